Context: an optimization exercise on an open-source flow, tuned for small area, a short achievable clock period and few clock cycles. The choices shown serve that exercise and are no tape-out recipe. The RTL was checked by simulation tests, not by an equivalence proof against the original design. The runs stand in the order in which they began. Some may have run side by side, so a run need not build on the results above it, and the first need not be the original design. The series may have gaps, and a smaller design here may also do less where the tests do not look. No activity file was given, so power comes from the tool's default toggle rates.

### flow/config.mk
export PLATFORM = sky130hd
export DESIGN_NAME = rsdec
export DESIGN_NICKNAME = rsdec
export VERILOG_FILES = /design/flow/design.v
export SDC_FILE = /design/flow/constraint.sdc
export NUM_CORES = 4
export LEC_CHECK = 0
export CAP_MARGIN = 20
export CORE_MARGIN = 2
export CORE_UTILIZATION = 30
export PLACE_DENSITY = 0.45
export SLEW_MARGIN = 20
### flow/constraint.sdc
create_clock -name core_clock -period 18.0 [get_ports {clk}]
set_input_delay 3.6000 -clock core_clock [delete_from_list [all_inputs] [get_ports {clk}]]
set_output_delay 3.6000 -clock core_clock [all_outputs]
set_load 0.01 [all_outputs]
### flow/design.v
module rsdec (
    input  wire        clk,
    input  wire        rst,
    input  wire        in_valid,
    input  wire [7:0]  in_data,
    input  wire        in_last,
    output wire        in_ready,
    output wire        res_valid,
    input  wire        res_ready,
    output wire        res_fail,
    output wire [3:0]  res_nerr,
    output wire [79:0] res_pos,
    output wire [79:0] res_val
);
    localparam NSYM = 20;
    localparam T    = 10;
    function [7:0] gf_mul(input [7:0] a, input [7:0] b);
        integer k;
        reg [7:0] p, aa;
        begin
            p  = 8'h00;
            aa = a;
            for (k = 0; k < 8; k = k + 1) begin
                if (b[k]) p = p ^ aa;
                aa = aa[7] ? ((aa << 1) ^ 8'h1D) : (aa << 1);
            end
            gf_mul = p;
        end
    endfunction
    function [7:0] gf_pow(input integer e);
        integer k;
        reg [7:0] p;
        begin
            p = 8'h01;
            for (k = 0; k < e; k = k + 1)
                p = p[7] ? ((p << 1) ^ 8'h1D) : (p << 1);
            gf_pow = p;
        end
    endfunction
    function [7:0] gf_inv(input [7:0] x);
        integer k;
        reg [7:0] sq, r;
        begin
            sq = x;
            r  = 8'h01;
            for (k = 1; k < 8; k = k + 1) begin
                sq = gf_mul(sq, sq);
                r  = gf_mul(r, sq);
            end
            gf_inv = r;
        end
    endfunction
    localparam S_IN    = 3'd0;
    localparam S_BMD   = 3'd1;    
    localparam S_BMU   = 3'd2;    
    localparam S_OMEGA = 3'd3;    
    localparam S_CHIEN = 3'd4;    
    localparam S_OUT   = 3'd5;    
    reg  [2:0] state;
    reg  [7:0] nbytes;            
    reg  [4:0] r;                 
    reg  [7:0] p;                 
    reg  [4:0] L;                 
    reg  [3:0] found;             
    reg        fail;
    reg  [7:0] S   [0:NSYM-1];    
    reg  [7:0] lam [0:T];         
    reg  [7:0] bb  [0:T];         
    reg  [7:0] om  [0:T-1];       
    reg  [7:0] gam;               
    reg  [7:0] d;                 
    reg  [7:0] rpos [0:T-1];
    reg  [7:0] rval [0:T-1];
    wire in_fire = in_valid && in_ready;
    assign in_ready  = (state == S_IN);
    assign res_valid = (state == S_OUT);
    assign res_fail  = fail;
    assign res_nerr  = fail ? 4'd0 : L[3:0];
    genvar gi;
    generate
        for (gi = 0; gi < T; gi = gi + 1) begin : g_res
            assign res_pos[8*gi +: 8] = rpos[gi];
            assign res_val[8*gi +: 8] = rval[gi];
        end
    endgenerate
    reg [7:0] hist [0:T-1];
    reg [7:0] disc;
    integer di;
    always @* begin
        disc = gf_mul(lam[0], S[0]);
        for (di = 1; di <= T; di = di + 1)
            disc = disc ^ gf_mul(lam[di], hist[di-1]);
    end
    reg [7:0] lam_sum, odd_sum, om_sum;
    integer ci;
    always @* begin
        lam_sum = 8'h00;
        odd_sum = 8'h00;
        om_sum  = 8'h00;
        for (ci = 0; ci <= T; ci = ci + 1) begin
            lam_sum = lam_sum ^ lam[ci];
            if (ci % 2 == 1) odd_sum = odd_sum ^ lam[ci];
        end
        for (ci = 0; ci < T; ci = ci + 1)
            om_sum = om_sum ^ om[ci];
    end
    wire [7:0] err_mag = gf_mul(om_sum, gf_inv(odd_sum));
    wire       is_root = (lam_sum == 8'h00);
    wire [3:0] slot    = L[3:0] - 4'd1 - found;
    integer k;
    always @(posedge clk) begin
        if (rst) begin
            state  <= S_IN;
            nbytes <= 8'd0;
            r      <= 5'd0;
            p      <= 8'd0;
            L      <= 5'd0;
            found  <= 4'd0;
            fail   <= 1'b0;
            gam    <= 8'h01;
            d      <= 8'h00;
            for (k = 0; k < NSYM; k = k + 1) S[k] <= 8'h00;
            for (k = 0; k < T; k = k + 1) hist[k] <= 8'h00;
            for (k = 0; k <= T; k = k + 1) begin
                lam[k] <= (k == 0) ? 8'h01 : 8'h00;
                bb[k]  <= (k == 0) ? 8'h01 : 8'h00;
            end
            for (k = 0; k < T; k = k + 1) begin
                om[k]   <= 8'h00;
                rpos[k] <= 8'h00;
                rval[k] <= 8'h00;
            end
        end else begin
            case (state)
                S_IN: begin
                    if (in_fire) begin
                        for (k = 0; k < NSYM; k = k + 1)
                            S[k] <= gf_mul(S[k], gf_pow(k)) ^ in_data;
                        nbytes <= nbytes + 8'd1;
                        if (in_last) begin
                            r     <= 5'd0;
                            L     <= 5'd0;
                            gam   <= 8'h01;
                            found <= 4'd0;
                            fail  <= 1'b0;
                            for (k = 0; k < T; k = k + 1) hist[k] <= 8'h00;
                            for (k = 0; k <= T; k = k + 1) begin
                                lam[k] <= (k == 0) ? 8'h01 : 8'h00;
                                bb[k]  <= (k == 0) ? 8'h01 : 8'h00;
                            end
                            for (k = 0; k < T; k = k + 1) begin
                                rpos[k] <= 8'h00;
                                rval[k] <= 8'h00;
                            end
                            if (nbytes + 8'd1 < NSYM) begin
                                fail  <= 1'b1;
                                state <= S_OUT;
                            end else begin
                                state <= S_BMD;
                            end
                        end
                    end
                end
                S_BMD: begin
                    d     <= disc;
                    state <= S_BMU;
                end
                S_BMU: begin
                    for (k = 0; k <= T; k = k + 1)
                        lam[k] <= gf_mul(gam, lam[k]) ^
                                  ((k == 0) ? 8'h00 : gf_mul(d, bb[k-1]));
                    if (d != 8'h00 && {L, 1'b0} <= {1'b0, r}) begin
                        for (k = 0; k <= T; k = k + 1) bb[k] <= lam[k];
                        L   <= r + 5'd1 - L;
                        gam <= d;
                    end else begin
                        for (k = 0; k <= T; k = k + 1)
                            bb[k] <= (k == 0) ? 8'h00 : bb[k-1];
                    end
                    for (k = 0; k < NSYM; k = k + 1) S[k] <= S[(k + 1) % NSYM];
                    hist[0] <= S[0];
                    for (k = 1; k < T; k = k + 1) hist[k] <= hist[k-1];
                    if (r == NSYM - 1) begin
                        for (k = 0; k < T; k = k + 1) hist[k] <= 8'h00;
                        r     <= 5'd0;
                        state <= S_OMEGA;
                    end else begin
                        r     <= r + 5'd1;
                        state <= S_BMD;
                    end
                end
                S_OMEGA: begin
                    om[r] <= disc;
                    for (k = 0; k < NSYM; k = k + 1) S[k] <= S[(k + 1) % NSYM];
                    hist[0] <= S[0];
                    for (k = 1; k < T; k = k + 1) hist[k] <= hist[k-1];
                    if (r == T - 1) begin
                        if (L > T) begin
                            fail  <= 1'b1;
                            state <= S_OUT;
                        end else begin
                            p     <= nbytes - 8'd1;
                            state <= S_CHIEN;
                        end
                    end else begin
                        r <= r + 5'd1;
                    end
                end
                S_CHIEN: begin
                    if (is_root) begin
                        if (found < L[3:0]) begin
                            rpos[slot] <= p;
                            rval[slot] <= err_mag;
                        end
                        found <= found + 4'd1;
                    end
                    for (k = 1; k <= T; k = k + 1)
                        lam[k] <= gf_mul(lam[k], gf_pow(255 - k));
                    for (k = 1; k < T; k = k + 1)
                        om[k] <= gf_mul(om[k], gf_pow(255 - k));
                    if (p == 8'd0) begin
                        if ((found + (is_root ? 4'd1 : 4'd0)) != L[3:0]) begin
                            fail <= 1'b1;
                            for (k = 0; k < T; k = k + 1) begin
                                rpos[k] <= 8'h00;
                                rval[k] <= 8'h00;
                            end
                        end
                        state <= S_OUT;
                    end else begin
                        p <= p - 8'd1;
                    end
                end
                S_OUT: begin
                    if (res_ready) begin
                        nbytes <= 8'd0;
                        for (k = 0; k < NSYM; k = k + 1) S[k] <= 8'h00;
                        state <= S_IN;
                    end
                end
                default: state <= S_IN;
            endcase
        end
    end
endmodule
### flow/run.sh
#!/bin/bash
# synth_recipe.tcl (not shown) runs the flow's synth.tcl, then flattens the netlist and writes it again
# the make line also repeats each setting of config.mk as NAME=value (left out here)
make -C /OpenROAD-flow-scripts/flow DESIGN_CONFIG=/design/flow/config.mk WORK_HOME=/design/flow/orfs CLKGATE_MAP_FILE= SYNTH_SCRIPT=/design/flow/synth_recipe.tcl finish
==> out/summary.txt, run 1 <==
status: no timing/DRC/antenna violations
Post-synth EDFFs: 240
Final min period: 16.99 ns
vias in the first global route: 71800
row cnt: 190
Detail Placement HPWL: 249 mm
Worst Clk Skew: 0.0680 ns
fmax: 58.9 MHz
first-pass GRT wire length: 522 mm
initial antenna violation count: 11
Seq/Total Area, Yosys: 20.3%
Max-Cap Viols: 0
routed len/inst: 25.9 um
Main synth FF type: dfxtp_1
CP dominant cell by count: xnor3_1
Cell Area, Synth: 80500 um^2
Hold WC Path Type: reg -> reg
Port Buffers: 179
hold depth: 2
core area: 267000 um^2
DR iter-0 viols: 8967
drt drc: 0
GPL Wtd Cong: 1.01
Die H: 522 um
Syn. warnings: 5
DR vias: 74900
syn nets: 10700
CTS sink cnt: 698
final worst path period share: 94.4%
final setup vio count: 0
Syn Area/Cell: 7.54 um^2
metal3 WL: 31.3 mm
CP Data Arrival Time: 17.45 ns
grt ovf: 0
worst reg2reg startpoint: lam[9][6]
largest net degree at the start of global routing: 177
Worst setup startpoint: lam[9][6]
maximum fanout along the worst path: 22
worst-skew pair later-pin latency: 0.78 ns
die area: 273000 um^2
Cell Area, Placed: 86200 um^2
Max clock buf depth: 3
Worst-Margin Slew: 1.31 ns
slew margin rel.: 11.9%
post-route met1 wirelength: 156 mm
Unique masters post-synth: 104
RSZ-0062 raised after global routing: no
metal2 WL: 158 mm
Routed WL: 362 mm
Total GRT Usage: 25.6%
slowest stage cell, crit path: or4_1
CTS Buf Count: 90
fin util: 33.5%
startpoint of the worst hold path: r[4]
Post-synth ARST share: 0%
synthesized flop and latch total: 698
endpoints failing hold: 0
CP required: 18.46 ns
Critical Path End Type: flop
vias per cell: 5.35
Worst-path clk slew: 0.06 ns
Finished Cell Area: 89600 um^2
layout overhead on the synthesized area: 11.2%
most common cell after layout, fill and taps aside: xnor2_1
H-tree levels: 3
critical path class: reg -> reg
Hold Worst Slack: 0.477 ns
largest stage delay on the critical path: 0.75 ns
Initial Util: 30.1%
CP Launch Type: flop
top routing layer in use: met4
most frequent cells in the layout: xnor2_1, nand2_1, nor2_1
Horiz. Die Dim: 522 um
Ports: 180
fin. max-slew vios: 0
CTS tree: built
drt pass-1 iters: 9
clk root buf: clkbuf_16
final antenna-violating net count: 0
R2R cell count: 48
share of layout cells above drive strength 1: 6.89%
Mapped Cells: 10700
post-route setup TNS: 0 ns
Final #Nets: 10400
## worst max-delay path: cells and delay by family, from the launching register on
kind | cells | cell delay [ns]
xor+xnor | 23 | 10.26
simple gates | 10 | 2.74
compound gates | 9 | 2.02
buf+inv | 3 | 0.56
mux | 2 | 0.38
flops | 1 | 0.33
fa+ha+maj | 1 | 0.32
## cells in the mapped netlist, types with 75 or more instances
cell type / instances / share of area, %
a21oi_1: 345 / 2.1
nor2_1: 886 / 4.1
o22ai_1: 75 / 0.58
a22oi_1: 173 / 1.6
nand2_1: 2398 / 11
o21ai_0: 254 / 1.6
xnor2_1: 2658 / 29
dfxtp_1: 458 / 11
and3_1: 79 / 0.61
xnor3_1: 116 / 3.2
inv_1: 76 / 0.35
clkbuf_1: 749 / 3.5
nand3_1: 76 / 0.47
nor3_1: 259 / 1.6
buf_1: 152 / 0.71
edfxtp_1: 240 / 8.9
xor2_1: 760 / 8.3
a221oi_1: 154 / 1.7
## worst paths after layout
kind / to / slack, ns
hold reg to reg: r[4] / 0.48
setup / recovery: rval[1][4] / 1.01
setup reg to reg: rval[1][4] / 1.01
hold / removal: r[4] / 0.48
## per-stage QoR
stage / std cells / setup slack, ns
floorplan: 10700 / 2.22
global placement: 13800 / 0.197
detailed placement: 13800 / 0.445
CTS: 14000 / 0.372
global route: 14000 / 0.0224
finish: 14000 / 1.01
## metal layers
metal / vias to the layer above / global-route usage (%)
met5: - / 0
met4: 0 / 10.3
met3: 783 / 4.48
met2: 3564 / 39.8
met1: 36600 / 35.0
li1: 34000 / -
## final cells by class
class,instances,area (um^2)
multi-input combinational,8943,60700
sequential,698,16400
tap,3552,4440
antenna,9,22.5
timing repair buffer,535,4530
clock buffer,131,2640
inverter,89,338
fill,28200,178000
clock inverter,37,483
## timing repair
action / CTS / global route
hold buffers: 0 / 0
endpoints found under the setup margin: 0 / 80
setup buffers: 0 / 0
resized for setup: 0 / 21
## cell families after synthesis
kind of cell	share of synthesized area, %
AO/OA/AOI/OAI	10.6
XOR/XNOR	42.5
adder cells (fa/ha/maj)	0.594
buffers and inverters	5.02
flip-flops	20.3
multiplexers	1.22
AND/OR/NAND/NOR	19.7
## registers in the layout (all words and copies together) (netlist names)
register,cells
gam,8
p,8
nbytes,8
hist,80
lam,88
rval,80
found,4
r,5
d,8
fail,1
state,3
om,80
bb,80
S,160
rpos,80
L,5
Testbench counts, summed over its fixed seeds: cycles 62,502.
Power of run 1 is not shown: default switching activity piles up to over one toggle a cycle in this logic, so the estimate is an artifact.
==> inputs of run 2 (changes only) <==
==> flow/design.v (replaced) <==
module rsdec (
    input  wire        clk,
    input  wire        rst,
    input  wire        in_valid,
    input  wire [7:0]  in_data,
    input  wire        in_last,
    output wire        in_ready,
    output wire        res_valid,
    input  wire        res_ready,
    output wire        res_fail,
    output wire [3:0]  res_nerr,
    output wire [79:0] res_pos,
    output wire [79:0] res_val
);
    localparam NSYM = 20;
    localparam T    = 10;
    function [7:0] gf_mul(input [7:0] a, input [7:0] b);
        integer k;
        reg [7:0] p, aa;
        begin
            p  = 8'h00;
            aa = a;
            for (k = 0; k < 8; k = k + 1) begin
                if (b[k]) p = p ^ aa;
                aa = aa[7] ? ((aa << 1) ^ 8'h1D) : (aa << 1);
            end
            gf_mul = p;
        end
    endfunction
    function [7:0] gf_pow(input integer e);
        integer k;
        reg [7:0] p;
        begin
            p = 8'h01;
            for (k = 0; k < e; k = k + 1)
                p = p[7] ? ((p << 1) ^ 8'h1D) : (p << 1);
            gf_pow = p;
        end
    endfunction
    function [3:0] m16(input [3:0] a, input [3:0] b);
        reg [6:0] p;
        integer i;
        begin
            p = 7'd0;
            for (i = 0; i < 4; i = i + 1) if (b[i]) p = p ^ ({3'd0, a} << i);
            for (i = 6; i > 3; i = i - 1) if (p[i]) p = p ^ (7'h13 << (i - 4));
            m16 = p[3:0];
        end
    endfunction
    function [3:0] i16(input [3:0] a);
        integer k;
        begin
            i16 = 4'd0;
            for (k = 1; k < 16; k = k + 1) if (m16(a, k) == 4'd1) i16 = k;
        end
    endfunction
    function [7:0] gf_inv(input [7:0] x);
        reg [7:0] t, u;
        reg [3:0] a1, a0, dd, di;
        begin
            t[0] = x[0] ^ x[1] ^ x[2] ^ x[3] ^ x[4] ^ x[6] ^ x[7];
            t[1] = x[2] ^ x[3] ^ x[6] ^ x[7];
            t[2] = x[2] ^ x[4] ^ x[6];
            t[3] = x[3] ^ x[4] ^ x[5] ^ x[6];
            t[4] = x[4] ^ x[7];
            t[5] = x[1] ^ x[3] ^ x[4];
            t[6] = x[2] ^ x[5] ^ x[6];
            t[7] = x[5];
            a1 = t[7:4];
            a0 = t[3:0];
            dd = m16(a0, a0) ^ m16(a0, a1) ^ m16(4'd8, m16(a1, a1));
            di = i16(dd);
            u  = {m16(a1, di), m16(a0 ^ a1, di)};
            gf_inv[0] = u[0] ^ u[2] ^ u[4] ^ u[5];
            gf_inv[1] = u[1] ^ u[4] ^ u[5] ^ u[6] ^ u[7];
            gf_inv[2] = u[1] ^ u[3] ^ u[4] ^ u[7];
            gf_inv[3] = u[1] ^ u[2] ^ u[4];
            gf_inv[4] = u[2] ^ u[6] ^ u[7];
            gf_inv[5] = u[7];
            gf_inv[6] = u[1] ^ u[3] ^ u[4] ^ u[6];
            gf_inv[7] = u[2] ^ u[4] ^ u[6] ^ u[7];
        end
    endfunction
    integer k;
    reg        rdy;               
    reg        iv, il;            
    reg  [7:0] id;
    reg        a_first;           
    reg        a_full;            
    reg  [7:0] nb;                
    reg  [7:0] S [0:NSYM-1];      
    wire in_fire = in_valid & rdy;
    assign in_ready = rdy;
    localparam D_IDLE  = 3'd0;    
    localparam D_DISC  = 3'd1;    
    localparam D_UPD   = 3'd2;    
    localparam D_OMEGA = 3'd3;    
    localparam D_WAITC = 3'd4;    
    localparam D_CHIEN = 3'd5;    
    localparam D_FIN   = 3'd6;    
    reg  [2:0] ds;
    reg  [4:0] r;                 
    reg  [4:0] L;
    reg  [7:0] lam [1:T];         
    reg  [7:0] bb  [0:T-1];       
    reg  [7:0] d;                 
    reg  [7:0] binv;              
    reg  [7:0] c;                 
    reg  [3:0] found;
    reg        root_r;
    reg        succ;
    reg        rv, rf;
    reg  [3:0] rn;
    reg  [7:0] rpos [0:T-1];
    reg  [7:0] rval [0:T-1];
    assign res_valid = rv;
    assign res_fail  = rf;
    assign res_nerr  = rn;
    genvar gi;
    generate
        for (gi = 0; gi < T; gi = gi + 1) begin : g_res
            assign res_pos[8*gi +: 8] = rpos[gi];
            assign res_val[8*gi +: 8] = rval[gi];
        end
    endgenerate
    wire st_idle  = (ds == D_IDLE);
    wire st_disc  = (ds == D_DISC);
    wire st_upd   = (ds == D_UPD);
    wire st_omega = (ds == D_OMEGA);
    wire st_waitc = (ds == D_WAITC);
    wire st_chien = (ds == D_CHIEN);
    wire st_fin   = (ds == D_FIN);
    wire [7:0] q  = gf_mul(d, binv);
    wire [7:0] qc = st_chien ? 8'h01 : q;
    wire       sel_ring = st_disc | st_omega;
    wire       sel_bb   = st_upd | st_chien;
    reg  [7:0] mo [1:T];
    reg  [7:0] dsum;
    integer j;
    always @* begin
        dsum = st_chien ? 8'h00 : S[0];
        for (j = 1; j <= T; j = j + 1) begin
            mo[j] = gf_mul(((st_disc | (st_omega & (j <= r))) ? lam[j] : 8'h00) |
                           (sel_bb ? bb[j-1] : 8'h00),
                           sel_ring ? S[NSYM - j] : qc);
            dsum = dsum ^ mo[j];
        end
    end
    reg [7:0] lsum, osum;
    always @* begin
        lsum = 8'h00;
        osum = 8'h00;
        for (j = 1; j <= T; j = j + 1) begin
            lsum = lsum ^ lam[j];
            if (j % 2 == 1) osum = osum ^ lam[j];
        end
    end
    wire       is_root = (lsum == 8'h01);
    wire [7:0] inv_o   = gf_inv(st_chien ? osum : d);
    wire       change  = (d != 8'h00) && ({L, 1'b0} <= {1'b0, r});
    wire       out_free = !rv | res_ready;
    wire [3:0] found_n = found + {3'd0, is_root};
    wire       c_stop  = (is_root && (found_n == L[3:0])) || (c == 8'd1);
    always @(posedge clk) begin
        iv <= in_fire & ~rst;
        id <= in_data;
        il <= in_last;
        if (rst)
            rdy <= 1'b1;
        else if (in_fire & in_last)
            rdy <= 1'b0;
        else if (st_omega && r == T - 1)
            rdy <= 1'b1;
        if (rst) begin
            a_first <= 1'b1;
            a_full  <= 1'b0;
        end else begin
            if (iv) begin
                a_first <= il;
                if (il) a_full <= 1'b1;
            end
            if (st_omega && r == T - 1) a_full <= 1'b0;
        end
        if (iv) begin
            for (k = 0; k < NSYM; k = k + 1)
                S[k] <= (a_first ? 8'h00 : gf_mul(S[k], gf_pow(k))) ^ id;
            nb <= a_first ? 8'd1 : nb + 8'd1;
        end else if (st_upd | st_omega) begin
            for (k = 0; k < NSYM; k = k + 1) S[k] <= S[(k + 1) % NSYM];
        end
        d <= dsum;
        if (st_idle)
            binv <= 8'h01;
        else if ((st_upd & change) | st_chien)
            binv <= inv_o;
        for (k = 1; k <= T; k = k + 1) begin
            if (st_idle)
                lam[k] <= 8'h00;
            else if (st_upd)
                lam[k] <= lam[k] ^ mo[k];
            else if (st_chien)
                lam[k] <= gf_mul(lam[k], gf_pow(255 - k));
        end
        for (k = 0; k < T; k = k + 1) begin
            if (st_idle)
                bb[k] <= (k == 0) ? 8'h01 : 8'h00;
            else if (st_upd & change)
                bb[k] <= (k == 0) ? 8'h01 : lam[k];
            else if (st_upd | st_omega)
                bb[k] <= (k == 0) ? (st_omega ? dsum : 8'h00) : bb[k-1];
            else if (st_chien)
                bb[k] <= gf_mul(bb[k], gf_pow((255 - (T - 1 - k)) % 255));
        end
        if (st_idle) begin
            L <= 5'd0;
            r <= 5'd0;
        end else if (st_upd) begin
            if (change) L <= r + 5'd1 - L;
            r <= (r == NSYM - 1) ? 5'd0 : r + 5'd1;
        end else if (st_omega) begin
            r <= r + 5'd1;
        end
        if (st_idle & a_full)
            c <= nb;
        else if (st_chien)
            c <= c - 8'd1;
        if (st_waitc)
            found <= 4'd0;
        else if (st_chien)
            found <= found_n;
        root_r <= st_chien & is_root;
        if (st_chien) succ <= (found_n == L[3:0]);
        if ((st_waitc & out_free) | (st_fin & ~succ)) begin
            for (k = 0; k < T; k = k + 1) begin
                rpos[k] <= 8'h00;
                rval[k] <= 8'h00;
            end
        end else if (root_r) begin
            rpos[0] <= c;
            rval[0] <= q;
            for (k = 1; k < T; k = k + 1) begin
                rpos[k] <= rpos[k-1];
                rval[k] <= rval[k-1];
            end
        end
        if (rst) begin
            ds <= D_IDLE;
            rv <= 1'b0;
        end else begin
            if (rv & res_ready) rv <= 1'b0;
            case (ds)
                D_IDLE:  if (a_full) ds <= D_UPD;
                D_DISC:  ds <= D_UPD;
                D_UPD:   ds <= (r == NSYM - 1) ? D_OMEGA : D_DISC;
                D_OMEGA: if (r == T - 1) ds <= D_WAITC;
                D_WAITC: if (out_free) begin
                    if (c < NSYM || L > T || L == 5'd0) begin
                        rv <= 1'b1;
                        rf <= (L != 5'd0) || (c < NSYM);
                        rn <= 4'd0;
                        ds <= D_IDLE;
                    end else begin
                        ds <= D_CHIEN;
                    end
                end
                D_CHIEN: if (c_stop) ds <= D_FIN;
                D_FIN: begin
                    rv <= 1'b1;
                    rf <= ~succ;
                    rn <= succ ? L[3:0] : 4'd0;
                    ds <= D_IDLE;
                end
                default: ds <= D_IDLE;
            endcase
        end
    end
endmodule
==> run 2 against run 1 <==
Sequential share of layout area increased by 5.0 points. Critical endpoint is now binv[0]. Final area shrank 38%. Routed wire length down 50%.
==> out/summary.txt, run 2 <==
first-pass GRT wire length: 272 mm
row cnt: 148
family with the most delay on the worst path: simple AND/OR/NAND/NOR gates
initial antenna violation count: 3
global route hottest layer: met2
core area: 163000 um^2
Finished Layout Cells: 8358
drt pass-1 iters: 5
PnR worst setup slack: 9.46 ns
Syn Area/Cell: 7.79 um^2
vias per cell: 5.21
drt drc: 0
Top reg by flops: S
CTS tree: built
Hold WC Path Type: reg -> reg
final worst path period share: 47.4%
Mapped Cells: 6293
Main synth FF type: dfxtp_1
Yosys top cell area share: 22.2%
Worst-Margin Slew: 1.18 ns
Final #Nets: 6157
critical path class: reg -> reg
Hold-fix buffers, CTS: 0
Critical Path End Type: flop
fmax: 117 MHz
DR vias: 43500
Die H: 408 um
Initial Util: 30.2%
layout overhead on the synthesized area: 12.4%
Worst-path clk slew: 0.07 ns
slowest stage cell, crit path: dfxtp_4
Synth area leader: xnor2_1
Post-synth EDFFs: 182
Routed WL: 181 mm
endpoints failing hold: 0
largest net degree at the start of global routing: 209
worst-skew pair later-pin latency: 0.70 ns
Max-Cap Viols: 0
Cell Area, Synth: 49000 um^2
post-CTS sizing: 0
M3 GR Usage: 2.85%
Detail Placement HPWL: 127 mm
final setup vio count: 0
Horiz. Die Dim: 408 um
CTS sink cnt: 550
Post-synth ARST share: 0%
Seq/Total Area, Yosys: 26.2%
Largest register FFs: 160
Register Area: 12900 um^2
die area: 167000 um^2
grt ovf: 0
# fillers: 17400
maximum fanout along the worst path: 54
Area contributors post-synth: xnor2_1, dfxtp_1, edfxtp_1
most frequent cells in the layout: xnor2_1, nor2_1, nand2_1
vias in the first global route: 41000
Final min period: 8.54 ns
Cell Chain, Critical Path: nand3b_1, buf_4, nand2_1, nand2_1, ha_1, xor2_2, xnor3_1, and3_4, or3b_1, nand2_1, inv_1, ha_1, xnor3_1, mux2i_1, a41oi_1, nand4_1, a21oi_1, a211oi_2, xnor2_2, xnor3_1, xnor3_1, nor2_1, nor2_1
GPL Wtd Cong: 0.865
top post-synthesis cells by count: xnor2_1, nor2_1, nand2_1
CP required: 18.57 ns
Syn. warnings: 7
CP Launch Type: flop
routed len/inst: 21.6 um
Placed Instances: 8219
CTS Buf Count: 74
CP dominant cell by count: xnor3_1
final antenna-violating net count: 0
pre-CTS WS: 9.64 ns
Port Buffers: 179
GR Layer Usage met2: 32.8%
share of layout cells above drive strength 1: 5.06%
slew margin rel.: 21.1%
fin util: 33.9%
Post-CTS Setup Bufs: 0
CP Data Arrival Time: 9.11 ns
most common cell after layout, fill and taps aside: xnor2_1
H-tree levels: 3
Worst Clk Skew: 0.0443 ns
Max clock buf depth: 3
largest stage delay on the critical path: 0.74 ns
Total GRT Usage: 21.0%
Ports: 180
DR iter-0 viols: 3874
RSZ-0062 raised after global routing: no
syn nets: 6329
met1 usage: 30.1%
synthesized flop and latch total: 550
clk root buf: clkbuf_16
most used standard cell by instance count after synthesis: xnor2_1
Buf+Inv Stages, Crit Path: 2
area of the multi-input gates: 34100 um^2
status: no timing/DRC/antenna violations
Unique masters post-synth: 95
post-route setup TNS: 0 ns
fin. max-slew vios: 0
## run 2: changes by cell type in the layout (fill, tap and decap cells not counted), sizes merged, moves of 96 or more
cell    previous run  this run
buf              361       106
a21oi            349       445
a22oi            173        75
nor3             259       125
xnor2           2702      1257
mux2i             72       174
xnor3            132        34
a221oi           155        17
nand2           2398       640
xor2             779       379
## run 2: cell families (layout without fill, tap and decap cells)
| kind of cell | after synthesis | after routing | synth area share [%] |
|---|---|---|---|
| buffers and inverters | 581 | 468 | 4.60 |
| flip-flops | 550 | 550 | 26.2 |
| XOR/XNOR | 1672 | 1672 | 31.2 |
| AO/OA/AOI/OAI | 1310 | 1310 | 16.9 |
| other | 0 | 3 | 0 |
| multiplexers | 179 | 179 | 3.67 |
| AND/OR/NAND/NOR | 1978 | 1978 | 16.9 |
| adder cells (fa/ha/maj) | 23 | 23 | 0.602 |
## run 2: metal layers
layer	vias up	wire, um
met5	-	0
met4	0	4790
met3	208	11200
met2	1330	80300
met1	21100	84600
li1	20900	-
## run 2: final timing paths
check,to,slack (ns),startpoint,cells past startpoint
hold reg to reg,found[0],0.46,found[0],2
hold / removal,found[0],0.46,found[0],2
setup / recovery,binv[0],9.46,ds[1],23
setup reg to reg,binv[0],9.46,ds[1],23
## run 2: cell type report
class / count / area share (%)
Antenna cell: 3 / 0.0136
Clock buffer: 97 / 3.79
Clock inverter: 38 / 1.06
Inverter: 47 / 0.322
Multi-Input combinational cell: 5162 / 61.8
Sequential cell: 550 / 23.3
Tap cell: 2175 / 4.94
Timing Repair Buffer: 286 / 4.75
## run 2: worst reg2reg max path: cells and delay by family, from the launching register on
family                   cells  cell delay, ns
AO/OA/AOI/OAI                3            1.06
AND/OR/NAND/NOR              9            2.56
adder cells (fa/ha/maj)      2            0.84
flip-flops                   1            0.74
XOR/XNOR                     6            2.25
buffers and inverters        2            0.76
multiplexers                 1            0.19
## run 2: stage by stage
step                      hold slack [ns]  cell area [um^2]
after floorplan                     0.436             49000
after global placement              0.449             52400
after detailed placement            0.456             52400
after CTS                           0.465             55100
after global routing                0.510             55100
final                               0.462             55100
Testbench counts for the RTL of run 2, summed over its fixed seeds: cycles 38,595.
Power of run 2 is left out for the same reason.
==> inputs of run 3 (changes only) <==
==> flow/design.v (replaced) <==
module rsdec (
    input  wire        clk,
    input  wire        rst,
    input  wire        in_valid,
    input  wire [7:0]  in_data,
    input  wire        in_last,
    output wire        in_ready,
    output wire        res_valid,
    input  wire        res_ready,
    output wire        res_fail,
    output wire [3:0]  res_nerr,
    output wire [79:0] res_pos,
    output wire [79:0] res_val
);
    localparam NSYM = 20;
    localparam T    = 10;
    function [7:0] gf_mul(input [7:0] a, input [7:0] b);
        integer k;
        reg [7:0] p, aa;
        begin
            p  = 8'h00;
            aa = a;
            for (k = 0; k < 8; k = k + 1) begin
                if (b[k]) p = p ^ aa;
                aa = aa[7] ? ((aa << 1) ^ 8'h1D) : (aa << 1);
            end
            gf_mul = p;
        end
    endfunction
    function [7:0] gf_pow(input integer e);
        integer k;
        reg [7:0] p;
        begin
            p = 8'h01;
            for (k = 0; k < e; k = k + 1)
                p = p[7] ? ((p << 1) ^ 8'h1D) : (p << 1);
            gf_pow = p;
        end
    endfunction
    function [3:0] m16(input [3:0] a, input [3:0] b);
        reg [6:0] p;
        integer i;
        begin
            p = 7'd0;
            for (i = 0; i < 4; i = i + 1) if (b[i]) p = p ^ ({3'd0, a} << i);
            for (i = 6; i > 3; i = i - 1) if (p[i]) p = p ^ (7'h13 << (i - 4));
            m16 = p[3:0];
        end
    endfunction
    function [3:0] i16(input [3:0] a);
        integer k;
        begin
            i16 = 4'd0;
            for (k = 1; k < 16; k = k + 1) if (m16(a, k) == 4'd1) i16 = k;
        end
    endfunction
    function [11:0] inv_a(input [7:0] x);
        reg [7:0] t;
        begin
            t[0] = x[0] ^ x[1] ^ x[2] ^ x[3] ^ x[4] ^ x[6] ^ x[7];
            t[1] = x[2] ^ x[3] ^ x[6] ^ x[7];
            t[2] = x[2] ^ x[4] ^ x[6];
            t[3] = x[3] ^ x[4] ^ x[5] ^ x[6];
            t[4] = x[4] ^ x[7];
            t[5] = x[1] ^ x[3] ^ x[4];
            t[6] = x[2] ^ x[5] ^ x[6];
            t[7] = x[5];
            inv_a = {t, m16(t[3:0], t[3:0]) ^ m16(t[3:0], t[7:4]) ^
                        m16(4'd8, m16(t[7:4], t[7:4]))};
        end
    endfunction
    function [7:0] inv_b(input [11:0] h);
        reg [7:0] u;
        reg [3:0] di;
        begin
            di = i16(h[3:0]);
            u  = {m16(h[11:8], di), m16(h[7:4] ^ h[11:8], di)};
            inv_b[0] = u[0] ^ u[2] ^ u[4] ^ u[5];
            inv_b[1] = u[1] ^ u[4] ^ u[5] ^ u[6] ^ u[7];
            inv_b[2] = u[1] ^ u[3] ^ u[4] ^ u[7];
            inv_b[3] = u[1] ^ u[2] ^ u[4];
            inv_b[4] = u[2] ^ u[6] ^ u[7];
            inv_b[5] = u[7];
            inv_b[6] = u[1] ^ u[3] ^ u[4] ^ u[6];
            inv_b[7] = u[2] ^ u[4] ^ u[6] ^ u[7];
        end
    endfunction
    integer k, j;
    reg        rdy;               
    reg        iv, il;            
    reg  [7:0] id;
    reg        a_first;           
    reg        a_full;            
    reg  [7:0] nb;                
    reg  [7:0] S [0:NSYM-1];      
    wire in_fire = in_valid & rdy;
    assign in_ready = rdy;
    reg st_idle;                  
    reg st_disc;                  
    reg st_upd;                   
    reg st_omega;                 
    reg st_waitc;                 
    reg st_chien;                 
    reg st_fin1, st_fin2;         
    reg  [T:1] m_lam;             
    reg        m_bb;              
    reg        m_ring;            
    reg        m_one;             
    reg  [4:0] r;                 
    reg  [4:0] L;
    reg  [7:0] lam [1:T];         
    reg  [7:0] bb  [0:T-1];       
    reg  [7:0] d;                 
    reg  [7:0] f1;                
    reg  [7:0] binv;              
    reg [11:0] ih;                
    reg        chg;               
    reg        chg1;              
    reg  [7:0] c;                 
    reg  [3:0] found;
    reg        lastr;             
    reg        root1, root2;
    reg        succ;
    reg        rv, rf;
    reg  [3:0] rn;
    reg  [7:0] rpos [0:T-1];
    reg  [7:0] rval [0:T-1];
    assign res_valid = rv;
    assign res_fail  = rf;
    assign res_nerr  = rn;
    genvar gi;
    generate
        for (gi = 0; gi < T; gi = gi + 1) begin : g_res
            assign res_pos[8*gi +: 8] = rpos[gi];
            assign res_val[8*gi +: 8] = rval[gi];
        end
    endgenerate
    wire [7:0] q  = gf_mul(d, binv);
    wire [7:0] qc = m_one ? 8'h01 : q;
    reg  [7:0] mo [1:T];
    reg  [7:0] dsum;
    always @* begin
        dsum = st_chien ? 8'h00 : S[0];
        for (j = 1; j <= T; j = j + 1) begin
            mo[j] = gf_mul((m_lam[j] ? lam[j] : 8'h00) | (m_bb ? bb[j-1] : 8'h00),
                           m_ring ? S[NSYM - j] : qc);
            dsum = dsum ^ mo[j];
        end
    end
    reg [7:0] lsum, osum;
    always @* begin
        lsum = 8'h00;
        osum = 8'h00;
        for (j = 1; j <= T; j = j + 1) begin
            lsum = lsum ^ lam[j];
            if (j % 2 == 1) osum = osum ^ lam[j];
        end
    end
    wire       is_root = (lsum == 8'h01);
    wire [3:0] found_n = found + {3'd0, is_root};
    wire       c_stop  = (is_root & lastr) | (c == 8'd1);
    wire go_bm   = st_idle & a_full;
    wire r_last  = (r == NSYM - 1);
    wire o_last  = (r == T - 1);
    wire c_ok    = !rv;
    wire c_dir   = (c < NSYM) || (L > T) || (L == 5'd0);
    wire c_start = st_waitc & c_ok & ~c_dir;
    wire c_skip  = st_waitc & c_ok & c_dir;
    wire ns_disc  = st_upd & ~r_last;
    wire ns_upd   = go_bm | st_disc;
    wire ns_omega = (st_upd & r_last) | (st_omega & ~o_last);
    wire ns_waitc = (st_omega & o_last) | (st_waitc & ~c_ok);
    wire ns_chien = c_start | (st_chien & ~c_stop);
    wire ns_fin1  = st_chien & c_stop;
    wire ns_fin2  = st_fin1;
    wire ns_idle  = (st_idle & ~a_full) | c_skip | st_fin2;
    always @(posedge clk) begin
        iv <= in_fire & ~rst;
        id <= in_data;
        il <= in_last;
        if (rst)
            rdy <= 1'b1;
        else if (in_fire & in_last)
            rdy <= 1'b0;
        else if (st_omega & o_last)
            rdy <= 1'b1;
        if (rst) begin
            a_first <= 1'b1;
            a_full  <= 1'b0;
        end else begin
            if (iv) begin
                a_first <= il;
                if (il) a_full <= 1'b1;
            end
            if (st_omega & o_last) a_full <= 1'b0;
        end
        if (iv) begin
            for (k = 0; k < NSYM; k = k + 1)
                S[k] <= (a_first ? 8'h00 : gf_mul(S[k], gf_pow(k))) ^ id;
            nb <= a_first ? 8'd1 : nb + 8'd1;
        end else if (st_upd | st_omega) begin
            for (k = 0; k < NSYM; k = k + 1) S[k] <= S[(k + 1) % NSYM];
        end
        if (rst) begin
            st_idle  <= 1'b1;
            st_disc  <= 1'b0;
            st_upd   <= 1'b0;
            st_omega <= 1'b0;
            st_waitc <= 1'b0;
            st_chien <= 1'b0;
            st_fin1  <= 1'b0;
            st_fin2  <= 1'b0;
            m_lam    <= {T{1'b0}};
            m_bb     <= 1'b0;
            m_ring   <= 1'b0;
            m_one    <= 1'b0;
        end else begin
            st_idle  <= ns_idle;
            st_disc  <= ns_disc;
            st_upd   <= ns_upd;
            st_omega <= ns_omega;
            st_waitc <= ns_waitc;
            st_chien <= ns_chien;
            st_fin1  <= ns_fin1;
            st_fin2  <= ns_fin2;
            if (ns_disc)
                m_lam <= {T{1'b1}};
            else if (st_omega)
                m_lam <= {m_lam[T-1:1], 1'b1};
            else
                m_lam <= {T{1'b0}};
            m_bb   <= ns_upd | ns_chien;
            m_ring <= ns_disc | ns_omega;
            m_one  <= ns_chien;
        end
        f1 <= dsum;
        d  <= (st_chien | st_fin1) ? f1 : dsum;
        chg  <= (dsum != 8'h00) && (st_idle || ({L, 1'b0} <= {1'b0, r}));
        chg1 <= st_upd & chg;
        ih   <= inv_a(st_chien ? osum : d);
        if (st_idle)
            binv <= 8'h01;
        else if (chg1 | st_chien | st_fin1)
            binv <= inv_b(ih);
        for (k = 1; k <= T; k = k + 1) begin
            if (st_idle)
                lam[k] <= 8'h00;
            else if (st_upd)
                lam[k] <= lam[k] ^ mo[k];
            else if (st_chien)
                lam[k] <= gf_mul(lam[k], gf_pow(255 - k));
        end
        for (k = 0; k < T; k = k + 1) begin
            if (st_idle)
                bb[k] <= (k == 0) ? 8'h01 : 8'h00;
            else if (st_upd & chg)
                bb[k] <= (k == 0) ? 8'h01 : lam[k];
            else if (st_upd | st_omega)
                bb[k] <= (k == 0) ? (st_omega ? dsum : 8'h00) : bb[k-1];
            else if (st_chien)
                bb[k] <= gf_mul(bb[k], gf_pow((255 - (T - 1 - k)) % 255));
        end
        if (st_idle) begin
            L <= 5'd0;
            r <= 5'd0;
        end else if (st_upd) begin
            if (chg) L <= r + 5'd1 - L;
            r <= r_last ? 5'd0 : r + 5'd1;
        end else if (st_omega) begin
            r <= r + 5'd1;
        end
        if (go_bm)
            c <= nb;
        else if (st_chien | st_fin1)
            c <= c - 8'd1;
        if (st_waitc) begin
            found <= 4'd0;
            lastr <= (L == 5'd1);
        end else if (st_chien) begin
            found <= found_n;
            lastr <= ({1'b0, found_n} + 5'd1 == L);
        end
        root1 <= st_chien & is_root;
        root2 <= root1;
        if (st_chien) succ <= (found_n == L[3:0]);
        if ((st_waitc & c_ok) | (st_fin2 & ~succ)) begin
            for (k = 0; k < T; k = k + 1) begin
                rpos[k] <= 8'h00;
                rval[k] <= 8'h00;
            end
        end else if (root2) begin
            rpos[0] <= c + 8'd1;
            rval[0] <= q;
            for (k = 1; k < T; k = k + 1) begin
                rpos[k] <= rpos[k-1];
                rval[k] <= rval[k-1];
            end
        end
        if (rst) begin
            rv <= 1'b0;
        end else if (c_skip) begin
            rv <= 1'b1;
            rf <= (L != 5'd0) || (c < NSYM);
            rn <= 4'd0;
        end else if (st_fin2) begin
            rv <= 1'b1;
            rf <= ~succ;
            rn <= succ ? L[3:0] : 4'd0;
        end else if (res_ready) begin
            rv <= 1'b0;
        end
    end
endmodule
==> run 3 against run 2 <==
Final area rose by 2.9%. Count of clock-buffer cells in the layout rose by 11. Maximum frequency rose by 28%. Clock skew rose by 0.010 ns. Final cell count rose by 1.7%. Utilization fell by 0.34 points.
==> out/summary.txt, run 3 <==
Routed WL: 194 mm
DR vias: 44600
Finished Cell Area: 56700 um^2
Cell Area, Placed: 54200 um^2
Synth area leader: xnor2_1
Main synth FF type: dfxtp_1
drt pass-1 iters: 6
first-pass GRT wire length: 288 mm
DR iter-0 viols: 4045
Die H: 416 um
syn nets: 6462
Horiz. Die Dim: 416 um
GPL Wtd Cong: 0.936
Placed Instances: 8363
leakage: 19.1 nW
Hold Worst Slack: 0.330 ns
CP required: 18.56 ns
fin. max-slew vios: 0
row cnt: 151
Cell Chain, Critical Path: xor3_1, nand2_1, xnor2_1, xor2_1, buf_4, o21ai_0, nand2_1, xor2_1, xnor2_1, xnor3_1, xnor2_1, xor2_1, xnor2_1, xnor3_1, nor4_1, a31oi_1
most common cell after layout, fill and taps aside: xnor2_1
final antenna-violating net count: 0
vias in the first global route: 42300
Finished Layout Cells: 8504
Post-synth EDFFs: 183
Total GRT Usage: 21.8%
Post-CTS Setup Bufs: 0
worst-skew pair later-pin latency: 0.71 ns
most frequent cells in the layout: xnor2_1, nor2_1, nand2_1
Final min period: 6.68 ns
Register Area: 13700 um^2
final setup vio count: 0
H-tree levels: 3
routed len/inst: 22.9 um
largest stage delay on the critical path: 1.00 ns
pwr dens: 134 nW/um^2
endpoints failing hold: 0
Mapped Cells: 6422
clk root buf: clkbuf_16
fin util: 33.6%
Syn. warnings: 7
Buf+Inv Stages, Crit Path: 1
Worst Clk Skew: 0.0545 ns
fmax: 150 MHz
final worst path period share: 37.1%
share of layout cells above drive strength 1: 5.43%
post-route setup TNS: 0 ns
CTS sink cnt: 591
die area: 173000 um^2
Yosys top cell area share: 19.7%
Max-Cap Viols: 0
Detail Placement HPWL: 141 mm
status: no timing/DRC/antenna violations
RSZ-0062 raised after global routing: no
family with the most delay on the worst path: XOR/XNOR gates
Worst-Margin Slew: 1.20 ns
CP Data Arrival Time: 7.24 ns
slew margin rel.: 19.4%
Syn Area/Cell: 7.92 um^2
maximum fanout along the worst path: 14
# fillers: 17900
largest net degree at the start of global routing: 146
Worst-path clk slew: 0.06 ns
Cell Area, Synth: 50800 um^2
critical path class: reg -> reg
CP Launch Type: flop
top post-synthesis cells by count: xnor2_1, nor2_1, nand2_1
Ports: 180
Initial Util: 30.1%
core area: 169000 um^2
layout overhead on the synthesized area: 11.5%
area of the multi-input gates: 34700 um^2
Critical Path End Type: flop
slowest stage cell, crit path: dfxtp_1
Hold-fix buffers, CTS: 0
CTS Buf Count: 77
CP dominant cell by count: xnor2_1
Seq/Total Area, Yosys: 26.9%
Top reg by flops: S
Port Buffers: 179
drt drc: 0
most used standard cell by instance count after synthesis: xnor2_1
Hold WC Path Type: reg -> reg
Largest register FFs: 160
Max clock buf depth: 3
CTS tree: built
Final #Nets: 6264
initial antenna violation count: 6
vias per cell: 5.25
Unique masters post-synth: 95
Area contributors post-synth: xnor2_1, dfxtp_1, edfxtp_1
grt ovf: 0
worst-case vdd ir drop: 0.362 mV
Post-synth ARST share: 0%
post-CTS sizing: 0
synthesized flop and latch total: 591
[run 3: cell count changes after synthesis, moves of 79 or more]
cell,previous run,this run
xnor2_1,1245,1144
o211ai_1,101,22
o21ai_0,255,172
a21oi_1,443,523
nand2_1,639,543
nor2_1,935,1074
[run 3: final timing paths]
check / depth (start not counted) / endpoint / slack, ns / start
max: 16 / chg / 11.32 / d[6]
min: 0 / root2 / 0.33 / root1
max reg2reg: 16 / chg / 11.32 / d[6]
min reg2reg: 0 / root2 / 0.33 / root1
[run 3: kinds of logic after synthesis]
logic type,Yosys count,synth area share (%)
and+or+nand+nor,2013,16.6
xor gates and xnor gates,1627,30.1
AOI/OAI and AO/OA,1287,16.3
buffers and inverters,660,5.13
DFF,591,26.9
muxes,216,4.30
adders and majority gates,28,0.699
[run 3: cell type report]
cell class / instances / area share, %
Timing Repair Buffer: 297 / 4.74
Multi-Input combinational cell: 5171 / 61.2
Clock buffer: 108 / 3.78
Tap cell: 2218 / 4.89
Inverter: 86 / 0.569
Clock inverter: 32 / 0.644
Sequential cell: 591 / 24.2
Antenna cell: 1 / 0.00441
[run 3: per-layer routing]
layer	share of wire [%]	vias up	GRT usage (%)
li1	-	21300	-
met1	45	21500	28.7
met2	45	1514	35.3
met3	5.8	313	3.46
met4	4.2	6	8.73
met5	0.024	-	0
[run 3: where the power goes]
group	switching [W]	internal, W	total, W	leakage [nW]
Combinational	0.00254	0.00176	0.00430	12.9
Sequential	0.000201	0.00152	0.00172	5.07
Clock	0.000670	0.000909	0.00158	1.22
Total	0.00341	0.00419	0.00760	19.1
[run 3: metrics by stage]
stage               power [W]  setup WS, ns
floorplan             0.00488         12.82
global placement      0.00601         11.45
detailed placement    0.00603         11.46
CTS                   0.00764         11.43
global route          0.00809         11.06
finish                0.00760         11.32
Testbench counts for the RTL of run 3, summed over its fixed seeds: cycles 38,641.
==> inputs of run 4 (changes only) <==
==> flow/flow/run.sh (new file) <==
#!/bin/bash
set -e
export SETUP_SLACK_MARGIN=13.2
bash standard.sh > standard_flow.log 2>&1
==> flow/standard.sh (new file) <==
#!/bin/bash
# synth_recipe.tcl (not shown) runs the flow's synth.tcl, then flattens the netlist and writes it again
# the make line also repeats each setting of config.mk as NAME=value (left out here)
make -C /OpenROAD-flow-scripts/flow DESIGN_CONFIG=/design/flow/config.mk WORK_HOME=/design/flow/orfs CLKGATE_MAP_FILE= SYNTH_SCRIPT=/design/flow/synth_recipe.tcl "${@:-finish}"
removed: flow/run.sh
==> run 4 against run 3 <==
Die area is the same. Combinational power grew 23%. Maximum frequency grew 36%. Total power grew 13%. Hold slack gained 0.028 ns. Non-clock buffer count grew 281. Critical path depth grew 1. Via count grew 4.0%. Clock skew shrank 0.014 ns. Clock power is essentially flat. Critical endpoint is now d[3].
==> out/summary.txt, run 4 <==
drt drc: 0
maximum fanout along the worst path: 29
worst-case vdd ir drop: 0.308 mV
CTS tree: built
clk root buf: clkbuf_16
die area: 173000 um^2
critical path class: reg -> reg
syn nets: 6462
Hold-fix buffers, CTS: 0
Routed WL: 206 mm
routed len/inst: 23.4 um
vias in the first global route: 43600
final setup vio count: 0
most frequent cells in the layout: nor2_1, xnor2_1, nand2_1
H-tree levels: 3
Port Buffers: 179
CTS sink cnt: 591
largest net degree at the start of global routing: 112
largest stage delay on the critical path: 0.54 ns
overall power: 0.00860 W
global route hottest layer: met2
Initial Util: 30.1%
Buf+Inv Stages, Crit Path: 3
met1 usage: 30.9%
Worst Clk Skew: 0.0409 ns
GR Layer Usage met2: 36.0%
Horiz. Die Dim: 416 um
DR iter-0 viols: 4095
pwr dens: 139 nW/um^2
Placed Instances: 8348
grt ovf: 0
status: no timing/DRC/antenna violations
final worst path period share: 27.4%
fin. max-slew vios: 0
CP dominant cell by count: xnor2_2
pre-CTS WS: 11.51 ns
family with the most delay on the worst path: XOR/XNOR gates
Post-synth EDFFs: 183
vias per cell: 5.28
fmax: 203 MHz
GPL Wtd Cong: 0.950
Synth area leader: xnor2_1
CP Data Arrival Time: 5.53 ns
CP Launch Type: flop
layout overhead on the synthesized area: 22.0%
synthesized flop and latch total: 591
DR vias: 46400
core area: 169000 um^2
initial antenna violation count: 2
Max-Cap Viols: 0
Critical Path End Type: flop
Syn Area/Cell: 7.92 um^2
Area contributors post-synth: xnor2_1, dfxtp_1, edfxtp_1
Worst-path clk slew: 0.06 ns
endpoints failing hold: 0
CP required: 18.60 ns
post-route setup TNS: 0 ns
Die H: 416 um
M3 GR Usage: 3.17%
Final #Nets: 6546
Ports: 180
worst-skew pair later-pin latency: 0.72 ns
Worst-Margin Slew: 1.11 ns
Unique masters post-synth: 95
Syn. warnings: 7
drt pass-1 iters: 6
Yosys top cell area share: 19.7%
slowest stage cell, crit path: xnor3_2
slew margin rel.: 25.7%
RSZ-0062 raised after global routing: yes
most common cell after layout, fill and taps aside: nor2_1
most used standard cell by instance count after synthesis: xnor2_1
Cell Area, Synth: 50800 um^2
Max clock buf depth: 3
Largest register FFs: 160
CTS Buf Count: 77
Hold WC Path Type: reg -> reg
Reg2Reg Setup Slack: 13.08 ns
row cnt: 151
Cell Chain, Critical Path: buf_4, xnor2_2, xnor2_2, a21oi_1, or3_1, a211o_1, buf_12, and3_4, nor2_1, xnor3_2, xnor2_4, xor2_4, xnor2_2, xnor2_2, xnor3_2, buf_6, mux2_4
Main synth FF type: dfxtp_1
share of layout cells above drive strength 1: 19.4%
PnR worst setup slack: 13.08 ns
Detail Placement HPWL: 142 mm
Mapped Cells: 6422
final antenna-violating net count: 0
leakage: 21.9 nW
Finished Layout Cells: 8787
Post-synth ARST share: 0%
Final min period: 4.92 ns
Top reg by flops: S
Total GRT Usage: 22.8%
first-pass GRT wire length: 300 mm
Seq/Total Area, Yosys: 26.9%
top post-synthesis cells by count: xnor2_1, nor2_1, nand2_1
[run 4: cell count changes in the layout (fill, tap and decap cells not counted), sizes merged]
cell | previous run | this run
inv | 87 | 88
clkbuf | 108 | 107
clkdlybuf4s50 | 179 | 12
a21boi | 17 | 18
buf | 118 | 562
bufbuf | 0 | 1
clkinv | 24 | 30
bufinv | 5 | 3
[run 4: routing by layer]
metal	wire [um]	part of all wire (%)	vias up
met2	92400	45	1677
met1	91200	44	22500
met3	12700	6.2	356
li1	-	-	21800
met5	41	0.020	-
met4	9380	4.6	2
[run 4: kinds of logic after synthesis]
| family | count (synthesis) | synth area share (%) |
|---|---|---|
| adder cells (fa/ha/maj) | 28 | 0.699 |
| AND/OR/NAND/NOR | 2013 | 16.6 |
| flip-flops | 591 | 26.9 |
| buffers and inverters | 660 | 5.13 |
| multiplexers | 216 | 4.30 |
| XOR/XNOR | 1627 | 30.1 |
| AO/OA/AOI/OAI | 1287 | 16.3 |
[run 4: area by class of cell]
| class | instances | area (um^2) |
|---|---|---|
| fillers | 17500 | 107000 |
| multi-input cells | 5172 | 37000 |
| flip-flops and latches | 591 | 14000 |
| repair buffers | 578 | 5380 |
| well taps | 2218 | 2780 |
| clock buffers | 104 | 2160 |
| clock inverters | 37 | 378 |
| inverters | 86 | 327 |
| diodes | 1 | 2.50 |
[run 4: worst paths after layout]
kind	start	endpoint	cells after the start
setup reg to reg	d[4]	d[3]	17
setup / recovery	d[4]	d[3]	17
hold / removal	root1	root2	0
hold reg to reg	root1	root2	0
[run 4: per-stage QoR]
stage	util, %	hold slack, ns	instance area (um^2)
5_1_grt	36.7	0.358	62000
3_3_place_gp	32.0	0.350	54000
3_5_place_dp	32.0	0.344	54100
4_1_cts	35.7	0.354	60300
6_report	36.7	0.358	62000
2_1_floorplan	-	0.310	50800
[run 4: power by group]
part / total (W) / internal (W) / switching [W] / leakage (nW)
clock: 0.00158 / 0.000895 / 0.000689 / 1.25
combinational: 0.00528 / 0.00236 / 0.00293 / 15.6
sequential: 0.00173 / 0.00154 / 0.000193 / 5.08
[run 4: timing repair]
item,4_1_cts,5_1_grt
resized for setup,1378,165
gates cloned,4,4
pin swaps,121,91
setup endpoints to repair,278,65
setup buffers,204,84
==> inputs of run 5 (changes only) <==
--- a/flow/design.v
+++ b/flow/design.v
@@ -98,6 +98,7 @@
     reg st_idle;                  
     reg st_disc;                  
     reg st_upd;                   
+    reg st_scale;                 
     reg st_omega;                 
     reg st_waitc;                 
     reg st_chien;                 
@@ -106,12 +107,15 @@
     reg        m_bb;              
     reg        m_ring;            
     reg        m_one;             
+    reg        m_step;            
+    reg        m_binv;            
+    reg        m_s0;              
     reg  [4:0] r;                 
     reg  [4:0] L;
     reg  [7:0] lam [1:T];         
     reg  [7:0] bb  [0:T-1];       
     reg  [7:0] d;                 
-    reg  [7:0] f1;                
+    reg  [7:0] f1, f2;            
     reg  [7:0] binv;              
     reg [11:0] ih;                
     reg        chg;               
@@ -135,15 +139,17 @@
             assign res_val[8*gi +: 8] = rval[gi];
         end
     endgenerate
-    wire [7:0] q  = gf_mul(d, binv);
-    wire [7:0] qc = m_one ? 8'h01 : q;
+    wire [7:0] q = gf_mul(d, binv);
     reg  [7:0] mo [1:T];
     reg  [7:0] dsum;
     always @* begin
-        dsum = st_chien ? 8'h00 : S[0];
+        dsum = m_s0 ? S[0] : 8'h00;
         for (j = 1; j <= T; j = j + 1) begin
             mo[j] = gf_mul((m_lam[j] ? lam[j] : 8'h00) | (m_bb ? bb[j-1] : 8'h00),
-                           m_ring ? S[NSYM - j] : qc);
+                           m_ring ? S[NSYM - j] :
+                           m_step ? gf_pow((255 - (T - j)) % 255) :
+                           m_one  ? 8'h01 :
+                           m_binv ? binv : d);
             dsum = dsum ^ mo[j];
         end
     end
@@ -167,7 +173,8 @@
     wire c_start = st_waitc & c_ok & ~c_dir;
     wire c_skip  = st_waitc & c_ok & c_dir;
     wire ns_disc  = st_upd & ~r_last;
-    wire ns_upd   = go_bm | st_disc;
+    wire ns_scale = st_disc & chg1;
+    wire ns_upd   = go_bm | (st_disc & ~chg1) | st_scale;
     wire ns_omega = (st_upd & r_last) | (st_omega & ~o_last);
     wire ns_waitc = (st_omega & o_last) | (st_waitc & ~c_ok);
     wire ns_chien = c_start | (st_chien & ~c_stop);
@@ -205,6 +212,7 @@
             st_idle  <= 1'b1;
             st_disc  <= 1'b0;
             st_upd   <= 1'b0;
+            st_scale <= 1'b0;
             st_omega <= 1'b0;
             st_waitc <= 1'b0;
             st_chien <= 1'b0;
@@ -214,10 +222,14 @@
             m_bb     <= 1'b0;
             m_ring   <= 1'b0;
             m_one    <= 1'b0;
+            m_step   <= 1'b0;
+            m_binv   <= 1'b0;
+            m_s0     <= 1'b1;
         end else begin
             st_idle  <= ns_idle;
             st_disc  <= ns_disc;
             st_upd   <= ns_upd;
+            st_scale <= ns_scale;
             st_omega <= ns_omega;
             st_waitc <= ns_waitc;
             st_chien <= ns_chien;
@@ -225,17 +237,23 @@
             st_fin2  <= ns_fin2;
             if (ns_disc)
                 m_lam <= {T{1'b1}};
-            else if (st_omega)
+            else if (st_omega & ~o_last)
                 m_lam <= {m_lam[T-1:1], 1'b1};
             else
                 m_lam <= {T{1'b0}};
-            m_bb   <= ns_upd | ns_chien;
+            m_bb   <= ns_upd | ns_scale | ns_chien | ns_waitc;
+            m_binv <= ns_scale;
             m_ring <= ns_disc | ns_omega;
-            m_one  <= ns_chien;
+            m_one  <= ns_waitc;
+            m_step <= ns_chien;
+            m_s0   <= ns_idle | ns_disc | ns_omega;
         end
         f1 <= dsum;
-        d  <= (st_chien | st_fin1) ? f1 : dsum;
-        chg  <= (dsum != 8'h00) && (st_idle || ({L, 1'b0} <= {1'b0, r}));
+        f2 <= f1;
+        if (!st_scale) begin
+            d   <= (st_chien | st_fin1) ? f2 : dsum;
+            chg <= (dsum != 8'h00) && (st_idle || ({L, 1'b0} <= {1'b0, r}));
+        end
         chg1 <= st_upd & chg;
         ih   <= inv_a(st_chien ? osum : d);
         if (st_idle)
@@ -257,8 +275,8 @@
                 bb[k] <= (k == 0) ? 8'h01 : lam[k];
             else if (st_upd | st_omega)
                 bb[k] <= (k == 0) ? (st_omega ? dsum : 8'h00) : bb[k-1];
-            else if (st_chien)
-                bb[k] <= gf_mul(bb[k], gf_pow((255 - (T - 1 - k)) % 255));
+            else if (st_chien | st_scale)
+                bb[k] <= mo[k+1];
         end
         if (st_idle) begin
             L <= 5'd0;
==> run 5 against run 4 <==
Synthesized cell count rose by 0.22%. Hold slack lost 0.035 ns. Count of clock-buffer cells in the layout is 2 lower. Critical path depth down 16. Area after synthesis grew 0.64%. Die area increased by 0.64%. Clock power up 6%. Combinational power is 23% lower. Critical path type is now reg -> out. Largest cell class unchanged. Largest power group unchanged.
==> out/summary.txt, run 5 <==
maximum fanout along the worst path: 1
status: no timing/DRC/antenna violations
Port Buffers: 179
Detail Placement HPWL: 141 mm
most common cell after layout, fill and taps aside: xnor2_1
most used standard cell by instance count after synthesis: xnor2_1
top post-synthesis cells by count: xnor2_1, nor2_1, nand2_1
most frequent cells in the layout: xnor2_1, nor2_1, nand2_1
Largest register FFs: 160
Ports: 180
worst-skew pair later-pin latency: 0.72 ns
antenna fix cells: 0
Area contributors post-synth: xnor2_1, dfxtp_1, edfxtp_1
clock group share of total power: 22.4%
sequential share of power: 23.2%
Worst-Margin Slew: 1.19 ns
Sw Share: 43.5%
die area: 174000 um^2
Yosys top cell area share: 18.5%
Initial Util: 30.2%
Hold WC Path Type: reg -> reg
critical path class: reg -> out
Total GRT Usage: 22.5%
pwr dens: 125 nW/um^2
Routed WL: 203 mm
Cell Area, Synth: 51200 um^2
layout overhead on the synthesized area: 17.3%
Synth area leader: xnor2_1
fmax: 205 MHz
Worst Clk Skew: 0.0350 ns
Critical Path End Type: output port
grt ovf: 0
drt drc: 0
final setup vio count: 0
CP required: 14.40 ns
Hold-fix buffers, CTS: 0
fin util: 35.4%
fin. max-slew vios: 0
CTS Buf Count: 78
worst-case vdd ir drop: 0.399 mV
logic gate share of total power: 54.4%
CP Launch Type: flop
Main synth FF type: dfxtp_1
CTS sink cnt: 601
first-pass GRT wire length: 299 mm
RSZ-0062 raised after global routing: yes
Cell Chain, Critical Path: buf_6
Mapped Cells: 6436
Post-synth ARST share: 0%
Syn Area/Cell: 7.95 um^2
vias per cell: 5.25
clk root buf: clkbuf_16
Seq/Total Area, Yosys: 27.3%
core area: 169000 um^2
DR iter-0 viols: 4178
CP Data Arrival Time: 1.28 ns
Placed Instances: 8422
Max-Cap Viols: 0
Max clock buf depth: 3
GPL Wtd Cong: 0.933
Hold Worst Slack: 0.323 ns
overall power: 0.00748 W
initial antenna violation count: 2
Worst-path clk slew: 0.06 ns
Post-synth EDFFs: 192
drt pass-1 iters: 5
leakage: 20.5 nW
Buf+Inv Stages, Crit Path: 1
row cnt: 151
DR vias: 46000
synthesized flop and latch total: 601
vias in the first global route: 43800
slew margin rel.: 20.3%
Finished Layout Cells: 8767
Final min period: 4.88 ns
Top reg by flops: S
largest stage delay on the critical path: 0.43 ns
share of layout cells above drive strength 1: 15.5%
final worst path period share: 27.1%
syn nets: 6476
slowest stage cell, crit path: edfxtp_1
Die H: 417 um
family with the most delay on the worst path: flip-flops
routed len/inst: 23.1 um
final antenna-violating net count: 0
Unique masters post-synth: 95
largest net degree at the start of global routing: 102
Syn. warnings: 7
Horiz. Die Dim: 417 um
post-route setup TNS: 0 ns
H-tree levels: 3
Net Sw Power: 0.00325 W
endpoints failing hold: 0
internal power: 0.00423 W
Final #Nets: 6523
CTS tree: built
run 5: changes by cell type after synthesis, sizes merged, moves of 58 or more:
cell    before  now
o211ai      22   93
nand2      543  751
nor2b       67  125
nand3       59  117
clkbuf     478  376
nor2      1074  887
run 5: through the flow:
stage | instance area, um^2 | setup slack [ns]
3_5_place_dp | 54400 | 11.96
4_1_cts | 59300 | 13.05
5_1_grt | 60000 | 13.06
2_1_floorplan | 51200 | 13.43
6_report | 60000 | 13.12
3_3_place_gp | 54400 | 12.03
run 5: kinds of logic after synthesis:
kind of cell	count (synthesis)	synth area share [%]
flops	601	27.3
fa+ha+maj	27	0.675
simple gates	2124	17.7
xor+xnor	1548	28.5
mux	240	4.76
buf+inv	573	4.54
compound gates	1323	16.5
run 5: layer usage:
layer | global-route usage (%) | wire (um) | vias to the layer above
met4 | 9.14 | 9140 | 0
met2 | 35.4 | 90200 | 1654
met1 | 30.8 | 90400 | 22300
li1 | - | - | 21800
met3 | 3.18 | 12900 | 327
met5 | 0 | 0 | -
run 5: what timing repair did:
| item | in CTS | in global routing |
|---|---|---|
| endpoints found under the setup margin | 209 | 62 |
| gates cloned | 2 | 1 |
| pin swaps | 9 | 15 |
| gates resized for setup | 1121 | 84 |
| setup buffers | 161 | 34 |
run 5: power by group through the flow:
| stage | sequential, W | clock (W) | combinational [W] |
|---|---|---|---|
| 4_1_cts | 0.00174 | 0.00171 | 0.00392 |
| 6_report | 0.00174 | 0.00168 | 0.00407 |
| 2_1_floorplan | 0.00165 | 0 | 0.00281 |
| 5_1_grt | 0.00175 | 0.00176 | 0.00438 |
| 3_3_place_gp | 0.00179 | 0 | 0.00374 |
| 3_5_place_dp | 0.00179 | 0 | 0.00373 |
run 5: worst paths after layout:
check                           depth (start not counted)     endpoint  slack [ns]  startpoint
worst max-delay path                                    1  res_nerr[1]       13.12       rn[1]
worst min-delay path                                    0        f2[1]        0.32       f1[1]
worst max register to register                         14         d[2]       13.23    st_scale
worst min register to register                          0        f2[1]        0.32       f1[1]
run 5: cell type report:
type                            instances  area [um^2]
Fill cell                           17600       109000
Clock inverter                         44          500
Tap cell                             2218         2780
Timing Repair Buffer                  458         4220
Inverter                               81          314
Clock buffer                          102         2180
Sequential cell                       601        14300
Multi-Input combinational cell       5263        35800
Testbench counts for the RTL of run 5, summed over its fixed seeds: cycles 39,417.
==> inputs of run 6 (changes only) <==
==> flow/flow/run.sh (replaced) <==
#!/bin/bash
set -e
export SETUP_SLACK_MARGIN=12.8
bash standard.sh > standard_flow.log 2>&1
--- a/flow/config.mk
+++ b/flow/config.mk
@@ -7,6 +7,6 @@
 export LEC_CHECK = 0
 export CAP_MARGIN = 20
 export CORE_MARGIN = 2
-export CORE_UTILIZATION = 30
-export PLACE_DENSITY = 0.45
+export CORE_UTILIZATION = 50
+export PLACE_DENSITY = 0.65
 export SLEW_MARGIN = 20
==> run 6 against run 5 <==
Still clean. Hold slack better by 0.00089 ns. Register-to-register slack worse by 0.38 ns. Area after synthesis unchanged. Die area down 40%. Combinational power down 8.8%. Final cell count down 12%. Sequential power about the same. Total power down 6.6%. Final area down 6.4%. Maximum frequency down 5.4%. Critical endpoint is now res_pos[23]. Largest power group unchanged.
==> out/summary.txt, run 6 <==
status: no timing/DRC/antenna violations
post-synthesis xor/xnor area fraction: 28.5%
Horiz. Die Dim: 324 um
syn nets: 6476
Port Buffers: 179
most frequent cells in the layout: xnor2_1, nor2_1, nand2_1
CTS tree: built
routed len/inst: 22.5 um
die area: 105000 um^2
global route hottest layer: met2
Max clock buf depth: 3
Post-synth EDFFs: 192
Buf+Inv Stages, Crit Path: 1
family with the most delay on the worst path: buffers and inverters
met1 usage: 43.4%
H-tree levels: 3
Cell Chain, Critical Path: clkdlybuf4s50_1
Routed WL: 173 mm
Cell Area, Synth: 51200 um^2
CTS sink cnt: 601
Unique masters post-synth: 95
slew margin rel.: 21.5%
pwr dens: 124 nW/um^2
CP Launch Type: flop
largest family of logic cells by synthesized area: XOR/XNOR gates
Hold-fix buffers, CTS: 0
worst-case vdd ir drop: 0.492 mV
maximum fanout along the worst path: 3
Detail Placement HPWL: 123 mm
Hold WC Path Type: reg -> reg
final setup vio count: 0
multiplexer share of the synthesized area: 4.76%
layout overhead on the synthesized area: 9.87%
Syn. warnings: 7
clk root buf: clkbuf_16
vias per cell: 5.91
grt ovf: 0
worst-skew pair later-pin latency: 0.65 ns
post-route setup TNS: 0 ns
Synth area leader: xnor2_1
RSZ-0062 raised after global routing: no
largest stage delay on the critical path: 0.57 ns
drt drc: 0
DR iter-0 viols: 5395
fmax: 194 MHz
CTS Buf Count: 74
Yosys top cell area share: 18.5%
fin. max-slew vios: 0
first-pass GRT wire length: 260 mm
Final min period: 5.16 ns
most used standard cell by instance count after synthesis: xnor2_1
final worst path period share: 28.7%
area share of fa/ha/maj cells after synthesis: 0.675%
Register Area: 14000 um^2
Top reg by flops: S
share of layout cells above drive strength 1: 5.99%
Net Sw Power: 0.00301 W
Total GRT Usage: 32.0%
vias in the first global route: 42000
Initial Util: 50.4%
final antenna-violating net count: 0
largest net degree at the start of global routing: 107
Main synth FF type: dfxtp_1
simple-gate area share of the yosys netlist: 17.7%
compound-cell area share of the yosys netlist: 16.5%
clock group share of total power: 22.1%
synthesized flop and latch total: 601
PnR worst setup slack: 12.84 ns
area of the multi-input gates: 35200 um^2
Sw Share: 43.0%
GR Layer Usage met2: 48.8%
endpoints failing hold: 0
logic gate share of total power: 53.1%
slowest stage cell, crit path: clkdlybuf4s50_1
core area: 102000 um^2
# fillers: 9512
critical path class: reg -> out
Area contributors post-synth: xnor2_1, dfxtp_1, edfxtp_1
top post-synthesis cells by count: xnor2_1, nor2_1, nand2_1
Syn Area/Cell: 7.95 um^2
sequential share of power: 24.8%
Largest register FFs: 160
pre-CTS WS: 12.22 ns
Ports: 180
CP required: 14.40 ns
Mapped Cells: 6436
M3 GR Usage: 5.54%
CP Data Arrival Time: 1.56 ns
Worst Clk Skew: 0.0228 ns
Worst-path clk slew: 0.05 ns
Critical Path End Type: output port
GPL Wtd Cong: 1.00
row cnt: 117
internal power: 0.00398 W
Post-synth ARST share: 0%
Die H: 324 um
leakage: 19.1 nW
Seq/Total Area, Yosys: 27.3%
DR vias: 45600
initial antenna violation count: 2
Final #Nets: 6328
Max-Cap Viols: 0
Worst-Margin Slew: 1.17 ns
drt pass-1 iters: 6
most common cell after layout, fill and taps aside: xnor2_1
## run 6: cell families after synthesis
family | Yosys count
AOI/OAI and AO/OA | 1323
and+or+nand+nor | 2124
adders and majority gates | 27
buffers and inverters | 573
muxes | 240
xor gates and xnor gates | 1548
DFF | 601
## run 6: cell type report
| class | instances | share of cell area (%) |
|---|---|---|
| timing repair buffer | 268 | 4.60 |
| clock buffer | 94 | 3.65 |
| multi-input combinational | 5262 | 62.6 |
| inverter | 81 | 0.541 |
| clock inverter | 39 | 0.712 |
| sequential | 601 | 24.9 |
| antenna | 1 | 0.00445 |
| tap | 1368 | 3.04 |
## run 6: timing repair
| action | 4_1_cts | 5_1_grt |
|---|---|---|
| resized for setup | 51 | 70 |
| endpoints found under the setup margin | 53 | 55 |
| pin swaps | 1 | 6 |
| endpoints found under the hold margin | 0 | 0 |
| setup buffers | 2 | 12 |
## run 6: metrics by stage
step	cell area [um^2]	utilization (%)	std cells	hold WS, ns	total power [W]
2_1_floorplan	51200	-	6436	0.310	0.00446
5_1_grt	56200	55.3	7713	0.327	0.00736
6_report	56200	55.3	7714	0.324	0.00699
3_5_place_dp	53300	52.5	7565	0.312	0.00536
3_3_place_gp	53300	52.5	7565	0.311	0.00534
4_1_cts	55800	54.9	7700	0.325	0.00693
## run 6: final timing paths
path               from          end  slack [ns]  depth (start not counted)
max reg2reg   lam[9][0]        lastr       12.85                         14
min reg2reg       root1        root2        0.32                          0
max          rpos[2][7]  res_pos[23]       12.84                          1
min               root1        root2        0.32                          0
## run 6: power by group through the flow
stage                     Clock [W]  Sequential, W  Combinational [W]
after global placement            0        0.00175            0.00358
final                       0.00154        0.00173            0.00371
after detailed placement          0        0.00176            0.00361
after floorplan                   0        0.00165            0.00281
after CTS                   0.00156        0.00173            0.00364
after global routing        0.00162        0.00175            0.00400
## run 6: metal layers
| layer | vias to the layer above | part of all wire, % |
|---|---|---|
| met1 | 21600 | 42 |
| met4 | 2 | 5.3 |
| met2 | 2251 | 44 |
| met3 | 371 | 9.2 |
| li1 | 21400 | - |
| met5 | - | 0.011 |
==> inputs of run 7 (changes only) <==
--- a/flow/design.v
+++ b/flow/design.v
@@ -92,7 +92,11 @@
     reg        a_first;           
     reg        a_full;            
     reg  [7:0] nb;                
+    reg  [7:0] SA [0:NSYM-1];     
+    reg        b_full;            
+    reg  [7:0] nB;                
     reg  [7:0] S [0:NSYM-1];      
+    wire handoff = a_full & ~b_full;
     wire in_fire = in_valid & rdy;
     assign in_ready = rdy;
     reg st_idle;                  
@@ -165,7 +169,7 @@
     wire       is_root = (lsum == 8'h01);
     wire [3:0] found_n = found + {3'd0, is_root};
     wire       c_stop  = (is_root & lastr) | (c == 8'd1);
-    wire go_bm   = st_idle & a_full;
+    wire go_bm   = st_idle & b_full;
     wire r_last  = (r == NSYM - 1);
     wire o_last  = (r == T - 1);
     wire c_ok    = !rv;
@@ -180,31 +184,40 @@
     wire ns_chien = c_start | (st_chien & ~c_stop);
     wire ns_fin1  = st_chien & c_stop;
     wire ns_fin2  = st_fin1;
-    wire ns_idle  = (st_idle & ~a_full) | c_skip | st_fin2;
+    wire ns_idle  = (st_idle & ~b_full) | c_skip | st_fin2;
     always @(posedge clk) begin
         iv <= in_fire & ~rst;
         id <= in_data;
         il <= in_last;
         if (rst)
             rdy <= 1'b1;
-        else if (in_fire & in_last)
+        else if (in_fire & in_last & (a_full | b_full | (iv & il)))
             rdy <= 1'b0;
-        else if (st_omega & o_last)
+        else if (handoff & ~(iv & il))
             rdy <= 1'b1;
         if (rst) begin
             a_first <= 1'b1;
             a_full  <= 1'b0;
+            b_full  <= 1'b0;
         end else begin
-            if (iv) begin
-                a_first <= il;
-                if (il) a_full <= 1'b1;
-            end
-            if (st_omega & o_last) a_full <= 1'b0;
+            if (iv) a_first <= il;
+            if (iv & il)
+                a_full <= 1'b1;
+            else if (handoff)
+                a_full <= 1'b0;
+            if (handoff)
+                b_full <= 1'b1;
+            else if (st_omega & o_last)
+                b_full <= 1'b0;
         end
         if (iv) begin
             for (k = 0; k < NSYM; k = k + 1)
-                S[k] <= (a_first ? 8'h00 : gf_mul(S[k], gf_pow(k))) ^ id;
+                SA[k] <= (a_first ? 8'h00 : gf_mul(SA[k], gf_pow(k))) ^ id;
             nb <= a_first ? 8'd1 : nb + 8'd1;
+        end
+        if (handoff) begin
+            for (k = 0; k < NSYM; k = k + 1) S[k] <= SA[k];
+            nB <= nb;
         end else if (st_upd | st_omega) begin
             for (k = 0; k < NSYM; k = k + 1) S[k] <= S[(k + 1) % NSYM];
         end
@@ -288,7 +301,7 @@
             r <= r + 5'd1;
         end
         if (go_bm)
-            c <= nb;
+            c <= nB;
         else if (st_chien | st_fin1)
             c <= c - 8'd1;
         if (st_waitc) begin
==> flow/flow/run.sh (replaced) <==
#!/bin/bash
set -e
export SETUP_SLACK_MARGIN=13.2
bash standard.sh > standard_flow.log 2>&1
--- a/flow/config.mk
+++ b/flow/config.mk
@@ -7,6 +7,6 @@
 export LEC_CHECK = 0
 export CAP_MARGIN = 20
 export CORE_MARGIN = 2
-export CORE_UTILIZATION = 50
-export PLACE_DENSITY = 0.65
+export CORE_UTILIZATION = 30
+export PLACE_DENSITY = 0.45
 export SLEW_MARGIN = 20
==> run 7 against run 6 <==
Still clean. Final area up 17%. Global-route usage fell by 11 points. Via count grew 3.5%. Sequential share of layout area grew 4.4 points. Maximum frequency is 6.8% higher. Count of clock-buffer cells in the layout increased by 28. Clock power is 34% higher. Flip-flop and latch count grew 169. Critical path type unchanged. Largest cell class unchanged. Largest power group unchanged.
==> out/summary.txt, run 7 <==
slew margin rel.: 25.7%
most used standard cell by instance count after synthesis: nand2_1
final antenna-violating net count: 0
pre-CTS WS: 12.08 ns
DR vias: 47200
Yosys top cell area share: 19.3%
Worst-Margin Slew: 1.11 ns
most frequent cells in the layout: nand2_1, xnor2_1, nor2_1
Detail Placement HPWL: 143 mm
critical path class: reg -> out
Worst-path clk slew: 0.06 ns
RSZ-0062 raised after global routing: yes
die area: 190000 um^2
Cell Area, Synth: 56000 um^2
post-route setup TNS: 0 ns
Main synth FF type: dfxtp_1
metal3 WL: 12.7 mm
PnR worst setup slack: 13.17 ns
syn nets: 6649
family with the most delay on the worst path: flip-flops
Unique masters post-synth: 96
Ports: 180
Max-Cap Viols: 0
Buf+Inv Stages, Crit Path: 1
Die H: 436 um
CTS sink cnt: 770
Syn Area/Cell: 8.47 um^2
maximum fanout along the worst path: 1
largest stage delay on the critical path: 0.39 ns
status: no timing/DRC/antenna violations
final worst path period share: 26.8%
largest net degree at the start of global routing: 113
Area contributors post-synth: edfxtp_1, xnor2_1, dfxtp_1
initial antenna violation count: 3
grt ovf: 0
Synth area leader: edfxtp_1
CP Launch Type: flop
metal2 WL: 91.7 mm
fmax: 207 MHz
slowest stage cell, crit path: edfxtp_1
Seq/Total Area, Yosys: 34.0%
Total GRT Usage: 20.8%
Hold-fix buffers, CTS: 0
Routed WL: 206 mm
drt pass-1 iters: 6
post-route met1 wirelength: 94.0 mm
biggest regs: SA: 160 flops, S: 160 flops
worst reg2reg path endpoint: bb[0][4]
final setup vio count: 0
vias per cell: 5.08
startpoint of the worst hold path: root1
Hold WC Path Type: reg -> reg
Worst Clk Skew: 0.0662 ns
Critical Path End Type: output port
most common cell after layout, fill and taps aside: nand2_1
vias in the first global route: 45000
synthesized flop and latch total: 770
GPL Wtd Cong: 0.907
# fillers: 19300
Horiz. Die Dim: 436 um
Cell Chain, Critical Path: buf_2
drt drc: 0
Post-synth ARST share: 0%
endpoints failing hold: 0
worst-skew pair later-pin latency: 0.75 ns
Mapped Cells: 6609
Syn. warnings: 8
Final min period: 4.83 ns
Hold Path End: root2
first-pass GRT wire length: 304 mm
Final #Nets: 6768
CTS Buf Count: 96
DR iter-0 viols: 3972
R2R cell count: 14
clk root buf: clkbuf_16
CP Data Arrival Time: 1.23 ns
row cnt: 158
hold depth: 0
Post-synth EDFFs: 360
Max clock buf depth: 3
share of layout cells above drive strength 1: 15.3%
pwr dens: 117 nW/um^2
core area: 185000 um^2
fin. max-slew vios: 0
layout overhead on the synthesized area: 17.9%
H-tree levels: 3
Port Buffers: 179
top routing layer in use: met4
CTS tree: built
CP required: 14.40 ns
WP depth: 1
Reg2Reg Setup Slack: 13.28 ns
Initial Util: 30.2%
worst-case vdd ir drop: 0.373 mV
worst reg2reg startpoint: m_bb
routed len/inst: 22.1 um
top post-synthesis cells by count: nand2_1, xnor2_1, nor2_1
leakage: 23.2 nW
run 7: cell types whose count changed after synthesis, moves of 19 or more:
cell and change:
a21oi_1 -245, a22oi_1 -25, buf_1 -19, clkbuf_1 -23, edfxtp_1 +168, nand2_1 +500, nand2b_1 +26, nor2_1 -186
nor2b_1 -43, xnor2_1 -62, xor2_1 +94
run 7: area by class of cell:
cell class	instances	area (um^2)	share of cell area [%]
Clock inverter	59	721	1.09
Tap cell	2480	3100	4.70
Inverter	84	332	0.502
Sequential cell	770	19300	29.3
Multi-Input combinational cell	5302	35600	53.8
Timing Repair Buffer	474	4380	6.63
Antenna cell	3	7.51	0.0114
Clock buffer	122	2620	3.97
run 7: kinds of logic after synthesis:
family | synth area share (%)
buf+inv | 4.02
fa+ha+maj | 0.617
simple gates | 18.0
mux | 4.04
flops | 34.0
xor+xnor | 26.5
compound gates | 12.9
run 7: metal layers:
layer / track usage [%] / vias to the layer above
li1: - / 22400
met3: 3.01 / 292
met5: 0 / -
met1: 29.3 / 22900
met4: 7.04 / 0
met2: 32.3 / 1575
run 7: how the worst max path moves through the flow:
stage	start	endpoint	slack (ns)
floorplan	rst	rf	13.41
global placement	m_bb	bb[0][4]	12.11
detailed placement	m_bb	bb[0][4]	12.08
CTS	rpos[1][7]	res_pos[15]	13.11
global route	rn[0]	res_nerr[0]	13.10
finish	rn[3]	res_nerr[3]	13.17
run 7: where the power goes:
group	switching, W	internal, W	total, W	leakage (nW)
Sequential	0.000146	0.00199	0.00213	6.71
Combinational	0.00202	0.00148	0.00350	14.9
Clock	0.000863	0.00120	0.00206	1.62
Total	0.00303	0.00467	0.00770	23.2
run 7: what timing repair did:
action                                   CTS  global route
pin swaps                                  8            16
gates cloned                               0             3
endpoints found under the setup margin   201           183
setup buffers                            150            62
gates resized for setup                 1146            74
run 7: per-stage QoR:
stage	utilization, %	cell area (um^2)	total power, W	hold WS, ns	instances
5_1_grt	35.6	66000	0.00814	0.330	9291
4_1_cts	35.1	65100	0.00770	0.327	9226
6_report	35.6	66000	0.00770	0.325	9294
3_3_place_gp	32.2	59700	0.00544	0.312	8895
2_1_floorplan	-	56000	0.00459	0.310	6609
3_5_place_dp	32.2	59700	0.00547	0.314	8895
Testbench counts for the RTL of run 7, summed over its fixed seeds: cycles 33,120.
==> inputs of run 8 (changes only) <==
--- a/flow/design.v
+++ b/flow/design.v
@@ -169,7 +169,8 @@
     wire       is_root = (lsum == 8'h01);
     wire [3:0] found_n = found + {3'd0, is_root};
     wire       c_stop  = (is_root & lastr) | (c == 8'd1);
-    wire go_bm   = st_idle & b_full;
+    wire st_init = st_idle | st_fin2;
+    wire go_bm   = st_init & b_full;
     wire r_last  = (r == NSYM - 1);
     wire o_last  = (r == T - 1);
     wire c_ok    = !rv;
@@ -184,7 +185,7 @@
     wire ns_chien = c_start | (st_chien & ~c_stop);
     wire ns_fin1  = st_chien & c_stop;
     wire ns_fin2  = st_fin1;
-    wire ns_idle  = (st_idle & ~b_full) | c_skip | st_fin2;
+    wire ns_idle  = (st_init & ~b_full) | c_skip;
     always @(posedge clk) begin
         iv <= in_fire & ~rst;
         id <= in_data;
@@ -259,22 +260,22 @@
             m_ring <= ns_disc | ns_omega;
             m_one  <= ns_waitc;
             m_step <= ns_chien;
-            m_s0   <= ns_idle | ns_disc | ns_omega;
+            m_s0   <= ns_idle | ns_fin2 | ns_disc | ns_omega;
         end
         f1 <= dsum;
         f2 <= f1;
         if (!st_scale) begin
             d   <= (st_chien | st_fin1) ? f2 : dsum;
-            chg <= (dsum != 8'h00) && (st_idle || ({L, 1'b0} <= {1'b0, r}));
+            chg <= (dsum != 8'h00) && (st_init || ({L, 1'b0} <= {1'b0, r}));
         end
         chg1 <= st_upd & chg;
         ih   <= inv_a(st_chien ? osum : d);
-        if (st_idle)
+        if (st_init)
             binv <= 8'h01;
         else if (chg1 | st_chien | st_fin1)
             binv <= inv_b(ih);
         for (k = 1; k <= T; k = k + 1) begin
-            if (st_idle)
+            if (st_init)
                 lam[k] <= 8'h00;
             else if (st_upd)
                 lam[k] <= lam[k] ^ mo[k];
@@ -282,7 +283,7 @@
                 lam[k] <= gf_mul(lam[k], gf_pow(255 - k));
         end
         for (k = 0; k < T; k = k + 1) begin
-            if (st_idle)
+            if (st_init)
                 bb[k] <= (k == 0) ? 8'h01 : 8'h00;
             else if (st_upd & chg)
                 bb[k] <= (k == 0) ? 8'h01 : lam[k];
@@ -291,7 +292,7 @@
             else if (st_chien | st_scale)
                 bb[k] <= mo[k+1];
         end
-        if (st_idle) begin
+        if (st_init) begin
             L <= 5'd0;
             r <= 5'd0;
         end else if (st_upd) begin
--- a/flow/config.mk
+++ b/flow/config.mk
@@ -7,6 +7,6 @@
 export LEC_CHECK = 0
 export CAP_MARGIN = 20
 export CORE_MARGIN = 2
-export CORE_UTILIZATION = 30
-export PLACE_DENSITY = 0.45
+export CORE_UTILIZATION = 50
+export PLACE_DENSITY = 0.65
 export SLEW_MARGIN = 20
==> run 8 against run 7 <==
Still clean on timing, DRC and antenna. Setup slack got worse by 0.12 ns. Routed wire length decreased by 8.4%. First-iteration DRC count increased by 36%. Clock power decreased by 8%. Combinational power increased by 4%. Final area decreased by 4.8%. Area after synthesis increased by 0.37%. Maximum frequency decreased by 2.4%. Critical endpoint is now res_nerr[0]. Largest power group unchanged. Highest routed layer is now met5.
==> out/summary.txt, run 8 <==
Total GRT Usage: 31.4%
most used standard cell by instance count after synthesis: nand2_1
core area: 112000 um^2
pwr dens: 122 nW/um^2
layout overhead on the synthesized area: 11.9%
CP Launch Type: flop
grt ovf: 0
CTS Buf Count: 89
sequential share of power: 27.8%
vias per cell: 5.84
top post-synthesis cells by count: nand2_1, xnor2_1, nor2_1
Routed WL: 189 mm
RSZ-0062 raised after global routing: yes
drt pass-1 iters: 8
die area: 115000 um^2
fin. max-slew vios: 0
GPL Wtd Cong: 0.997
initial antenna violation count: 10
CTS sink cnt: 770
worst-skew pair later-pin latency: 0.69 ns
internal power: 0.00465 W
Cell Area, Synth: 56200 um^2
slew margin rel.: 24.9%
Die H: 339 um
clock group share of total power: 24.7%
CP required: 14.40 ns
drt drc: 0
most frequent cells in the layout: nand2_1, xnor2_1, nor2_1
global route hottest layer: met2
Net Sw Power: 0.00302 W
fin util: 56.1%
Detail Placement HPWL: 132 mm
post-route setup TNS: 0 ns
Cell Chain, Critical Path: buf_2
worst-case vdd ir drop: 0.313 mV
Worst-Margin Slew: 1.11 ns
Ports: 180
Post-synth ARST share: 0%
maximum fanout along the worst path: 1
final worst path period share: 27.5%
CP Data Arrival Time: 1.35 ns
Seq/Total Area, Yosys: 33.8%
leakage: 22.7 nW
status: no timing/DRC/antenna violations
# fillers: 10200
Worst setup startpoint: rn[0]
biggest regs: SA: 160 flops, S: 160 flops
Area contributors post-synth: edfxtp_1, xnor2_1, dfxtp_1
most common cell after layout, fill and taps aside: nand2_1
Buf+Inv Stages, Crit Path: 1
Syn Area/Cell: 8.57 um^2
worst reg2reg startpoint: binv[5]
logic gate share of total power: 47.5%
family with the most delay on the worst path: flip-flops
Initial Util: 50.2%
PnR worst setup slack: 13.05 ns
largest stage delay on the critical path: 0.49 ns
fmax: 202 MHz
CTS tree: built
endpoints failing hold: 0
Post-synth EDFFs: 360
Mapped Cells: 6562
synthesized flop and latch total: 770
H-tree levels: 3
Port Buffers: 179
Horiz. Die Dim: 339 um
GR Layer Usage met2: 48.6%
DR iter-0 viols: 5387
Syn. warnings: 8
Final min period: 4.95 ns
slowest stage cell, crit path: edfxtp_1
Worst Clk Skew: 0.0497 ns
Max clock buf depth: 3
Final #Nets: 6601
Hold WC Path Type: reg -> reg
routed len/inst: 23.2 um
final antenna-violating net count: 0
Synth area leader: edfxtp_1
clk root buf: clkbuf_16
first-pass GRT wire length: 281 mm
final setup vio count: 0
Sw Share: 39.4%
met1 usage: 42.1%
Main synth FF type: dfxtp_1
DR vias: 47500
largest net degree at the start of global routing: 109
pre-CTS WS: 12.07 ns
critical path class: reg -> out
startpoint of the worst hold path: root1
syn nets: 6602
Hold-fix buffers, CTS: 0
Unique masters post-synth: 92
Yosys top cell area share: 19.2%
vias in the first global route: 44300
share of layout cells above drive strength 1: 13.7%
row cnt: 123
Max-Cap Viols: 0
Critical Path End Type: output port
M3 GR Usage: 5.89%
Worst-path clk slew: 0.06 ns
run 8: changes by cell type after synthesis, moves of 11 or more:
cell and delta:
a21oi_1 +37, o21a_1 -16, nor2_1 +19, a22o_1 -11
a21o_1 +13, nand3_1 -13, a221oi_1 -12, xnor3_1 +24
xnor2_1 -63, clkbuf_1 -16, nand2_1 -30
run 8: worst paths after layout:
path                  to  slack (ns)  depth (start not counted)
max          res_nerr[0]       13.05                          1
min                root2        0.32                          0
max reg2reg          chg       13.23                         13
min reg2reg        root2        0.32                          0
run 8: per-stage QoR:
stage	power, W	hold WS, ns	instance area, um^2	std cells
floorplan	0.00478	0.310	56200	6562
global route	0.00805	0.329	62900	8136
detailed placement	0.00561	0.312	58600	7873
CTS	0.00757	0.324	61900	8076
finish	0.00767	0.325	62900	8139
global placement	0.00560	0.311	58600	7873
run 8: worst reg2reg max path, cell delays in order (launching register included):
cell and delay (ns):
dfxtp_1 0.62, mux2i_2 0.31, o21ai_4 0.51, o21a_1 0.34, nand2_1 0.10, xnor3_1 0.42
xnor2_1 0.17, xnor2_2 0.31, xor2_1 0.36, xnor2_1 0.17, xnor2_2 0.30, xnor3_1 0.50
nor4_2 0.27, a31oi_1 0.12
run 8: layout make-up:
type / count / area, um^2 / area share [%]
multi-input cells: 5272 / 35800 / 56.9
repair buffers: 349 / 2600 / 4.13
inverters: 79 / 305 / 0.485
flip-flops and latches: 770 / 19300 / 30.6
diodes: 3 / 7.51 / 0.0119
clock inverters: 34 / 458 / 0.728
clock buffers: 132 / 2610 / 4.15
well taps: 1500 / 1880 / 2.98
run 8: kinds of logic after synthesis:
group                      after synthesis  share of synthesized area (%)
muxes                                  216                           3.94
DFF                                    770                           33.8
AOI/OAI and AO/OA                     1084                           13.2
adders and majority gates               27                          0.614
and+or+nand+nor                       2403                           18.0
xor gates and xnor gates              1541                           26.5
buffers and inverters                  521                           3.92
run 8: power groups by stage:
stage,clock [W],combinational (W),sequential (W)
finish,0.00189,0.00364,0.00213
global route,0.00198,0.00391,0.00215
CTS,0.00192,0.00351,0.00214
detailed placement,0,0.00344,0.00217
global placement,0,0.00343,0.00217
floorplan,0,0.00267,0.00211
run 8: what timing repair did:
action,CTS,global route
pin swaps,5,11
gates cloned,0,3
setup buffers,37,57
setup endpoints to repair,209,36
gates resized for setup,928,95
run 8: layer usage:
layer / wire [um] / share of wire (%)
met2: 83700 / 44
met5: 160 / 0.085
met3: 17300 / 9.2
met1: 77400 / 41
met4: 9940 / 5.3
Testbench counts for the RTL of run 8, summed over its fixed seeds: cycles 33,038.
==> inputs of run 9 (changes only) <==
--- a/flow/config.mk
+++ b/flow/config.mk
@@ -7,6 +7,6 @@
 export LEC_CHECK = 0
 export CAP_MARGIN = 20
 export CORE_MARGIN = 2
-export CORE_UTILIZATION = 50
-export PLACE_DENSITY = 0.65
+export CORE_UTILIZATION = 30
+export PLACE_DENSITY = 0.45
 export SLEW_MARGIN = 20
==> run 9 against run 8 <==
Clock power is 7% higher. Non-clock buffer count is 125 higher. Register-to-register slack better by 0.04 ns. Final cell count is 14% higher. Sequential power hardly changed. Flip-flop and latch count stayed put. Hold slack better by 0.0013 ns. Maximum frequency is 2.0% higher. Sequential share of layout area is 1.5 points lower. Largest cell class unchanged. Clock skew is 0.0027 ns lower. Critical path type unchanged. Still clean.
==> out/summary.txt, run 9 <==
status: no timing/DRC/antenna violations
startpoint of the worst hold path: f1[3]
hold depth: 0
Hold WC Path Type: reg -> reg
Synth area leader: edfxtp_1
worst reg2reg path endpoint: bb[0][2]
top post-synthesis cells by count: nand2_1, xnor2_1, nor2_1
final setup vio count: 0
worst-case vdd ir drop: 0.353 mV
sequential share of power: 26.9%
slew margin rel.: 23.6%
Cell Chain, Critical Path: buf_2
syn nets: 6602
most used standard cell by instance count after synthesis: nand2_1
family with the most delay on the worst path: flip-flops
Mapped Cells: 6562
maximum fanout along the worst path: 1
Routed WL: 211 mm
clk root buf: clkbuf_16
Syn Area/Cell: 8.57 um^2
Net Sw Power: 0.00317 W
CP required: 14.40 ns
biggest regs: SA: 160 flops, S: 160 flops
Initial Util: 30.2%
core area: 186000 um^2
pwr dens: 120 nW/um^2
Main synth FF type: dfxtp_1
CTS sink cnt: 770
most frequent cells in the layout: nand2_1, xnor2_1, nor2_1
worst-skew pair later-pin latency: 0.75 ns
Detail Placement HPWL: 145 mm
H-tree levels: 3
PnR worst setup slack: 13.15 ns
layout overhead on the synthesized area: 17.8%
most common cell after layout, fill and taps aside: nand2_1
Post-synth ARST share: 0%
CP Data Arrival Time: 1.25 ns
Final min period: 4.85 ns
Hold Path End: f2[3]
antenna fix cells: 0
Critical Path End Type: output port
GPL Wtd Cong: 0.933
largest stage delay on the critical path: 0.37 ns
Horiz. Die Dim: 437 um
Yosys top cell area share: 19.2%
CP Launch Type: flop
fmax: 206 MHz
Port Buffers: 179
Worst-path clk slew: 0.06 ns
drt drc: 0
Worst Clk Skew: 0.0470 ns
Area contributors post-synth: edfxtp_1, xnor2_1, dfxtp_1
CTS Buf Count: 92
clock group share of total power: 25.4%
fin. max-slew vios: 0
Max-Cap Viols: 0
drt pass-1 iters: 6
overall power: 0.00797 W
first-pass GRT wire length: 308 mm
critical path class: reg -> out
initial antenna violation count: 3
post-route setup TNS: 0 ns
RSZ-0062 raised after global routing: yes
Die H: 437 um
Hold-fix buffers, CTS: 0
slowest stage cell, crit path: edfxtp_1
Max clock buf depth: 3
DR vias: 47100
R2R cell count: 16
endpoints failing hold: 0
pre-CTS WS: 12.20 ns
Seq/Total Area, Yosys: 33.8%
Ports: 180
CTS tree: built
Reg2Reg Setup Slack: 13.27 ns
logic gate share of total power: 47.7%
routed len/inst: 22.8 um
vias per cell: 5.10
Unique masters post-synth: 92
Post-synth EDFFs: 360
die area: 191000 um^2
largest net degree at the start of global routing: 137
fin util: 35.6%
internal power: 0.00480 W
leakage: 23.7 nW
Worst-Margin Slew: 1.15 ns
final antenna-violating net count: 0
Buf+Inv Stages, Crit Path: 1
Final #Nets: 6728
DR iter-0 viols: 4190
grt ovf: 0
share of layout cells above drive strength 1: 15.9%
final worst path period share: 27.0%
Cell Area, Synth: 56200 um^2
Total GRT Usage: 21.2%
worst reg2reg startpoint: m_ring
Syn. warnings: 8
Sw Share: 39.8%
row cnt: 158
vias in the first global route: 45000
synthesized flop and latch total: 770
-- run 9: area by class of cell --
| class | count | area [um^2] |
|---|---|---|
| fillers | 19300 | 120000 |
| multi-input cells | 5271 | 35900 |
| flip-flops and latches | 770 | 19300 |
| repair buffers | 474 | 4400 |
| well taps | 2480 | 3100 |
| clock buffers | 117 | 2510 |
| clock inverters | 52 | 681 |
| inverters | 79 | 315 |
-- run 9: worst max path at each step --
stage | startpoint | endpoint | slack (ns) | cells past startpoint
3_5_place_dp | st_waitc | bb[0][2] | 12.20 | 15
3_3_place_gp | st_waitc | bb[0][2] | 11.77 | 15
5_1_grt | rf | res_fail | 13.08 | 1
4_1_cts | rf | res_fail | 13.08 | 1
2_1_floorplan | rst | m_s0 | 13.35 | 3
6_report | rf | res_fail | 13.15 | 1
-- run 9: timing repair --
action,4_1_cts,5_1_grt
pin swaps,5,14
endpoints found under the hold margin,0,0
gates resized for setup,1118,102
setup buffers,169,46
cloned,0,3
endpoints found under the setup margin,202,191
-- run 9: stage by stage --
| stage | hold slack [ns] | cell area, um^2 | cells |
|---|---|---|---|
| final | 0.326 | 66200 | 9243 |
| after global routing | 0.334 | 66200 | 9243 |
| after CTS | 0.327 | 65300 | 9193 |
| after detailed placement | 0.313 | 59900 | 8855 |
| after global placement | 0.311 | 59900 | 8855 |
| after floorplan | 0.310 | 56200 | 6562 |
-- run 9: metal layers --
metal | vias up | share of wire (%) | global-route usage, %
met3 | 330 | 5.6 | 2.78
met4 | 0 | 3.8 | 7.68
met5 | - | 0 | 0
met1 | 23000 | 45 | 29.1
li1 | 22200 | - | -
met2 | 1568 | 46 | 34.0
-- run 9: cells by family after synthesis --
logic type,share of synthesized area [%]
simple gates,18.0
xor+xnor,26.5
compound gates,13.2
flops,33.8
buf+inv,3.92
mux,3.94
fa+ha+maj,0.614
-- run 9: power by group through the flow --
stage / clock [W] / combinational [W] / sequential (W)
final: 0.00202 / 0.00380 / 0.00214
after global routing: 0.00213 / 0.00407 / 0.00216
after CTS: 0.00206 / 0.00373 / 0.00215
after detailed placement: 0 / 0.00355 / 0.00219
after global placement: 0 / 0.00355 / 0.00219
after floorplan: 0 / 0.00267 / 0.00211
==> inputs of run 10 (changes only) <==
--- a/flow/design.v
+++ b/flow/design.v
@@ -110,7 +110,6 @@
     reg  [T:1] m_lam;             
     reg        m_bb;              
     reg        m_ring;            
-    reg        m_one;             
     reg        m_step;            
     reg        m_binv;            
     reg        m_s0;              
@@ -119,7 +118,9 @@
     reg  [7:0] lam [1:T];         
     reg  [7:0] bb  [0:T-1];       
     reg  [7:0] d;                 
-    reg  [7:0] f1, f2;            
+    reg  [7:0] f1;                
+    reg  [7:0] pos1, pos2;        
+    reg        skipA;             
     reg  [7:0] binv;              
     reg [11:0] ih;                
     reg        chg;               
@@ -152,23 +153,36 @@
             mo[j] = gf_mul((m_lam[j] ? lam[j] : 8'h00) | (m_bb ? bb[j-1] : 8'h00),
                            m_ring ? S[NSYM - j] :
                            m_step ? gf_pow((255 - (T - j)) % 255) :
-                           m_one  ? 8'h01 :
                            m_binv ? binv : d);
             dsum = dsum ^ mo[j];
         end
     end
-    reg [7:0] lsum, osum;
+    reg [7:0] lamb [1:T];
+    reg [7:0] lsa, osa, lsb, osb, wsa;
     always @* begin
-        lsum = 8'h00;
-        osum = 8'h00;
+        lsa = 8'h00;
+        osa = 8'h00;
+        lsb = 8'h00;
+        osb = 8'h00;
+        wsa = 8'h00;
         for (j = 1; j <= T; j = j + 1) begin
-            lsum = lsum ^ lam[j];
-            if (j % 2 == 1) osum = osum ^ lam[j];
+            lamb[j] = gf_mul(lam[j], gf_pow(255 - j));
+            lsa = lsa ^ lam[j];
+            lsb = lsb ^ lamb[j];
+            if (j % 2 == 1) begin
+                osa = osa ^ lam[j];
+                osb = osb ^ lamb[j];
+            end
         end
+        for (j = 0; j < T; j = j + 1)
+            wsa = wsa ^ bb[j];
     end
-    wire       is_root = (lsum == 8'h01);
-    wire [3:0] found_n = found + {3'd0, is_root};
-    wire       c_stop  = (is_root & lastr) | (c == 8'd1);
+    wire       root_a  = (lsa == 8'h01) & ~skipA;
+    wire       root_b  = (lsb == 8'h01) & (c != 8'd1);
+    wire       c_dbl   = root_a & root_b & ~lastr;
+    wire       c_one   = root_a | root_b;
+    wire [3:0] found_n = found + {3'd0, c_one};
+    wire       c_stop  = (c_one & lastr) | (~c_dbl & (c <= 8'd2));
     wire st_init = st_idle | st_fin2;
     wire go_bm   = st_init & b_full;
     wire r_last  = (r == NSYM - 1);
@@ -235,7 +249,6 @@
             m_lam    <= {T{1'b0}};
             m_bb     <= 1'b0;
             m_ring   <= 1'b0;
-            m_one    <= 1'b0;
             m_step   <= 1'b0;
             m_binv   <= 1'b0;
             m_s0     <= 1'b1;
@@ -255,21 +268,21 @@
                 m_lam <= {m_lam[T-1:1], 1'b1};
             else
                 m_lam <= {T{1'b0}};
-            m_bb   <= ns_upd | ns_scale | ns_chien | ns_waitc;
+            m_bb   <= ns_upd | ns_scale | ns_chien;
             m_binv <= ns_scale;
             m_ring <= ns_disc | ns_omega;
-            m_one  <= ns_waitc;
             m_step <= ns_chien;
             m_s0   <= ns_idle | ns_fin2 | ns_disc | ns_omega;
         end
-        f1 <= dsum;
-        f2 <= f1;
+        f1   <= root_a ? wsa : dsum;
+        pos1 <= root_a ? c - 8'd1 : c - 8'd2;
+        pos2 <= pos1;
         if (!st_scale) begin
-            d   <= (st_chien | st_fin1) ? f2 : dsum;
+            d   <= (st_chien | st_fin1) ? f1 : dsum;
             chg <= (dsum != 8'h00) && (st_init || ({L, 1'b0} <= {1'b0, r}));
         end
         chg1 <= st_upd & chg;
-        ih   <= inv_a(st_chien ? osum : d);
+        ih   <= inv_a(st_chien ? (root_a ? osa : osb) : d);
         if (st_init)
             binv <= 8'h01;
         else if (chg1 | st_chien | st_fin1)
@@ -279,8 +292,8 @@
                 lam[k] <= 8'h00;
             else if (st_upd)
                 lam[k] <= lam[k] ^ mo[k];
-            else if (st_chien)
-                lam[k] <= gf_mul(lam[k], gf_pow(255 - k));
+            else if (st_chien & ~c_dbl)
+                lam[k] <= gf_mul(lamb[k], gf_pow(255 - k));
         end
         for (k = 0; k < T; k = k + 1) begin
             if (st_init)
@@ -289,8 +302,10 @@
                 bb[k] <= (k == 0) ? 8'h01 : lam[k];
             else if (st_upd | st_omega)
                 bb[k] <= (k == 0) ? (st_omega ? dsum : 8'h00) : bb[k-1];
-            else if (st_chien | st_scale)
+            else if (st_scale)
                 bb[k] <= mo[k+1];
+            else if (st_chien & ~c_dbl)
+                bb[k] <= gf_mul(mo[k+1], gf_pow((255 - (T - 1 - k)) % 255));
         end
         if (st_init) begin
             L <= 5'd0;
@@ -303,16 +318,18 @@
         end
         if (go_bm)
             c <= nB;
-        else if (st_chien | st_fin1)
-            c <= c - 8'd1;
+        else if (st_chien & ~c_dbl)
+            c <= c - 8'd2;
         if (st_waitc) begin
             found <= 4'd0;
             lastr <= (L == 5'd1);
+            skipA <= 1'b0;
         end else if (st_chien) begin
             found <= found_n;
             lastr <= ({1'b0, found_n} + 5'd1 == L);
+            skipA <= c_dbl;
         end
-        root1 <= st_chien & is_root;
+        root1 <= st_chien & c_one;
         root2 <= root1;
         if (st_chien) succ <= (found_n == L[3:0]);
         if ((st_waitc & c_ok) | (st_fin2 & ~succ)) begin
@@ -321,7 +338,7 @@
                 rval[k] <= 8'h00;
             end
         end else if (root2) begin
-            rpos[0] <= c + 8'd1;
+            rpos[0] <= pos2;
             rval[0] <= q;
             for (k = 1; k < T; k = k + 1) begin
                 rpos[k] <= rpos[k-1];
--- a/flow/config.mk
+++ b/flow/config.mk
@@ -7,6 +7,6 @@
 export LEC_CHECK = 0
 export CAP_MARGIN = 20
 export CORE_MARGIN = 2
-export CORE_UTILIZATION = 30
-export PLACE_DENSITY = 0.45
+export CORE_UTILIZATION = 50
+export PLACE_DENSITY = 0.65
 export SLEW_MARGIN = 20
==> run 10 against run 9 <==
Still clean on timing, DRC and antenna. Utilization rose by 21 points. Synthesized cell count rose by 9.0%. Setup slack gained 0.023 ns. Routed wire length increased by 2.6%. Hold slack worse by 0.0022 ns. Critical path depth unchanged. Highest routed layer unchanged.
==> out/summary.txt, run 10 <==
post-synthesis xor/xnor area fraction: 29.9%
Worst setup startpoint: rn[3]
Max-Cap Viols: 0
Die H: 355 um
final worst path period share: 26.8%
CP required: 14.40 ns
CTS sink cnt: 779
maximum fanout along the worst path: 1
Cell Area, Placed: 64100 um^2
share of layout cells above drive strength 1: 14.2%
post-route setup TNS: 0 ns
internal power: 0.00480 W
largest family of logic cells by synthesized area: XOR/XNOR gates
Unique masters post-synth: 107
vias per cell: 5.95
drt pass-1 iters: 6
final antenna-violating net count: 0
Hold WC Path Type: reg -> reg
worst-case vdd ir drop: 0.438 mV
overall power: 0.00815 W
grt ovf: 0
DR iter-0 viols: 6348
vias in the first global route: 49000
slowest stage cell, crit path: edfxtp_1
compound-cell area share of the yosys netlist: 13.3%
Cell Chain, Critical Path: buf_2
PnR worst setup slack: 13.17 ns
fin. max-slew vios: 0
Post-synth EDFFs: 360
Worst Clk Skew: 0.0506 ns
Area contributors post-synth: edfxtp_1, xnor2_1, dfxtp_1
most frequent cells in the layout: xnor2_1, nand2_1, nor2_1
status: no timing/DRC/antenna violations
routed len/inst: 24.6 um
top post-synthesis cells by count: xnor2_1, nand2_1, nor2_1
first-pass GRT wire length: 319 mm
Yosys top cell area share: 17.6%
sequential share of power: 26.8%
worst-skew pair later-pin latency: 0.72 ns
multiplexer share of the synthesized area: 3.98%
drt drc: 0
Final min period: 4.83 ns
Routed WL: 217 mm
row cnt: 128
most used standard cell by instance count after synthesis: xnor2_1
leakage: 25.1 nW
Seq/Total Area, Yosys: 31.2%
CTS Buf Count: 89
synthesized flop and latch total: 779
GPL Wtd Cong: 1.03
most common cell after layout, fill and taps aside: xnor2_1
Initial Util: 50.5%
initial antenna violation count: 1
endpoints failing hold: 0
Horiz. Die Dim: 355 um
simple-gate area share of the yosys netlist: 16.9%
Cell Area, Synth: 61500 um^2
fin util: 56.4%
Mapped Cells: 7150
biggest regs: SA: 160 flops, S: 160 flops
slew margin rel.: 21.3%
startpoint of the worst hold path: pos1[5]
syn nets: 7192
Post-synth ARST share: 0%
fmax: 207 MHz
pwr dens: 119 nW/um^2
clk root buf: clkbuf_16
logic gate share of total power: 50.4%
H-tree levels: 3
Buf+Inv Stages, Crit Path: 1
CTS tree: built
Main synth FF type: dfxtp_1
area share of fa/ha/maj cells after synthesis: 0.602%
RSZ-0062 raised after global routing: yes
CP Data Arrival Time: 1.23 ns
DR vias: 52400
largest stage delay on the critical path: 0.38 ns
Sw Share: 41.1%
die area: 126000 um^2
Max clock buf depth: 3
Synth area leader: edfxtp_1
Worst-path clk slew: 0.06 ns
critical path class: reg -> out
Detail Placement HPWL: 152 mm
Net Sw Power: 0.00335 W
Critical Path End Type: output port
Final #Nets: 7166
core area: 122000 um^2
Worst-Margin Slew: 1.18 ns
Total GRT Usage: 33.2%
Finished Cell Area: 68700 um^2
pre-CTS WS: 12.31 ns
Syn. warnings: 9
largest net degree at the start of global routing: 117
layout overhead on the synthesized area: 11.8%
CP Launch Type: flop
Ports: 180
family with the most delay on the worst path: flip-flops
Port Buffers: 179
worst reg2reg startpoint: binv[1]
clock group share of total power: 22.7%
final setup vio count: 0
Syn Area/Cell: 8.60 um^2
==> run 10: cell types whose count changed after synthesis, sizes merged, moves of 24 or more <==
cell,change
nor3,+62
o211ai,-41
nand2,-101
xnor3,+27
nand3,-35
buf,+69
nor2,+135
a31oi,+24
xnor2,+239
xor2,+50
==> run 10: path summary, 6_finish.rpt <==
path / endpoint / slack [ns] / cells past startpoint
max: res_nerr[3] / 13.17 / 1
min: pos2[5] / 0.32 / 0
max reg2reg: chg / 13.17 / 13
min reg2reg: pos2[5] / 0.32 / 0
==> run 10: through the flow <==
stage | cells | hold WS (ns)
2_1_floorplan | 7150 | 0.310
6_report | 8818 | 0.324
4_1_cts | 8789 | 0.327
3_3_place_gp | 8558 | 0.310
5_1_grt | 8816 | 0.330
3_5_place_dp | 8559 | 0.313
==> run 10: cell families (layout without fill, tap and decap cells) <==
kind of cell | after synthesis | count (layout)
and+or+nand+nor | 2477 | 2478
xor gates and xnor gates | 1856 | 1856
AOI/OAI and AO/OA | 1174 | 1174
DFF | 779 | 779
buffers and inverters | 596 | 636
muxes | 239 | 239
adders and majority gates | 29 | 29
other | 0 | 2
==> run 10: area by class of cell <==
| cell class | count | area (um^2) |
|---|---|---|
| Tap cell | 1625 | 2030 |
| Timing Repair Buffer | 392 | 3370 |
| Sequential cell | 779 | 19500 |
| Fill cell | 10900 | 53200 |
| Antenna cell | 2 | 5.00 |
| Multi-Input combinational cell | 5776 | 40500 |
| Clock inverter | 33 | 372 |
| Inverter | 86 | 330 |
| Clock buffer | 125 | 2580 |
==> run 10: layer usage <==
| metal | GRT usage [%] | wire length (um) | up-vias | part of all wire [%] |
|---|---|---|---|---|
| li1 | - | - | 24000 | - |
| met1 | 44.8 | 89000 | 25200 | 41 |
| met2 | 49.7 | 92600 | 2699 | 43 |
| met3 | 7.09 | 22100 | 583 | 10 |
| met4 | 17.5 | 12800 | 0 | 5.9 |
| met5 | 0 | 0 | - | 0 |
==> run 10: repair_timing <==
item,in CTS,in global routing
cloned,0,2
resized for setup,1027,108
hold buffers,0,0
setup buffers,72,25
pin swaps,5,9
setup endpoints to repair,302,85
==> run 10: power groups by stage <==
| stage | Sequential [W] | Combinational [W] | Clock, W |
|---|---|---|---|
| finish | 0.00219 | 0.00411 | 0.00185 |
| global route | 0.00220 | 0.00443 | 0.00194 |
| CTS | 0.00220 | 0.00392 | 0.00188 |
| detailed placement | 0.00223 | 0.00381 | 0 |
| global placement | 0.00223 | 0.00379 | 0 |
| floorplan | 0.00216 | 0.00291 | 0 |
Testbench counts for the RTL of run 10, summed over its fixed seeds: cycles 29,526.
==> inputs of run 11 (changes only) <==
--- a/flow/config.mk
+++ b/flow/config.mk
@@ -7,6 +7,6 @@
 export LEC_CHECK = 0
 export CAP_MARGIN = 20
 export CORE_MARGIN = 2
-export CORE_UTILIZATION = 50
-export PLACE_DENSITY = 0.65
+export CORE_UTILIZATION = 65
+export PLACE_DENSITY = 0.78
 export SLEW_MARGIN = 20
==> run 11 against run 10 <==
Still clean on timing, DRC and antenna. Count of clock-buffer cells in the layout down 15. Total power about the same. Setup slack worse by 0.019 ns. Critical endpoint is now chg. Largest power group unchanged.
==> out/summary.txt, run 11 <==
die area: 97100 um^2
H-tree levels: 3
fmax: 206 MHz
global route hottest layer: met2
Seq/Total Area, Yosys: 31.2%
Worst-Margin Slew: 1.28 ns
Syn Area/Cell: 8.60 um^2
Total GRT Usage: 42.7%
hold depth: 0
Final #Nets: 7159
slowest stage cell, crit path: o21a_1
status: no timing/DRC/antenna violations
Post-synth EDFFs: 360
row cnt: 112
Ports: 180
M3 GR Usage: 13.1%
R2R cell count: 13
Reg2Reg Setup Slack: 13.15 ns
CTS sink cnt: 779
drt pass-1 iters: 7
final setup vio count: 0
Main synth FF type: dfxtp_1
overall power: 0.00814 W
final antenna-violating net count: 0
Syn. warnings: 9
post-route setup TNS: 0 ns
core area: 93600 um^2
largest net degree at the start of global routing: 92
most used standard cell by instance count after synthesis: xnor2_1
Critical Path End Type: flop
RSZ-0062 raised after global routing: yes
slew margin rel.: 13.8%
Unique masters post-synth: 107
CP Data Arrival Time: 5.26 ns
worst-case vdd ir drop: 0.393 mV
clk root buf: clkbuf_16
most common cell after layout, fill and taps aside: xnor2_1
startpoint of the worst hold path: pos1[0]
worst reg2reg path endpoint: chg
CTS tree: built
final worst path period share: 26.9%
initial antenna violation count: 4
pwr dens: 120 nW/um^2
Worst Clk Skew: 0.0298 ns
Port Buffers: 179
Post-synth ARST share: 0%
Mapped Cells: 7150
Cell Chain, Critical Path: buf_8, nor2_2, clkbuf_8, nand2_1, o21a_1, nand2_1, xnor3_1, xnor3_1, xor2_1, xnor3_1, xnor3_1, nor3_1, a31oi_1
Die H: 312 um
drt drc: 0
CP Launch Type: flop
critical path class: reg -> reg
Max-Cap Viols: 0
largest stage delay on the critical path: 0.61 ns
Worst-path clk slew: 0.06 ns
Initial Util: 65.7%
Area contributors post-synth: edfxtp_1, xnor2_1, dfxtp_1
Cell Area, Synth: 61500 um^2
Detail Placement HPWL: 149 mm
fin util: 72.7%
first-pass GRT wire length: 317 mm
worst reg2reg startpoint: m_ring
biggest regs: SA: 160 flops, S: 160 flops
Hold WC Path Type: reg -> reg
CP dominant cell by count: xnor3_1
CTS Buf Count: 86
DR iter-0 viols: 7876
layout overhead on the synthesized area: 10.7%
leakage: 25.0 nW
Synth area leader: edfxtp_1
Max clock buf depth: 3
routed len/inst: 25.5 um
vias per cell: 6.39
Final min period: 4.85 ns
maximum fanout along the worst path: 53
DR vias: 54000
grt ovf: 0
synthesized flop and latch total: 779
endpoints failing hold: 0
GPL Wtd Cong: 1.09
vias in the first global route: 50200
Horiz. Die Dim: 312 um
worst-skew pair later-pin latency: 0.70 ns
CP required: 18.41 ns
syn nets: 7192
share of layout cells above drive strength 1: 14.4%
met1 usage: 55.4%
GR Layer Usage met2: 64.0%
most frequent cells in the layout: xnor2_1, nand2_1, nor2_1
Routed WL: 216 mm
top post-synthesis cells by count: xnor2_1, nand2_1, nor2_1
Hold Path End: pos2[0]
fin. max-slew vios: 0
Yosys top cell area share: 17.6%
[run 11: logic make-up after synthesis]
family | after synthesis | synth area share, %
AO/OA/AOI/OAI | 1174 | 13.3
XOR/XNOR | 1856 | 29.9
adder cells (fa/ha/maj) | 29 | 0.602
buffers and inverters | 596 | 4.14
flip-flops | 779 | 31.2
multiplexers | 239 | 3.98
AND/OR/NAND/NOR | 2477 | 16.9
[run 11: per-stage QoR]
stage	instances	setup slack [ns]	cell area, um^2	hold WS, ns
global route	8443	13.12	68100	0.332
CTS	8396	13.12	67100	0.324
floorplan	7150	13.28	61500	0.310
global placement	8179	12.32	63500	0.311
finish	8445	13.15	68100	0.324
detailed placement	8179	12.26	63500	0.312
[run 11: area by class of cell]
cell class | count | area [um^2]
Multi-Input combinational cell | 5775 | 40600
Fill cell | 7033 | 25500
Sequential cell | 779 | 19500
Timing Repair Buffer | 389 | 3060
Clock buffer | 110 | 2330
Tap cell | 1254 | 1570
Clock inverter | 50 | 607
Inverter | 86 | 328
Antenna cell | 2 | 5.00
[run 11: critical path, delay by kind of cell, from the launching register on]
kind | cells | cell delay [ns]
xor+xnor | 5 | 1.77
simple gates | 4 | 0.95
compound gates | 2 | 0.71
buf+inv | 2 | 0.67
flops | 1 | 0.34
[run 11: how the worst max path moves through the flow]
| stage | start | end | slack (ns) | depth (start not counted) |
|---|---|---|---|---|
| after floorplan | rst | m_s0 | 13.28 | 3 |
| after global placement | st_scale | chg | 12.32 | 13 |
| after detailed placement | st_scale | chg | 12.26 | 13 |
| after CTS | st_chien | chg | 13.12 | 13 |
| after global routing | m_bb | chg | 13.12 | 14 |
| final | m_ring | chg | 13.15 | 13 |
[run 11: power breakdown]
group | switching [W] | internal (W) | total (W) | leakage, nW
clock | 0.000800 | 0.00107 | 0.00187 | 1.44
combinational | 0.00239 | 0.00169 | 0.00408 | 16.8
sequential | 0.000164 | 0.00203 | 0.00219 | 6.80
total | 0.00335 | 0.00479 | 0.00814 | 25.0
[run 11: timing repair]
action | 4_1_cts | 5_1_grt
pin swaps | 6 | 13
setup endpoints to repair | 302 | 163
gates resized for setup | 1005 | 137
cloned | 0 | 2
hold buffers | 0 | 0
setup buffers | 57 | 45
[run 11: routing by layer]
layer  part of all wire (%)  wire length, um
met2                     43            92800
met3                     13            27600
met4                    6.3            13600
met5                  0.030               65
met1                     38            81500
==> inputs of run 12 (changes only) <==
==> flow/flow/run.sh (replaced) <==
#!/bin/bash
set -e
export SETUP_SLACK_MARGIN=13.0
bash standard.sh > standard_flow.log 2>&1
==> run 12 against run 11 <==
Still clean. Setup slack got worse by 0.12 ns. Routed wire length fell by 1.5%. First-iteration DRC count fell by 3.1%. Combinational power fell by 3%. Critical path type unchanged. Largest cell class unchanged. Largest power group unchanged. Highest routed layer unchanged.
==> out/summary.txt, run 12 <==
status: no timing/DRC/antenna violations
Syn Area/Cell: 8.60 um^2
startpoint of the worst hold path: pos1[5]
die area: 97100 um^2
Unique masters post-synth: 107
most frequent cells in the layout: xnor2_1, nand2_1, nor2_1
metal3 WL: 27.5 mm
critical path class: reg -> reg
final worst path period share: 27.6%
worst reg2reg startpoint: d[6]
Port Buffers: 179
leakage: 24.6 nW
Critical Path End Type: flop
row cnt: 112
Max clock buf depth: 3
top post-synthesis cells by count: xnor2_1, nand2_1, nor2_1
worst reg2reg path endpoint: chg
Hold WC Path Type: reg -> reg
CTS sink cnt: 779
post-route setup TNS: 0 ns
Syn. warnings: 9
syn nets: 7192
Seq/Total Area, Yosys: 31.2%
Synth area leader: edfxtp_1
final setup vio count: 0
maximum fanout along the worst path: 12
biggest regs: SA: 160 flops, S: 160 flops
grt ovf: 0
GPL Wtd Cong: 1.09
routed len/inst: 25.4 um
drt drc: 0
hold depth: 0
fin. max-slew vios: 0
share of layout cells above drive strength 1: 8.79%
Worst-path clk slew: 0.06 ns
Main synth FF type: dfxtp_1
Yosys top cell area share: 17.6%
fin util: 71.8%
Hold Worst Slack: 0.327 ns
Hold Path End: pos2[5]
DR iter-0 viols: 7629
RSZ-0062 raised after global routing: no
worst-case vdd ir drop: 0.390 mV
core area: 93600 um^2
Worst-Margin Slew: 1.27 ns
most common cell after layout, fill and taps aside: xnor2_1
logic gate share of total power: 49.4%
overall power: 0.00802 W
DR vias: 53200
Post-synth ARST share: 0%
Post-synth EDFFs: 360
vias per cell: 6.36
Reg2Reg Setup Slack: 13.03 ns
final antenna-violating net count: 0
simple-gate area share of the yosys netlist: 16.9%
Detail Placement HPWL: 149 mm
Die H: 312 um
Net Sw Power: 0.00330 W
CP required: 18.52 ns
most used standard cell by instance count after synthesis: xnor2_1
R2R cell count: 13
post-synthesis xor/xnor area fraction: 29.9%
post-route met1 wirelength: 80.2 mm
top routing layer in use: met5
Horiz. Die Dim: 312 um
Worst Clk Skew: 0.0275 ns
drt pass-1 iters: 7
Cell Area, Synth: 61500 um^2
initial antenna violation count: 3
clk root buf: clkbuf_16
synthesized flop and latch total: 779
endpoints failing hold: 0
vias in the first global route: 49700
CP Data Arrival Time: 5.49 ns
Routed WL: 212 mm
Ports: 180
internal power: 0.00472 W
Hold-fix buffers, CTS: 0
Area contributors post-synth: edfxtp_1, xnor2_1, dfxtp_1
clock group share of total power: 23.3%
slew margin rel.: 14.7%
CTS tree: built
largest family of logic cells by synthesized area: XOR/XNOR gates
Mapped Cells: 7150
area share of fa/ha/maj cells after synthesis: 0.602%
first-pass GRT wire length: 314 mm
layout overhead on the synthesized area: 9.36%
Final min period: 4.97 ns
largest net degree at the start of global routing: 92
multiplexer share of the synthesized area: 3.98%
H-tree levels: 3
Sw Share: 41.2%
sequential share of power: 27.3%
Initial Util: 65.7%
CP Launch Type: flop
pwr dens: 119 nW/um^2
fmax: 201 MHz
CTS Buf Count: 86
Max-Cap Viols: 0
worst-skew pair later-pin latency: 0.69 ns
compound-cell area share of the yosys netlist: 13.3%
Total GRT Usage: 42.2%
Final #Nets: 7084
metal2 WL: 91.0 mm
run 12: cell count changes in the layout (fill, tap and decap cells not counted), moves of 9 or more:
cell             delta
dfxtp_1           +151
dfxtp_2           -136
buf_6              -36
xnor2_1             +9
clkdlybuf4s15_1    +13
dfxtp_4            -15
dlygate4sd2_1     +147
buf_2             -102
buf_4              -99
run 12: critical path, cell delays in order (launching register included):
cell and delay [ns]:
edfxtp_1 0.69, mux2i_2 0.58, nand2_1 0.43, o21a_1 0.32
nand2_1 0.10, xnor3_1 0.42, xnor2_1 0.17, xnor2_2 0.48
xor2_1 0.15, xnor2_1 0.55, xnor2_1 0.18, xnor2_1 0.46
nor3_1 0.11, a31oi_1 0.18
run 12: power groups by stage:
stage	sequential [W]	clock (W)	combinational (W)
after floorplan	0.00216	0	0.00291
after global placement	0.00222	0	0.00373
after detailed placement	0.00223	0	0.00378
after CTS	0.00219	0.00187	0.00382
after global routing	0.00220	0.00194	0.00421
final	0.00219	0.00187	0.00396
run 12: cell type report:
class                           instances  area (um^2)
Antenna cell                            2         5.00
Clock buffer                          110         2330
Clock inverter                         50          607
Fill cell                            7259        26400
Inverter                               86          328
Multi-Input combinational cell       5775        40300
Sequential cell                       779        19300
Tap cell                             1254         1570
Timing Repair Buffer                  314         2760
run 12: through the flow:
step / area (um^2) / worst slack [ns] / std cells
after floorplan: 61500 / 13.28 / 7150
after global placement: 63500 / 12.32 / 8179
after detailed placement: 63500 / 12.26 / 8179
after CTS: 66700 / 12.90 / 8347
after global routing: 67200 / 12.99 / 8368
final: 67300 / 13.03 / 8370
run 12: worst max path at each step:
stage	slack, ns	startpoint	depth (start not counted)	to
after global routing	12.99	lam[9][3]	14	ih[0]
after CTS	12.90	m_bb	14	chg
after floorplan	13.28	rst	3	m_s0
after detailed placement	12.26	st_scale	13	chg
final	13.03	d[6]	13	chg
after global placement	12.32	st_scale	13	chg
run 12: cells by family after synthesis:
| logic type | Yosys count |
|---|---|
| simple gates | 2477 |
| flops | 779 |
| fa+ha+maj | 29 |
| compound gates | 1174 |
| xor+xnor | 1856 |
| mux | 239 |
| buf+inv | 596 |
run 12: timing repair:
| item | in CTS | in global routing |
|---|---|---|
| resized for setup | 269 | 103 |
| setup buffers | 8 | 21 |
| pin swaps | 3 | 10 |
| endpoints found under the setup margin | 277 | 135 |
run 12: layer usage:
layer / vias to the layer above / global-route usage [%]
li1: 23800 / -
met1: 25200 / 54.9
met2: 3423 / 62.7
met3: 736 / 13.3
met4: 6 / 22.3
met5: - / 0
==> inputs of run 13 (changes only) <==
--- a/flow/design.v
+++ b/flow/design.v
@@ -123,7 +123,7 @@
     reg        skipA;             
     reg  [7:0] binv;              
     reg [11:0] ih;                
-    reg        chg;               
+    reg        le;                
     reg        chg1;              
     reg  [7:0] c;                 
     reg  [3:0] found;
@@ -192,6 +192,7 @@
     wire c_start = st_waitc & c_ok & ~c_dir;
     wire c_skip  = st_waitc & c_ok & c_dir;
     wire ns_disc  = st_upd & ~r_last;
+    wire chg      = (d != 8'h00) & le;     
     wire ns_scale = st_disc & chg1;
     wire ns_upd   = go_bm | (st_disc & ~chg1) | st_scale;
     wire ns_omega = (st_upd & r_last) | (st_omega & ~o_last);
@@ -279,7 +280,7 @@
         pos2 <= pos1;
         if (!st_scale) begin
             d   <= (st_chien | st_fin1) ? f1 : dsum;
-            chg <= (dsum != 8'h00) && (st_init || ({L, 1'b0} <= {1'b0, r}));
+            le  <= st_init || ({L, 1'b0} <= {1'b0, r});
         end
         chg1 <= st_upd & chg;
         ih   <= inv_a(st_chien ? (root_a ? osa : osb) : d);
@@ -345,18 +346,14 @@
                 rval[k] <= rval[k-1];
             end
         end
-        if (rst) begin
+        if (rst)
             rv <= 1'b0;
-        end else if (c_skip) begin
+        else if (c_skip | st_fin2)
             rv <= 1'b1;
-            rf <= (L != 5'd0) || (c < NSYM);
-            rn <= 4'd0;
-        end else if (st_fin2) begin
-            rv <= 1'b1;
-            rf <= ~succ;
-            rn <= succ ? L[3:0] : 4'd0;
-        end else if (res_ready) begin
+        else if (res_ready)
             rv <= 1'b0;
-        end
+        rf <= (rf & ~(c_skip | st_fin2)) |
+              (c_skip & ((L != 5'd0) || (c < NSYM))) | (st_fin2 & ~succ);
+        rn <= (rn & {4{~(c_skip | st_fin2)}}) | ({4{st_fin2 & succ}} & L[3:0]);
     end
 endmodule
==> flow/flow/run.sh (replaced) <==
#!/bin/bash
set -e
export SETUP_SLACK_MARGIN=13.2
bash standard.sh > standard_flow.log 2>&1
==> run 13 against run 12 <==
Total power decreased by 12%. Clock power is 4% lower. Die area decreased by 2.4%. Global-route usage up 0.36 points. Routed wire length down 2.0%. Largest cell class unchanged. Largest power group unchanged.
==> out/summary.txt, run 13 <==
synthesized flop and latch total: 779
final setup vio count: 0
CTS sink cnt: 779
H-tree levels: 3
Cell Area, Synth: 60000 um^2
post-route setup TNS: 0 ns
Reg2Reg Setup Slack: 13.11 ns
Max clock buf depth: 3
Syn Area/Cell: 8.51 um^2
pwr dens: 106 nW/um^2
Unique masters post-synth: 91
worst-skew pair later-pin latency: 0.71 ns
Horiz. Die Dim: 308 um
biggest regs: SA: 160 flops, S: 160 flops
RSZ-0062 raised after global routing: yes
first-pass GRT wire length: 307 mm
Worst-path clk slew: 0.06 ns
Critical Path End Type: flop
drt drc: 0
Register Area: 19500 um^2
layout overhead on the synthesized area: 11.7%
critical path class: reg -> reg
routed len/inst: 25.1 um
Yosys top cell area share: 17.8%
worst-case vdd ir drop: 0.473 mV
DR iter-0 viols: 8178
compound-cell area share of the yosys netlist: 13.0%
clock group share of total power: 25.4%
Worst setup startpoint: lam[2][5]
top post-synthesis cells by count: xnor2_1, nand2_1, nor2_1
syn nets: 7095
GPL Wtd Cong: 1.08
Ports: 180
R2R cell count: 14
Post-synth EDFFs: 355
area of the multi-input gates: 39800 um^2
endpoints failing hold: 0
most used standard cell by instance count after synthesis: xnor2_1
slew margin rel.: 22.9%
Routed WL: 208 mm
logic gate share of total power: 44.7%
clk root buf: clkbuf_16
DR vias: 53500
slowest stage cell, crit path: dfxtp_1
Synth area leader: edfxtp_1
most frequent cells in the layout: xnor2_1, nand2_1, nor2_1
Die H: 308 um
Main synth FF type: dfxtp_1
Port Buffers: 179
most common cell after layout, fill and taps aside: xnor2_1
worst reg2reg startpoint: lam[2][5]
share of layout cells above drive strength 1: 13.2%
Net Sw Power: 0.00267 W
Seq/Total Area, Yosys: 31.9%
maximum fanout along the worst path: 16
drt pass-1 iters: 7
area share of fa/ha/maj cells after synthesis: 0.617%
fin. max-slew vios: 0
vias per cell: 6.45
post-synthesis xor/xnor area fraction: 29.8%
Sw Share: 37.8%
Worst Clk Skew: 0.0379 ns
worst reg2reg path endpoint: ih[1]
CP Launch Type: flop
Worst-Margin Slew: 1.16 ns
Max-Cap Viols: 0
CTS Buf Count: 84
Total GRT Usage: 42.5%
Final #Nets: 7074
Cell Chain, Critical Path: xnor2_1, xnor2_1, xnor3_1, or4_4, nor3_4, buf_12, mux2i_1, mux2i_1, buf_4, inv_1, nor2_1, a22o_1, a221oi_2, xnor3_1
# fillers: 6880
CTS tree: built
initial antenna violation count: 3
status: no timing/DRC/antenna violations
Initial Util: 65.6%
die area: 94800 um^2
final worst path period share: 27.2%
largest family of logic cells by synthesized area: XOR/XNOR gates
largest net degree at the start of global routing: 102
Detail Placement HPWL: 145 mm
internal power: 0.00440 W
Finished Layout Cells: 8291
sequential share of power: 29.9%
final antenna-violating net count: 0
CP Data Arrival Time: 5.46 ns
core area: 91500 um^2
Post-synth ARST share: 0%
Hold WC Path Type: reg -> reg
vias in the first global route: 49300
CP required: 18.57 ns
Critical Path Sink: ih[1]
Mapped Cells: 7053
fmax: 204 MHz
Placed Instances: 8050
largest stage delay on the critical path: 0.86 ns
Final min period: 4.89 ns
leakage: 24.6 nW
Syn. warnings: 9
row cnt: 111
multiplexer share of the synthesized area: 4.28%
Area contributors post-synth: edfxtp_1, xnor2_1, dfxtp_1
simple-gate area share of the yosys netlist: 16.8%
grt ovf: 0
[run 13: changes by cell type after synthesis, sizes merged, moves of 25 or more]
| cell | delta |
|---|---|
| a21boi | +26 |
| a21oi | -25 |
| buf | -75 |
| clkbuf | +61 |
| nor2b | -32 |
| xnor2 | -30 |
[run 13: repair_timing]
item / 4_1_cts / 5_1_grt
cloned: 1 / 1
pin swaps: 11 / 18
endpoints found under the setup margin: 357 / 132
gates resized for setup: 1051 / 139
setup buffers: 39 / 41
hold buffers: 0 / 0
endpoints found under the hold margin: 0 / 0
[run 13: logic make-up (layout without fill, tap and decap cells)]
group / Yosys count / after routing
other: 0 / 2
AND/OR/NAND/NOR: 2413 / 2414
AO/OA/AOI/OAI: 1188 / 1188
flip-flops: 779 / 779
XOR/XNOR: 1827 / 1827
buffers and inverters: 564 / 613
adder cells (fa/ha/maj): 29 / 29
multiplexers: 253 / 253
[run 13: stage by stage]
stage                     total power [W]  util (%)  instance area, um^2  worst slack, ns  hold WS, ns
after floorplan                   0.00441         -                60000            13.39        0.310
after global placement            0.00512      68.3                62500            12.04        0.311
after CTS                         0.00698      72.2                66100            12.92        0.327
after detailed placement          0.00513      68.3                62500            11.95        0.313
final                             0.00707      73.2                67000            13.11        0.328
after global routing              0.00736      73.2                67000            13.10        0.330
[run 13: worst max-delay path: cells and delay by family (launching register included)]
| kind | cells | cell delay (ns) |
|---|---|---|
| multiplexers | 2 | 0.48 |
| XOR/XNOR | 4 | 1.25 |
| flip-flops | 1 | 0.86 |
| AND/OR/NAND/NOR | 3 | 0.86 |
| AO/OA/AOI/OAI | 2 | 0.55 |
| buffers and inverters | 3 | 0.73 |
[run 13: metal layers]
metal | wire length (um) | GRT usage [%] | up-vias
li1 | - | - | 23700
met1 | 77900 | 54.9 | 25400
met2 | 89300 | 64.0 | 3508
met3 | 26700 | 12.6 | 799
met4 | 14100 | 23.3 | 4
met5 | 112 | 0 | -
[run 13: worst min-delay path by stage]
stage                  from      end  slack, ns  cells after the start
floorplan           pos1[0]  pos2[0]       0.31                      0
global placement    pos1[0]  pos2[0]       0.31                      0
detailed placement  pos1[2]  pos2[2]       0.31                      0
CTS                 pos1[3]  pos2[3]       0.33                      0
global route        pos1[3]  pos2[3]       0.33                      0
finish              pos1[0]  pos2[0]       0.33                      0
[run 13: area by class of cell]
cell class                      count  area share [%]
Inverter                           68           0.394
Tap cell                         1186            2.21
Clock inverter                     49           0.806
Clock buffer                      108            3.44
Multi-Input combinational cell   5711            59.4
Antenna cell                        2         0.00747
Sequential cell                   779            29.1
Timing Repair Buffer              388            4.62
[run 13: power groups by stage]
stage,Sequential (W),Combinational (W),Clock [W]
after global routing,0.00212,0.00337,0.00187
after CTS,0.00211,0.00307,0.00180
after global placement,0.00214,0.00298,0
after floorplan,0.00211,0.00230,0
after detailed placement,0.00214,0.00299,0
final,0.00211,0.00316,0.00180
Testbench counts for the RTL of run 13, summed over its fixed seeds: cycles 29,526.
==> inputs of run 14 (changes only) <==
--- a/flow/config.mk
+++ b/flow/config.mk
@@ -7,6 +7,6 @@
 export LEC_CHECK = 0
 export CAP_MARGIN = 20
 export CORE_MARGIN = 2
-export CORE_UTILIZATION = 65
-export PLACE_DENSITY = 0.78
+export CORE_UTILIZATION = 50
+export PLACE_DENSITY = 0.65
 export SLEW_MARGIN = 20
==> run 14 against run 13 <==
Hold slack lost 0.0019 ns. Synthesized cell count did not move. Sequential power about the same. Critical endpoint is now d[5]. First-iteration DRC count shrank 21%. Clock power rose by 2%. Maximum frequency fell by 0.22%.
==> out/summary.txt, run 14 <==
share of layout cells above drive strength 1: 13.0%
Yosys top cell area share: 17.8%
Worst Clk Skew: 0.0484 ns
status: no timing/DRC/antenna violations
biggest regs: SA: 160 flops, S: 160 flops
hold depth: 0
vias per cell: 5.95
Critical Path End Type: flop
area of the multi-input gates: 39700 um^2
worst reg2reg path endpoint: d[5]
R2R cell count: 13
Register Area: 19500 um^2
Synth area leader: edfxtp_1
H-tree levels: 3
initial antenna violation count: 2
slew margin rel.: 21.8%
Max clock buf depth: 3
final worst path period share: 27.2%
RSZ-0062 raised after global routing: yes
Final #Nets: 7088
maximum fanout along the worst path: 15
Reg2Reg Setup Slack: 13.10 ns
CP dominant cell by count: xnor2_1
CP Data Arrival Time: 5.33 ns
DR iter-0 viols: 6433
core area: 119000 um^2
most common cell after layout, fill and taps aside: xnor2_1
Cell Area, Placed: 63000 um^2
Horiz. Die Dim: 350 um
post-route setup TNS: 0 ns
Finished Cell Area: 67500 um^2
startpoint of the worst hold path: pos1[5]
pwr dens: 105 nW/um^2
Area contributors post-synth: edfxtp_1, xnor2_1, dfxtp_1
worst-skew pair later-pin latency: 0.71 ns
fmax: 204 MHz
drt pass-1 iters: 6
slowest stage cell, crit path: dfxtp_1
Max-Cap Viols: 0
Post-synth EDFFs: 355
GPL Wtd Cong: 1.01
CTS tree: built
Worst-path clk slew: 0.07 ns
Detail Placement HPWL: 146 mm
Unique masters post-synth: 91
vias in the first global route: 48700
final antenna-violating net count: 0
routed len/inst: 24.1 um
die area: 123000 um^2
layout overhead on the synthesized area: 12.5%
Main synth FF type: dfxtp_1
Placed Instances: 8467
Hold-fix buffers, CTS: 0
Post-synth ARST share: 0%
row cnt: 127
syn nets: 7095
Syn Area/Cell: 8.51 um^2
largest stage delay on the critical path: 0.82 ns
Cell Chain, Critical Path: a22oi_1, xor2_1, nand2_1, xor2_1, xnor2_1, xnor2_1, xnor2_1, xnor2_1, xor2_1, xnor2_1, xnor2_1, xnor2_1, o21ai_0
Hold Path End: pos2[5]
Routed WL: 211 mm
Final min period: 4.90 ns
first-pass GRT wire length: 311 mm
Syn. warnings: 9
Port Buffers: 179
largest net degree at the start of global routing: 110
drt drc: 0
CTS sink cnt: 779
clk root buf: clkbuf_16
worst reg2reg startpoint: m_lam[9]
leakage: 24.6 nW
CP required: 18.43 ns
# fillers: 10900
overall power: 0.00711 W
Mapped Cells: 7053
Seq/Total Area, Yosys: 31.9%
CP Launch Type: flop
top post-synthesis cells by count: xnor2_1, nand2_1, nor2_1
most frequent cells in the layout: xnor2_1, nand2_1, nor2_1
Finished Layout Cells: 8733
Ports: 180
critical path class: reg -> reg
Worst-Margin Slew: 1.17 ns
endpoints failing hold: 0
Cell Area, Synth: 60000 um^2
final setup vio count: 0
most used standard cell by instance count after synthesis: xnor2_1
fin. max-slew vios: 0
DR vias: 52000
Die H: 350 um
synthesized flop and latch total: 779
Initial Util: 50.2%
worst-case vdd ir drop: 0.406 mV
Hold WC Path Type: reg -> reg
Total GRT Usage: 33.2%
Buf+Inv Stages, Crit Path: 0
family with the most delay on the worst path: XOR/XNOR gates
grt ovf: 0
CTS Buf Count: 88
## run 14: cell types whose count changed in the layout (fill, tap and decap cells not counted), moves of 9 or more
cell / previous run / this run
buf_2: 91 / 102
dfxtp_2: 176 / 185
buf_6: 63 / 51
buf_4: 210 / 219
xnor2_1: 1125 / 1145
dfxtp_4: 34 / 22
xnor2_2: 49 / 31
## run 14: area by class of cell
| type | instances | area share, % |
|---|---|---|
| tap | 1612 | 2.99 |
| antenna | 2 | 0.00741 |
| multi-input combinational | 5711 | 58.8 |
| clock inverter | 36 | 0.547 |
| sequential | 779 | 28.8 |
| timing repair buffer | 398 | 4.67 |
| inverter | 68 | 0.395 |
| clock buffer | 127 | 3.79 |
## run 14: worst max path at each step
stage,slack (ns),to,depth (start not counted),from
6_report,13.10,d[5],13,m_lam[9]
5_1_grt,13.03,bb[0][4],14,m_bb
4_1_cts,13.13,ih[1],15,lam[9][2]
3_5_place_dp,12.03,ih[1],13,lam[9][2]
3_3_place_gp,12.08,ih[1],13,lam[9][2]
2_1_floorplan,13.39,ih[1],15,lam[3][2]
## run 14: logic make-up after synthesis
logic type | Yosys count | synth area share, %
AO/OA/AOI/OAI | 1188 | 13.0
XOR/XNOR | 1827 | 29.8
adder cells (fa/ha/maj) | 29 | 0.617
buffers and inverters | 564 | 3.62
flip-flops | 779 | 31.9
multiplexers | 253 | 4.28
AND/OR/NAND/NOR | 2413 | 16.8
## run 14: timing repair
action | 4_1_cts | 5_1_grt
pin swaps | 9 | 8
endpoints found under the hold margin | 0 | 0
cloned | 3 | 0
setup endpoints to repair | 340 | 129
gates resized for setup | 1012 | 112
setup buffers | 49 | 49
## run 14: through the flow
stage	hold WS (ns)	setup slack (ns)	util, %
after detailed placement	0.312	12.03	52.7
after global routing	0.333	13.03	56.5
final	0.326	13.10	56.5
after CTS	0.326	13.13	55.8
after floorplan	0.310	13.39	-
after global placement	0.313	12.08	52.7
## run 14: layer usage
| layer | wire length (um) | track usage, % | share of wire, % |
|---|---|---|---|
| met5 | 0 | 0 | 0 |
| met4 | 12200 | 17.7 | 5.8 |
| met3 | 20500 | 6.60 | 9.7 |
| met2 | 93000 | 51.7 | 44 |
| met1 | 84900 | 43.4 | 40 |
## run 14: power breakdown
group / switching (W) / internal (W) / total [W]
clock network: 0.000801 / 0.00104 / 0.00184
registers: 0.000143 / 0.00199 / 0.00213
logic: 0.00173 / 0.00142 / 0.00314
total: 0.00267 / 0.00444 / 0.00711

port drivers added, routing unchanged:
The results above use ideal ports. As a check the final layouts listed here were re-extracted and re-timed, cells and wires unchanged. Step 1 assumes that a clkbuf_16 drives the clock port and a buf_2 every other input. Step 2 times the ports against the registers' clock, not the clock port: input delays grow and output delays shrink by t, the midpoint of the rising clock arrivals with the driver on. Slacks: no drivers / after step 1 / after step 2; pairs: no drivers / after step 1.
run | t, ns | slack for setup (ns) | clock arrival spread, ns | worst data-port slew with drivers (ns)
run 1 | 0.853 | 1.008 / 1.008 / 1.008 | 0.073 / 0.073 | 0.05
run 2 | 0.770 | 9.465 / 9.465 / 9.465 | 0.045 / 0.044 | 0.08
run 3 | 0.762 | 11.316 / 11.316 / 11.316 | 0.056 / 0.055 | 0.06
run 4 | 0.784 | 13.077 / 13.077 / 12.651 | 0.041 / 0.041 | 0.04
run 5 | 0.772 | 13.121 / 13.053 / 12.510 | 0.037 / 0.036 | 0.08
run 6 | 0.703 | 12.842 / 12.774 / 12.348 | 0.023 / 0.024 | 0.06
run 7 | 0.802 | 13.169 / 13.083 / 12.862 | 0.066 / 0.066 | 0.08
run 8 | 0.740 | 13.052 / 12.982 / 12.483 | 0.051 / 0.051 | 0.07
run 9 | 0.814 | 13.148 / 13.062 / 12.798 | 0.048 / 0.049 | 0.09
run 10 | 0.766 | 13.171 / 13.097 / 12.691 | 0.051 / 0.051 | 0.10
run 11 | 0.762 | 13.151 / 13.106 / 12.460 | 0.030 / 0.030 | 0.07
run 12 | 0.754 | 13.029 / 12.965 / 12.471 | 0.028 / 0.027 | 0.07
run 13 | 0.770 | 13.108 / 13.108 / 12.791 | 0.038 / 0.039 | 0.08
run 14 | 0.755 | 13.098 / 13.098 / 12.533 | 0.049 / 0.048 | 0.07
After both steps every run listed still meets setup and hold. The setup slack of run 11, which loses most, moves by -0.045 ns with the drivers and by -0.691 ns with both steps.
